From an optimization exercise on the open Yosys and OpenROAD flow, aimed at small area and few clock cycles; shortcuts taken in it are not production practice. Only simulation tests tie the RTL to the original design; equivalence was not proved. Order is by start time. A run may have started before the one above it ended, and the first run may already hold edits. The series may have gaps, and a smaller design here may also do less where the tests do not look. Power is estimated from default activity; no workload was simulated.

$ cat flow/config.mk
export PLATFORM = sky130hd
export DESIGN_NAME = bbse_fc
export DESIGN_NICKNAME = bbse_fc
export VERILOG_FILES = /design/flow/design.v
export SDC_FILE = /design/flow/constraint.sdc
export NUM_CORES = 4
export LEC_CHECK = 0
export CAP_MARGIN = 20
export CORE_MARGIN = 2
export CORE_UTILIZATION = 40
export SLEW_MARGIN = 20
$ cat flow/run.sh
#!/bin/bash
# synth_recipe.tcl (not shown) runs the flow's synth.tcl, then flattens the netlist and writes it again
# the make line also repeats each setting of config.mk as NAME=value (left out here)
make -C /OpenROAD-flow-scripts/flow DESIGN_CONFIG=/design/flow/config.mk WORK_HOME=/design/flow/orfs CLKGATE_MAP_FILE= SYNTH_SCRIPT=/design/flow/synth_recipe.tcl finish
$ cat flow/constraint.sdc
create_clock -name core_clock -period 10.0 [get_ports {clk}]
set_input_delay 2.0000 -clock core_clock [delete_from_list [all_inputs] [get_ports {clk}]]
set_output_delay 2.0000 -clock core_clock [all_outputs]
set_load 0.01 [all_outputs]
$ cat flow/design.v
module bbse_fc (
    input  wire         clk,
    input  wire         rst,
    input  wire         req_valid,
    input  wire [31:0]  req_word,
    input  wire         buf_we,
    input  wire [2:0]   buf_idx,
    input  wire [7:0]   buf_wdata,
    output wire [7:0]   status,
    output wire [15:0]  result,
    output wire [55:0]  buf_q,
    output wire [127:0] rbuf_q,
    output wire         tx_valid,
    output wire [7:0]   tx_data,
    input  wire         tx_ready,
    input  wire         rx_valid,
    input  wire [7:0]   rx_data,
    input  wire         link_timeout,
    input  wire         link_closed
);
    localparam [2:0] P_IDLE  = 3'd0;
    localparam [2:0] P_OPEN  = 3'd1;
    localparam [2:0] P_CMD   = 3'd2;
    localparam [2:0] P_RSET  = 3'd3;
    localparam [2:0] P_RDAT  = 3'd4;
    localparam [2:0] P_WDAT  = 3'd5;
    localparam [2:0] P_CLOSE = 3'd6;
    localparam [2:0] P_SING  = 3'd7;
    localparam [4:0] C_TX0 = 5'd19;       
    localparam [4:0] C_HDR = 5'd30;       
    reg  [2:0]  ph;
    reg  [2:0]  st;          
    reg  [2:0]  bi;          
    reg  [2:0]  by;          
    reg  [4:0]  cnt;
    reg  [2:0]  err;
    reg  [15:0] res;
    reg  [7:0]  bufm  [0:6];
    reg  [7:0]  rbufm [0:15];
    wire busy  = (ph != P_IDLE);
    wire txing = cnt[4] & ~(cnt[3] & cnt[2] & cnt[1]);
    wire rxing = busy & ~txing;
    wire bb    = (by == 3'd7);
    wire [3:0]  w_op = req_word[31:28];
    wire [3:0]  w_n  = req_word[27:24];
    wire [7:0]  w_a  = req_word[23:16];
    wire [15:0] w_v  = req_word[15:0];
    reg [3:0] w_len;
    reg       w_cmd;
    always @(*) begin
        w_cmd = 1'b1;
        case (w_a)
            8'h60:        w_len = 4'd0;
            8'h62, 8'h63: w_len = 4'd1;
            8'h64, 8'h65: w_len = 4'd7;
            8'h66, 8'h67: w_len = 4'd3;
            8'h68, 8'h69: w_len = 4'd2;
            default: begin w_len = 4'd0; w_cmd = 1'b0; end
        endcase
    end
    reg wf;
    always @(*) begin
        case (w_op)
            4'h1, 4'h2: wf = (w_n == 4'd0) && (w_a == 8'd0) && (w_v[15:8] == 8'd0);
            4'h3:       wf = (w_n == 4'd0) && (w_a == 8'd0) && (w_v == 16'd0);
            4'h4:       wf = (w_n == 4'd0) && !w_a[0];
            4'h5:       wf = (w_n == 4'd0) && !w_a[0] && (w_v == 16'd0);
            4'h6:       wf = (w_n == 4'd0) && !w_a[0] && (w_v != 16'd0) && (w_v <= 16'd16);
            4'h7:       wf = w_cmd && (w_n == w_len) && (w_v == 16'd0);
            default:    wf = 1'b0;
        endcase
    end
    wire take   = req_valid && !busy;
    wire accept = take && wf;
    wire        is_rtc_rd = res[0];
    wire [2:0]  nm1 = (res[3:1] == 3'd1) ? 3'd0 :
                      (res[3:1] == 3'd2) ? 3'd6 :
                      (res[3:1] == 3'd3) ? 3'd2 : 3'd1;
    wire        last_byte = bb || (by == nm1);
    wire [63:0] wsrc = {res[7:0], bufm[6], bufm[5], bufm[4], bufm[3],
                        bufm[2], bufm[1], bufm[0]};
    wire        cbit = res[~bi];
    wire        dbit = wsrc[{by, bi}];
    reg        rd;
    reg [6:0]  addr7;
    reg [2:0]  v3;
    always @(*) begin
        rd    = 1'b0;
        addr7 = 7'h62;
        v3    = 3'd0;
        case (ph)
            P_OPEN: case (st[1:0])
                2'd0: begin addr7 = 7'h64; v3 = 3'd1; end
                2'd1: v3 = 3'd1;
                2'd2: v3 = 3'd5;
                default: begin addr7 = 7'h63; v3 = 3'd7; end
            endcase
            P_CMD:  v3 = {1'b1, cbit, st[1:0] == 2'd3};
            P_WDAT: v3 = {1'b1, dbit, st[1:0] == 2'd3};
            P_RSET: begin addr7 = 7'h63; v3 = 3'd5; end
            P_RDAT: begin
                if (st == 3'd6) begin rd = 1'b1; v3 = 3'd2; end
                else v3 = {1'b1, 1'b0, st == 3'd5};
            end
            P_CLOSE: begin
                if (st[2]) addr7 = 7'h64;
                else v3 = {st[0], 1'b0, 1'b1};
            end
            P_SING: begin
                rd    = st[2] | st[1];
                addr7 = {by, bi, st[0]};
            end
            default: ;
        endcase
    end
    wire       sing  = (ph == P_SING);
    wire       r16   = sing & st[1];
    wire       rn    = sing & st[2];
    wire [7:0] vlo   = sing ? (res[7:0] | {6'd0, r16, 1'b0}) : {5'd0, v3};
    wire [7:0] vhi   = sing ? res[15:8] : 8'd0;
    reg [7:0] fbyte;
    always @(*) begin
        case (cnt)
            5'd19:   fbyte = 8'h09;
            5'd21:   fbyte = rd ? 8'hF6 : 8'hF5;
            5'd22:   fbyte = {1'b0, addr7};
            5'd26:   fbyte = vlo;
            5'd27:   fbyte = vhi;
            default: fbyte = 8'h00;
        endcase
    end
    assign tx_valid = busy & txing;
    assign tx_data  = fbyte;
    wire [4:0] cnt_inc = cnt + 5'd1;
    wire [4:0] lastv   = !rd ? 5'd31 : (rn ? res[4:0] : 5'd2);
    wire       rx_ok   = rxing & rx_valid;
    wire       ok      = rx_ok & (cnt_inc == lastv);
    wire       fail    = rxing & (link_timeout | link_closed);
    wire [2:0] fcode   = link_timeout ? 3'd1 : (cnt == C_HDR) ? 3'd2 : 3'd3;
    wire       smp_x   = (ph == P_RDAT) & (st == 3'd6);
    wire       smp_en  = smp_x & ((rx_ok & (cnt == 5'd0)) | fail);
    wire       sbit    = rx_ok & rx_data[1];
    reg [2:0] nph, nst, nbi, nby;
    reg       fin;
    always @(*) begin
        nph = ph; nst = st + 3'd1; nbi = bi; nby = by; fin = 1'b0;
        if (fail) begin
            nst = 3'd0;
            if (ph == P_CLOSE || ph == P_SING || bb) fin = 1'b1;
            else nph = P_CLOSE;
        end else begin
            case (ph)
                P_OPEN: if (st[1:0] == 2'd3) begin nph = P_CMD; nst = 3'd0; end
                P_CMD: if (st[1:0] == 2'd3) begin
                    nst = 3'd0; nbi = bi + 3'd1;
                    if (bi == 3'd7) begin
                        if (bb) fin = 1'b1;
                        else if (res[3:0] == 4'd0) nph = P_CLOSE;
                        else if (is_rtc_rd) nph = P_RSET;
                        else nph = P_WDAT;
                    end
                end
                P_RSET: begin nph = P_RDAT; nst = 3'd0; end
                P_RDAT, P_WDAT:
                    if ((ph == P_RDAT) ? (st == 3'd6) : (st[1:0] == 2'd3)) begin
                        nst = 3'd0; nbi = bi + 3'd1;
                        if (bi == 3'd7) begin
                            if (last_byte) begin
                                if (bb) fin = 1'b1;
                                else nph = P_CLOSE;
                            end else nby = by + 3'd1;
                        end
                    end
                P_CLOSE: if (st[2]) fin = 1'b1;
                default: fin = 1'b1;
            endcase
        end
    end
    wire step = ok | fail;
    wire keep_res = (ph == P_RDAT & bb) | (r16 & !fail);
    always @(posedge clk) begin
        if (rst) begin
            ph  <= P_IDLE;
            cnt <= 5'd0;
            err <= 3'd0;
        end else if (!busy) begin
            if (req_valid) begin
                cnt <= C_TX0;
                if (wf) begin
                    err <= 3'd0;
                    case (w_op[2:0])
                        3'd1: ph <= P_CMD;
                        3'd2: ph <= P_WDAT;
                        3'd3: ph <= P_RDAT;
                        3'd7: ph <= P_OPEN;
                        default: ph <= P_SING;
                    endcase
                end else begin
                    err <= 3'd5;
                end
            end
        end else begin
            if (fail && err == 3'd0)
                err <= fcode;
            if (step) begin
                cnt <= C_TX0;
                ph  <= fin ? P_IDLE : nph;
            end else if (txing ? tx_ready : rx_valid) begin
                cnt <= cnt_inc;
            end
        end
    end
    always @(posedge clk) begin
        if (accept) begin
            if (w_op[2]) begin
                if (w_op[1:0] == 2'd3) begin
                    st <= 3'd0; bi <= 3'd0; by <= 3'd0;
                end else begin
                    st <= {w_op[1:0], w_a[1]};
                    bi <= w_a[4:2];
                    by <= w_a[7:5];
                end
            end else begin
                st <= 3'd0; bi <= 3'd0; by <= 3'd7;
            end
        end else if (busy && step) begin
            st <= nst; bi <= nbi; by <= nby;
        end
    end
    always @(posedge clk) begin
        if (rst)
            res <= 16'd0;
        else if (accept)
            res <= (w_op == 4'h7) ? {8'd0, w_a} : w_v;
        else if (busy && step && fin && !keep_res)
            res <= 16'd0;
        else begin
            if (r16 && rx_ok && cnt == 5'd0) res[7:0]  <= rx_data;
            if (r16 && rx_ok && cnt == 5'd1) res[15:8] <= rx_data;
            if (smp_en && bb) res[bi] <= sbit;
        end
    end
    integer k;
    always @(posedge clk) begin
        if (!busy && buf_we && buf_idx != 3'd7)
            bufm[buf_idx] <= buf_wdata;
        if (accept && w_op == 4'h7 && w_a[0])
            for (k = 0; k < 7; k = k + 1)
                if (k < w_n) bufm[k] <= 8'd0;
        if (smp_en && !bb)
            bufm[by][bi] <= sbit;
    end
    always @(posedge clk) begin
        if (rn && rx_ok && !cnt[4])
            rbufm[cnt[3:0]] <= rx_data;
    end
    assign status = {1'b0, err, 2'b00, cnt[4] & !busy, busy};
    assign result = res;
    genvar g;
    generate
        for (g = 0; g < 7; g = g + 1) begin : g_buf
            assign buf_q[8*g +: 8] = bufm[g];
        end
        for (g = 0; g < 16; g = g + 1) begin : g_rbuf
            assign rbuf_q[8*g +: 8] = rbufm[g];
        end
    endgenerate
endmodule
==> impl_metrics.py, run 1 <==
metrics = {
    "drt": {
        "drt_pre_antenna_iters": 5,
        "final_antenna_net_count": 0,
        "remaining_drc_errors": 0,
        "total_number_of_vias": 9189,
        "post_drt_via_cell_ratio": 5.90,
        "drt_iter0_markers": 952,
        "drt-total-wl_mm": 36.6,
        "drt-wirelength-per-cell_microns": 23.5,
    },
    "worst_setup_path": {
        "start_kind": "flop",
        "timing.critical_path.to_type": "output pin",
        "crit_type": "flop to output pin",
        "cp_data_arrival_time_ns": 3.77,
        "critical_path_peak_fanout": 12,
        "cp_data_required_time_ns": 8.00,
    },
    "synth": {
        "syn_area_sq_mm": 0.0108,
        "synth_edf_count": 137,
        "post_synth_xor_area_fraction_pct": 0.727,
        "postSynthAreaPerCell_sq_um": 11.4,
        "synth-seq-cells": 220,
        "postSynth.topFlopCell": "sky130_fd_sc_hd__edfxtp_1",
        "postSynth.asyncResetShare_pct": 0,
        "share_of_the_synthesized_area_in_compound_gates_ao_oa_aoi_oai_pct": 20.1,
        "synthesis.instances": 954,
        "post_synth_fa_ha_maj_area_fraction_pct": 2.54,
        "netlist-cell-type-count": 90,
        "dominant_combinational_cell_family_by_area_after_synthesis": "compound AO/OA/AOI/OAI gates",
        "yosysWarnings": 1,
        "post_synth_and_or_nand_nor_area_fraction_pct": 13.3,
        "synthMuxAreaShare_pct": 5.82,
        "synth.yosys.seq_area_share_pct": 53.3,
    },
    "timing": {
        "unrepaired_setup_endpoints_after_global_routing": "no",
        "worst-slew-pin-transition_ns": 1.10,
        "max_slew_margin_pct": 26.7,
        "clock.fmax_mhz": 173,
        "totalNegativeSetupSlack_ns": 0,
        "final-max-slew-violation-count": 0,
        "clock-skew-final_ns": 0.00771,
        "final.period_utilization_pct": 57.7,
        "layout_setup_ws_ns": 4.23,
        "finalHoldViolations": 0,
        "period_minus_slack_ns": 5.77,
        "setup-violations-final": 0,
    },
    "finish": {
        "area_growth_syn_to_fin_pct": 34.5,
        "final-instance-count-excl-fill": 1558,
        "commonest_cells_after_routing_fill_and_taps_aside": "sky130_fd_sc_hd__clkdlybuf4s50_1, sky130_fd_sc_hd__edfxtp_1, sky130_fd_sc_hd__a21oi_1, sky130_fd_sc_hd__dfxtp_1, sky130_fd_sc_hd__nor2_1",
        "fin_util_pct": 54.4,
        "final_nets": 1283,
        "drive_gt1_share_pct": 10.3,
        "num_antenna_cells": 0,
        "final_common_cell": "sky130_fd_sc_hd__clkdlybuf4s50_1",
    },
    "clock_network": {
        "ctsHtreeMaxLevel": 1,
        "postCtsResizedCells": 0,
        "clock_sink_count": 220,
        "cts_buffers": 23,
        "clk_pin_slew_ns": 0.06,
        "post_cts.repair.setup_buffers": 0,
        "clkLatencyLatePin_ns": 0.51,
        "clock_tree.root_cell": "sky130_fd_sc_hd__clkbuf_16",
        "clock_tree_from_tritoncts": "built",
        "clock_buffer_depth": 3,
        "cts_hold_repair.buffers": 0,
    },
    "die": {
        "dieArea_sq_mm": 0.0284,
        "die-width_microns": 169,
        "core_area_sq_mm": 0.0268,
        "fp.dieH_microns": 169,
        "start_util_pct": 40.4,
        "fp-row-count": 60,
        "boundaryPins": 276,
    },
    "power": {
        "peakVddDrop_uv": 146,
        "p_per_area_mw_per_mm2": 225,
        "p_leak_nw": 5.01,
    },
    "placement": {
        "detailedPlace.worstSlack_ns": 4.12,
        "place.port_buffers": 272,
        "numPlacedInstances": 1518,
        "dp_hpwl_mm": 25.7,
        "routabilityCongestion": 0.910,
    },
    "global_route": {
        "first_global_vias": 8587,
        "grt_overflow": 0,
        "grt_antenna_before_repair": 0,
        "grt_first_pass_wirelength_mm": 54.4,
        "grt_max_degree": 33,
        "global_route_usage_over_all_layers_pct": 25.0,
    },
    "hold_path": {
        "worst_hold_path_type": "flop to flop",
    },
    "outcome": {
        "run_status": "complete, no violations",
    },
    "job": {
        "max-cap-violations": 0,
    },
}
==> sequential cells by signal (all words and copies together) (netlist names) <==
signal,cells
rbufm,128
bi,3
ph,3
cnt,5
bufm,56
by,3
err,3
st,3
res,16
==> cell type report <==
type / count / area [sq um]
well taps: 341 / 427
clock buffers: 25 / 583
fillers: 2338 / 12200
flip-flops and latches: 220 / 5780
inverters: 26 / 97.6
clock inverters: 15 / 219
repair buffers: 286 / 2830
multi-input cells: 645 / 4640
==> cells by family (layout without fill, tap and decap cells) <==
logic type | count (synthesis) | after routing
compound gates | 302 | 302
buf+inv | 91 | 352
fa+ha+maj | 22 | 22
xor+xnor | 9 | 9
other cells | 1 | 3
mux | 34 | 34
flops | 220 | 220
simple gates | 275 | 275
==> stage by stage <==
step	cell area [sq um]	power (W)	hold WS, ns
6_report	14600	0.00328	0.486
5_1_grt	14600	0.00342	0.521
4_1_cts	14500	0.00328	0.476
3_5_place_dp	13700	0.00236	0.469
3_3_place_gp	13700	0.00236	0.465
2_1_floorplan	10800	0.00183	0.488
==> Yosys cell counts, drive strengths merged (3+ instances only) <==
cell type	count	area (sq um)
edfxtp	137	4110
a21oi	95	483
dfxtp	83	1660
nor2	69	262
nand2	66	253
a211oi	57	438
o21ai	40	211
buf	38	248
nand3	33	170
nor3	29	195
clkbuf	27	103
inv	25	93.8
mux4	23	518
ha	22	275
a221oi	16	159
a31oi	14	87.6
nor2b	13	81.3
nand4	12	81.3
o22ai	11	68.8
mux2i	9	90.1
a21o	8	60.1
nand2b	8	50.1
nor4	8	56.3
nand4b	7	67.6
a2111oi	5	81.3
a22oi	5	37.5
a31o	5	43.8
and2	5	31.3
or3	5	31.3
xor2	5	43.8
a21boi	4	41.3
and3	4	25.0
nand3b	4	30.0
o32ai	4	35.0
o41ai	4	98.9
xnor2	4	35.0
a2111o	3	33.8
a32oi	3	26.3
nor3b	3	22.5
o211ai	3	22.5
o21a	3	30.0
o21bai	3	22.5
o31ai	3	36.3
or4	3	26.3
==> worst max-delay path, stage by stage, from the launching register on <==
cell,delay (ns)
sky130_fd_sc_hd__edfxtp_1,0.71
sky130_fd_sc_hd__clkinv_1,0.57
sky130_fd_sc_hd__mux4_2,0.65
sky130_fd_sc_hd__mux4_2,0.54
sky130_fd_sc_hd__nand4_1,0.12
sky130_fd_sc_hd__nand4_1,0.15
sky130_fd_sc_hd__clkdlybuf4s50_1,0.52
==> worst paths after layout <==
kind	start	endpoint	slack, ns	cells past startpoint
min	err[2]$_SDFFE_PP0P_	err[2]$_SDFFE_PP0P_	0.49	2
min reg2reg	err[2]$_SDFFE_PP0P_	err[2]$_SDFFE_PP0P_	0.49	2
max	bi[2]$_DFFE_PP_	tx_data[1]	4.23	6
max reg2reg	bi[2]$_DFFE_PP_	bufm[0][3]$_SDFFE_PP0P_	5.99	8
==> layer usage <==
layer / GRT usage (%) / wire length (microns) / share of wire (%) / up-vias
li1: - / - / - / 4196
met1: 34.7 / 15900 / 43 / 4439
met2: 40.3 / 16800 / 46 / 485
met3: 4.23 / 2940 / 8.0 / 69
met4: 7.35 / 1020 / 2.8 / 0
met5: 0 / 0 / 0 / -
==> where the power goes <==
| part | internal, W | switching [W] | leakage [nW] |
|---|---|---|---|
| logic | 0.000516 | 0.000565 | 2.70 |
| registers | 0.00112 | 0.000169 | 1.92 |
| clock network | 0.000553 | 0.000360 | 0.387 |
Testbench counts, summed over its fixed seeds: cycles 988,596.
==> inputs of run 2 (changes only) <==
--- a/flow/design.v
+++ b/flow/design.v
@@ -72,14 +72,14 @@
     end
     wire take   = req_valid && !busy;
     wire accept = take && wf;
-    wire        is_rtc_rd = res[0];
-    wire [2:0]  nm1 = (res[3:1] == 3'd1) ? 3'd0 :
-                      (res[3:1] == 3'd2) ? 3'd6 :
-                      (res[3:1] == 3'd3) ? 3'd2 : 3'd1;
+    wire        is_rtc_rd = res[8];
+    wire [2:0]  nm1 = (res[11:9] == 3'd1) ? 3'd0 :
+                      (res[11:9] == 3'd2) ? 3'd6 :
+                      (res[11:9] == 3'd3) ? 3'd2 : 3'd1;
     wire        last_byte = bb || (by == nm1);
     wire [63:0] wsrc = {res[7:0], bufm[6], bufm[5], bufm[4], bufm[3],
                         bufm[2], bufm[1], bufm[0]};
-    wire        cbit = res[~bi];
+    wire        cbit = res[{~bb, ~bi}];
     wire        dbit = wsrc[{by, bi}];
     reg        rd;
     reg [6:0]  addr7;
@@ -155,7 +155,7 @@
                     nst = 3'd0; nbi = bi + 3'd1;
                     if (bi == 3'd7) begin
                         if (bb) fin = 1'b1;
-                        else if (res[3:0] == 4'd0) nph = P_CLOSE;
+                        else if (res[11:8] == 4'd0) nph = P_CLOSE;
                         else if (is_rtc_rd) nph = P_RSET;
                         else nph = P_WDAT;
                     end
@@ -227,28 +227,38 @@
             st <= nst; bi <= nbi; by <= nby;
         end
     end
-    always @(posedge clk) begin
+    reg [15:0] res_d;
+    always @(*) begin
+        res_d = res;
         if (rst)
-            res <= 16'd0;
+            res_d = 16'd0;
         else if (accept)
-            res <= (w_op == 4'h7) ? {8'd0, w_a} : w_v;
+            res_d = (w_op == 4'h7) ? {w_a, 8'd0} : w_v;
         else if (busy && step && fin && !keep_res)
-            res <= 16'd0;
+            res_d = 16'd0;
         else begin
-            if (r16 && rx_ok && cnt == 5'd0) res[7:0]  <= rx_data;
-            if (r16 && rx_ok && cnt == 5'd1) res[15:8] <= rx_data;
-            if (smp_en && bb) res[bi] <= sbit;
-        end
-    end
+            if (r16 && rx_ok && cnt == 5'd0) res_d[7:0]  = rx_data;
+            if (r16 && rx_ok && cnt == 5'd1) res_d[15:8] = rx_data;
+            if (smp_en) begin
+                if (bi == 3'd0) res_d[7:1] = 7'd0;
+                res_d[bi] = sbit;
+            end
+        end
+    end
+    always @(posedge clk)
+        res <= res_d;
+    wire [2:0] nrd = (res[11:9] == 3'd1) ? 3'd1 :
+                     (res[11:9] == 3'd2) ? 3'd7 :
+                     (res[11:9] == 3'd3) ? 3'd3 : 3'd2;
+    wire       bclr = (ph == P_OPEN) & is_rtc_rd;
+    wire [7:0] bufd = busy ? res_d[7:0] : buf_wdata;
     integer k;
     always @(posedge clk) begin
-        if (!busy && buf_we && buf_idx != 3'd7)
-            bufm[buf_idx] <= buf_wdata;
-        if (accept && w_op == 4'h7 && w_a[0])
-            for (k = 0; k < 7; k = k + 1)
-                if (k < w_n) bufm[k] <= 8'd0;
-        if (smp_en && !bb)
-            bufm[by][bi] <= sbit;
+        for (k = 0; k < 7; k = k + 1)
+            if ((!busy && buf_we && buf_idx == k) ||
+                (bclr && k < nrd) ||
+                (smp_en && !bb && by == k))
+                bufm[k] <= bufd;
     end
     always @(posedge clk) begin
         if (rn && rx_ok && !cnt[4])
==> impl_metrics.py, run 2 <==
metrics = {
    "synth": {
        "syn_area_sq_mm": 0.0104,
        "netlist-cell-type-count": 78,
        "yosys.area.top_type": "sky130_fd_sc_hd__edfxtp_1",
        "share_of_the_synthesized_area_in_compound_gates_ao_oa_aoi_oai_pct": 11.2,
        "postSynth.asyncResetShare_pct": 0,
        "synth.top_cell.area_share_pct": 55.8,
        "post_synth_xor_area_fraction_pct": 0.675,
        "synth-seq-cells": 220,
        "synthMuxAreaShare_pct": 7.78,
        "synth_common_cells": "sky130_fd_sc_hd__edfxtp_1, sky130_fd_sc_hd__nand2_1, sky130_fd_sc_hd__nor2_1",
        "synth_area_leaders": "sky130_fd_sc_hd__edfxtp_1, sky130_fd_sc_hd__mux4_2, sky130_fd_sc_hd__dfxtp_1, sky130_fd_sc_hd__ha_1, sky130_fd_sc_hd__nand2_1",
        "postSynth.topFlopCell": "sky130_fd_sc_hd__edfxtp_1",
        "synthesis.instances": 809,
        "post-synth-top-count-cell": "sky130_fd_sc_hd__edfxtp_1",
        "synth.yosys.seq_area_share_pct": 61.0,
        "post_synth_fa_ha_maj_area_fraction_pct": 2.89,
        "yosysWarnings": 2,
        "dominant_combinational_cell_family_by_area_after_synthesis": "simple AND/OR/NAND/NOR gates",
        "postSynthAreaPerCell_sq_um": 12.8,
        "post_synth_and_or_nand_nor_area_fraction_pct": 13.3,
        "synth_edf_count": 193,
    },
    "outcome": {
        "run_status": "complete, no violations",
    },
    "drt": {
        "drt-wirelength-per-cell_microns": 23.3,
        "drt_pre_antenna_iters": 5,
        "post_drt_via_cell_ratio": 5.67,
        "remaining_drc_errors": 0,
        "total_number_of_vias": 8125,
        "final_antenna_net_count": 0,
        "drt-total-wl_mm": 33.4,
        "drt_iter0_markers": 834,
    },
    "placement": {
        "routabilityCongestion": 0.956,
        "numPlacedInstances": 1389,
        "dp_hpwl_mm": 24.5,
        "detailedPlace.worstSlack_ns": 3.67,
        "place.port_buffers": 272,
    },
    "clock_network": {
        "cts_buffers": 24,
        "clk_pin_slew_ns": 0.06,
        "clock_tree.root_cell": "sky130_fd_sc_hd__clkbuf_16",
        "postCtsResizedCells": 0,
        "ctsHtreeMaxLevel": 1,
        "clkLatencyLatePin_ns": 0.52,
        "clock_tree_from_tritoncts": "built",
        "post_cts.repair.setup_buffers": 0,
        "clock_sink_count": 220,
        "cts_hold_repair.buffers": 0,
        "clock_buffer_depth": 3,
    },
    "worst_setup_path": {
        "cp_data_arrival_time_ns": 5.98,
        "cp_data_required_time_ns": 10.14,
        "timing.critical_path.to_type": "flop",
        "start_kind": "input pin",
        "critical_path_buf_inv_count": 2,
        "crit_family": "simple AND/OR/NAND/NOR gates",
        "crit_type": "input pin to flop",
        "worst_r2r_path_depth": 11,
        "max_stage_delay_cell_worst_path": "sky130_fd_sc_hd__clkdlybuf4s50_1",
        "cell_by_cell_listing_of_the_critical_path": "clkdlybuf4s50_1 > nand4b_1 > or4_1 > a311oi_1 > o2111a_2 > o41ai_4 > buf_4 > a31oi_4 > or3_1 > o21ai_0",
        "slowest_delay_ns": 0.74,
        "critical_path_peak_fanout": 24,
        "critical_path_cell_count": 10,
    },
    "timing": {
        "clock-skew-final_ns": 0.0117,
        "totalNegativeSetupSlack_ns": 0,
        "final.period_utilization_pct": 58.4,
        "layout_setup_ws_ns": 4.16,
        "unrepaired_setup_endpoints_after_global_routing": "no",
        "worst-slew-pin-transition_ns": 0.956,
        "final-max-slew-violation-count": 0,
        "period_minus_slack_ns": 5.84,
        "finalHoldViolations": 0,
        "setup-violations-final": 0,
        "max_slew_margin_pct": 36.1,
        "clock.fmax_mhz": 171,
    },
    "global_route": {
        "global_route_usage_over_all_layers_pct": 24.0,
        "grt_overflow": 0,
        "first_global_vias": 7788,
        "grt_antenna_before_repair": 0,
        "grt_first_pass_wirelength_mm": 48.3,
        "grt_max_degree": 36,
    },
    "die": {
        "start_util_pct": 41.0,
        "boundaryPins": 276,
        "dieArea_sq_mm": 0.0273,
        "fp-row-count": 58,
        "core_area_sq_mm": 0.0253,
        "fp.dieH_microns": 165,
        "die-width_microns": 165,
    },
    "finish": {
        "num_antenna_cells": 0,
        "final_common_cell": "sky130_fd_sc_hd__clkdlybuf4s50_1",
        "area_growth_syn_to_fin_pct": 37.4,
        "final_nets": 1169,
        "commonest_cells_after_routing_fill_and_taps_aside": "sky130_fd_sc_hd__clkdlybuf4s50_1, sky130_fd_sc_hd__edfxtp_1, sky130_fd_sc_hd__nand2_1, sky130_fd_sc_hd__nor2_1, sky130_fd_sc_hd__o21ai_0",
        "drive_gt1_share_pct": 9.15,
        "final-instance-count-excl-fill": 1434,
        "largest_register_ff_count": 128,
    },
    "power": {
        "power_w": 0.00290,
        "peakVddDrop_uv": 131,
        "p_per_area_mw_per_mm2": 203,
        "p_leak_nw": 5.01,
    },
    "job": {
        "max-cap-violations": 0,
    },
    "hold_path": {
        "timing.hold.worst_path_depth": 2,
        "worst_hold_path_type": "flop to flop",
    },
}
==> run 2: cell types whose count changed after synthesis, sizes merged, moves of 7 or more <==
cell and delta:
a21oi -58, dfxtp -56, edfxtp +56, a211oi -37
buf -25, a221oi -14, mux2i +12, o22ai -9
nor2 -8, o22a +8, nand4 -7, nor2b -7
==> run 2: cell families after synthesis <==
kind of cell,Yosys count
xor gates and xnor gates,8
buffers and inverters,75
and+or+nand+nor,265
muxes,48
DFF,220
other,1
AOI/OAI and AO/OA,168
adders and majority gates,24
==> run 2: tightest hold or removal path: stages (launching register included) <==
cell and delay [ns]:
sky130_fd_sc_hd__dfxtp_1 0.33, sky130_fd_sc_hd__nand2_1 0.06, sky130_fd_sc_hd__a21oi_1 0.05
==> run 2: routing by layer <==
layer / GRT usage (%) / part of all wire, % / routed length, microns / vias to the layer above
li1: - / - / - / 3691
met4: 7.59 / 2.8 / 951 / 0
met3: 5.04 / 9.5 / 3180 / 63
met2: 38.1 / 46 / 15200 / 500
met5: 1.33 / 0 / 0 / -
met1: 32.9 / 42 / 14000 / 3871
==> run 2: worst paths after layout <==
| path | startpoint | to | slack [ns] |
|---|---|---|---|
| hold / removal | err[2]$_SDFFE_PP0P_ | err[2]$_SDFFE_PP0P_ | 0.49 |
| hold reg to reg | err[2]$_SDFFE_PP0P_ | err[2]$_SDFFE_PP0P_ | 0.49 |
| setup reg to reg | st[0]$_DFFE_PN_ | bufm[5][1]$_DFFE_PP_ | 5.98 |
| setup / recovery | req_word[30] | bufm[5][1]$_DFFE_PP_ | 4.16 |
==> run 2: power breakdown <==
group,switching [W],internal [W],total (W)
sequential,0.0000809,0.00111,0.00119
combinational,0.000541,0.000324,0.000865
clock,0.000345,0.000492,0.000837
==> run 2: through the flow <==
step | hold slack [ns] | instance area [sq um] | util (%)
floorplan | 0.493 | 10400 | -
global placement | 0.474 | 13500 | 53.3
detailed placement | 0.475 | 13500 | 53.3
CTS | 0.486 | 14200 | 56.3
global route | 0.516 | 14300 | 56.3
finish | 0.487 | 14300 | 56.3
==> run 2: final cells by class <==
type	instances	area [sq um]
clock inverters	17	146
multi-input cells	516	3760
flip-flops and latches	220	6340
inverters	32	120
well taps	330	413
repair buffers	292	2870
fillers	2133	11100
clock buffers	27	612
Testbench counts for the RTL of run 2, summed over its fixed seeds: cycles 988,596.
==> inputs of run 3 (changes only) <==
--- a/flow/config.mk
+++ b/flow/config.mk
@@ -8,4 +8,5 @@
 export CAP_MARGIN = 20
 export CORE_MARGIN = 2
 export CORE_UTILIZATION = 40
+export CTS_BUF_LIST = sky130_fd_sc_hd__clkbuf_4
 export SLEW_MARGIN = 20
==> impl_metrics.py, run 3 <==
metrics = {
    "outcome": {
        "run_status": "complete, no violations",
    },
    "power": {
        "power.share.switching_pct": 35.0,
        "peakVddDrop_uv": 92.5,
        "combPwrFrac_pct": 30.6,
        "p_per_area_mw_per_mm2": 199,
        "seq_power_share_pct": 42.1,
        "p_leak_nw": 5.09,
        "power.clock.fraction_pct": 27.3,
        "internal-power_w": 0.00184,
        "power_w": 0.00283,
        "power.net_switching_w": 0.000989,
    },
    "die": {
        "fp-row-count": 58,
        "dieArea_sq_mm": 0.0273,
        "core_area_sq_mm": 0.0253,
        "fp.dieH_microns": 165,
        "boundaryPins": 276,
        "start_util_pct": 41.0,
        "die-width_microns": 165,
    },
    "clock_network": {
        "clkLatencyLatePin_ns": 0.66,
        "ctsHtreeMaxLevel": 2,
        "postCtsResizedCells": 0,
        "cts_hold_repair.buffers": 0,
        "cts_buffers": 56,
        "clock_tree.root_cell": "sky130_fd_sc_hd__clkbuf_4",
        "clock_sink_count": 220,
        "clock_tree_from_tritoncts": "built",
        "post_cts.repair.setup_buffers": 0,
        "clock_buffer_depth": 3,
        "clk_pin_slew_ns": 0.07,
    },
    "synth": {
        "syn_area_sq_mm": 0.0104,
        "post_synth_xor_area_fraction_pct": 0.675,
        "post_synth_and_or_nand_nor_area_fraction_pct": 13.3,
        "synthesis.instances": 809,
        "dominant_combinational_cell_family_by_area_after_synthesis": "simple AND/OR/NAND/NOR gates",
        "yosys.area.top_type": "sky130_fd_sc_hd__edfxtp_1",
        "share_of_the_synthesized_area_in_compound_gates_ao_oa_aoi_oai_pct": 11.2,
        "synth.top_cell.area_share_pct": 55.8,
        "synth_common_cells": "sky130_fd_sc_hd__edfxtp_1, sky130_fd_sc_hd__nand2_1, sky130_fd_sc_hd__nor2_1",
        "netlist-cell-type-count": 78,
        "post-synth-top-count-cell": "sky130_fd_sc_hd__edfxtp_1",
        "synth_edf_count": 193,
        "postSynthAreaPerCell_sq_um": 12.8,
        "post_synth_fa_ha_maj_area_fraction_pct": 2.89,
        "synth-seq-cells": 220,
        "postSynth.asyncResetShare_pct": 0,
        "synthMuxAreaShare_pct": 7.78,
        "yosysWarnings": 2,
        "postSynth.topFlopCell": "sky130_fd_sc_hd__edfxtp_1",
        "synth.yosys.seq_area_share_pct": 61.0,
        "synth_area_leaders": "sky130_fd_sc_hd__edfxtp_1, sky130_fd_sc_hd__mux4_2, sky130_fd_sc_hd__dfxtp_1, sky130_fd_sc_hd__ha_1, sky130_fd_sc_hd__nand2_1",
    },
    "finish": {
        "largest_register_ff_count": 128,
        "final_nets": 1201,
        "drive_gt1_share_pct": 13.6,
        "fill_cells": 2189,
        "commonest_cells_after_routing_fill_and_taps_aside": "sky130_fd_sc_hd__clkdlybuf4s50_1, sky130_fd_sc_hd__edfxtp_1, sky130_fd_sc_hd__clkbuf_4, sky130_fd_sc_hd__nand2_1, sky130_fd_sc_hd__nor2_1",
        "area_growth_syn_to_fin_pct": 37.2,
        "num_antenna_cells": 0,
        "final-instance-count-excl-fill": 1496,
        "fin_util_pct": 56.2,
        "final_common_cell": "sky130_fd_sc_hd__clkdlybuf4s50_1",
    },
    "timing": {
        "final-max-slew-violation-count": 0,
        "final.period_utilization_pct": 58.5,
        "worst-slew-pin-transition_ns": 0.951,
        "setup-violations-final": 0,
        "clock-skew-final_ns": 0.0603,
        "unrepaired_setup_endpoints_after_global_routing": "no",
        "clock.fmax_mhz": 171,
        "finalHoldViolations": 0,
        "period_minus_slack_ns": 5.85,
        "totalNegativeSetupSlack_ns": 0,
        "hold_ws_ns": 0.489,
        "max_slew_margin_pct": 36.5,
    },
    "global_route": {
        "grt_max_degree": 36,
        "grt_max_usage_layer": "met2",
        "met1_usage_pct": 32.4,
        "grt_antenna_before_repair": 0,
        "grt_first_pass_wirelength_mm": 49.1,
        "grt_overflow": 0,
        "first_global_vias": 8157,
        "grtUsageMet2_pct": 38.7,
        "global_route_usage_over_all_layers_pct": 24.4,
        "use_met3_pct": 6.69,
    },
    "worst_setup_path": {
        "crit_type": "flop to output pin",
        "crit_start": "bi[0]$_DFFE_PP_",
        "crit_end": "tx_data[1]",
        "critical_path_peak_fanout": 28,
        "cp_data_required_time_ns": 8.00,
        "timing.critical_path.to_type": "output pin",
        "r2r-end": "bufm[5][1]$_DFFE_PP_",
        "timing.rr.start": "st[0]$_DFFE_PN_",
        "ff_to_ff_setup_slack_ns": 5.93,
        "cp_data_arrival_time_ns": 3.85,
        "worst_r2r_path_depth": 11,
        "start_kind": "flop",
    },
    "placement": {
        "routabilityCongestion": 0.956,
        "dp_hpwl_mm": 24.5,
        "place.port_buffers": 272,
        "numPlacedInstances": 1389,
    },
    "drt": {
        "post_drt_via_cell_ratio": 5.59,
        "drt_iter0_markers": 795,
        "drt-total-wl_mm": 33.8,
        "final_antenna_net_count": 0,
        "total_number_of_vias": 8365,
        "drt_pre_antenna_iters": 5,
        "remaining_drc_errors": 0,
        "drt-wirelength-per-cell_microns": 22.6,
    },
    "hold_path": {
        "worst_hold_path_type": "flop to flop",
    },
    "job": {
        "max-cap-violations": 0,
    },
}
run 3: changes by cell type in the layout (fill, tap and decap cells not counted), sizes merged:
cell	change
clkbuf	+54
clkinv	+10
bufinv	-1
clkinvlp	-1
run 3: worst min path at each step:
stage                         from                  end  slack [ns]  depth (start not counted)
2_1_floorplan  err[2]$_SDFFE_PP0P_  err[2]$_SDFFE_PP0P_        0.49                          2
3_3_place_gp   err[2]$_SDFFE_PP0P_  err[2]$_SDFFE_PP0P_        0.47                          2
3_5_place_dp   err[2]$_SDFFE_PP0P_  err[2]$_SDFFE_PP0P_        0.47                          2
4_1_cts        err[2]$_SDFFE_PP0P_  err[2]$_SDFFE_PP0P_        0.49                          2
5_1_grt        err[2]$_SDFFE_PP0P_  err[2]$_SDFFE_PP0P_        0.52                          2
6_report       err[2]$_SDFFE_PP0P_  err[2]$_SDFFE_PP0P_        0.49                          2
run 3: power by group through the flow:
stage | clock network [W] | logic [W] | registers (W)
6_report | 0.000771 | 0.000866 | 0.00119
5_1_grt | 0.000837 | 0.000936 | 0.00120
4_1_cts | 0.000792 | 0.000859 | 0.00119
3_5_place_dp | 0 | 0.000855 | 0.00121
3_3_place_gp | 0 | 0.000850 | 0.00121
2_1_floorplan | 0 | 0.000528 | 0.00118
run 3: metal layers:
layer / share of wire, % / vias to the layer above
met5: 0 / -
met4: 2.7 / 0
met3: 10 / 70
met2: 46 / 517
met1: 41 / 3982
li1: - / 3796
run 3: logic make-up (layout without fill, tap and decap cells):
logic type,after synthesis,after routing
simple gates,265,265
flops,220,220
compound gates,168,168
buf+inv,75,430
mux,48,48
fa+ha+maj,24,24
xor+xnor,8,8
other cells,1,3
run 3: cell type report:
| type | count | area [sq um] | share of cell area, % |
|---|---|---|---|
| well taps | 330 | 413 | 2.90 |
| multi-input cells | 516 | 3760 | 26.4 |
| clock buffers | 81 | 608 | 4.27 |
| repair buffers | 292 | 2870 | 20.2 |
| flip-flops and latches | 220 | 6340 | 44.5 |
| clock inverters | 25 | 134 | 0.940 |
| inverters | 32 | 120 | 0.843 |
run 3: worst max-delay path: stages, from the launching register on:
cell and delay (ns):
sky130_fd_sc_hd__edfxtp_1 0.39, sky130_fd_sc_hd__buf_4 0.43, sky130_fd_sc_hd__mux4_2 0.57, sky130_fd_sc_hd__mux4_2 0.51
sky130_fd_sc_hd__mux4_2 0.53, sky130_fd_sc_hd__nand3_1 0.11, sky130_fd_sc_hd__nand3_1 0.10, sky130_fd_sc_hd__clkdlybuf4s50_1 0.51
run 3: metrics by stage:
step | area (sq um) | setup WS, ns
3_5_place_dp | 13500 | 3.67
6_report | 14200 | 4.15
3_3_place_gp | 13500 | 3.81
2_1_floorplan | 10400 | 5.01
4_1_cts | 14200 | 4.07
5_1_grt | 14200 | 3.96
==> inputs of run 4 (changes only) <==
==> flow/flow/run.sh (new file) <==
#!/bin/bash
# Layout flow: the standard ORFS flow, with the port buffers made of
# sky130_fd_sc_hd__buf_1 and clock tree synthesis without dummy loads.
set -euo pipefail
cd "$(dirname "$0")/.."
bash standard.sh \
  "BUFFER_PORTS_ARGS=-buffer_cell sky130_fd_sc_hd__buf_1" \
  "CTS_ARGS=-sink_clustering_enable -repair_clock_nets -dont_use_dummy_load" \
  finish > flow_make.log 2>&1
==> flow/standard.sh (new file) <==
#!/bin/bash
# synth_recipe.tcl (not shown) runs the flow's synth.tcl, then flattens the netlist and writes it again
# the make line also repeats each setting of config.mk as NAME=value (left out here)
make -C /OpenROAD-flow-scripts/flow DESIGN_CONFIG=/design/flow/config.mk WORK_HOME=/design/flow/orfs CLKGATE_MAP_FILE= SYNTH_SCRIPT=/design/flow/synth_recipe.tcl "${@:-finish}"
--- a/flow/config.mk
+++ b/flow/config.mk
@@ -8,5 +8,4 @@
 export CAP_MARGIN = 20
 export CORE_MARGIN = 2
 export CORE_UTILIZATION = 40
-export CTS_BUF_LIST = sky130_fd_sc_hd__clkbuf_4
 export SLEW_MARGIN = 20
removed: flow/run.sh
==> impl_metrics.py, run 4 <==
metrics = {
    "timing": {
        "final.period_utilization_pct": 56.3,
        "max_slew_margin_pct": 29.0,
        "finalHoldViolations": 0,
        "clock.fmax_mhz": 178,
        "period_minus_slack_ns": 5.63,
        "hold_ws_ns": 0.484,
        "totalNegativeSetupSlack_ns": 0,
        "clock-skew-final_ns": 0.0239,
        "setup-violations-final": 0,
        "unrepaired_setup_endpoints_after_global_routing": "no",
        "worst-slew-pin-transition_ns": 1.06,
        "final-max-slew-violation-count": 0,
    },
    "synth": {
        "synth.top_cell.area_share_pct": 55.8,
        "post_synth_and_or_nand_nor_area_fraction_pct": 13.3,
        "postSynth.topFlopCell": "sky130_fd_sc_hd__edfxtp_1",
        "yosys.area.top_type": "sky130_fd_sc_hd__edfxtp_1",
        "synthesis.instances": 809,
        "post-synth-top-count-cell": "sky130_fd_sc_hd__edfxtp_1",
        "post_synth_xor_area_fraction_pct": 0.675,
        "yosysWarnings": 2,
        "synth_common_cells": "sky130_fd_sc_hd__edfxtp_1, sky130_fd_sc_hd__nand2_1, sky130_fd_sc_hd__nor2_1",
        "postSynthAreaPerCell_sq_um": 12.8,
        "dominant_combinational_cell_family_by_area_after_synthesis": "simple AND/OR/NAND/NOR gates",
        "postSynth.asyncResetShare_pct": 0,
        "post_synth_fa_ha_maj_area_fraction_pct": 2.89,
        "synth_edf_count": 193,
        "share_of_the_synthesized_area_in_compound_gates_ao_oa_aoi_oai_pct": 11.2,
        "syn_area_sq_mm": 0.0104,
        "synthMuxAreaShare_pct": 7.78,
        "synth.yosys.seq_area_share_pct": 61.0,
        "synth-seq-cells": 220,
        "netlist-cell-type-count": 78,
        "synth_area_leaders": "sky130_fd_sc_hd__edfxtp_1, sky130_fd_sc_hd__mux4_2, sky130_fd_sc_hd__dfxtp_1, sky130_fd_sc_hd__ha_1, sky130_fd_sc_hd__nand2_1",
    },
    "die": {
        "die-width_microns": 165,
        "dieArea_sq_mm": 0.0273,
        "boundaryPins": 276,
        "fp.dieH_microns": 165,
        "start_util_pct": 41.0,
        "core_area_sq_mm": 0.0253,
        "fp-row-count": 58,
    },
    "drt": {
        "drt_pre_antenna_iters": 5,
        "drt_iter0_markers": 860,
        "drt-wirelength-per-cell_microns": 23.0,
        "drt-total-wl_mm": 32.5,
        "final_antenna_net_count": 0,
        "remaining_drc_errors": 0,
        "post_drt_via_cell_ratio": 5.74,
        "total_number_of_vias": 8102,
    },
    "clock_network": {
        "clock_tree.root_cell": "sky130_fd_sc_hd__clkbuf_16",
        "clk_pin_slew_ns": 0.06,
        "cts_buffers": 23,
        "clock_sink_count": 220,
        "postCtsResizedCells": 0,
        "clock_tree_from_tritoncts": "built",
        "clkLatencyLatePin_ns": 0.50,
        "cts_hold_repair.buffers": 0,
        "clock_buffer_depth": 3,
        "ctsHtreeMaxLevel": 1,
        "post_cts.repair.setup_buffers": 0,
    },
    "finish": {
        "num_antenna_cells": 0,
        "final_common_cell": "sky130_fd_sc_hd__buf_1",
        "largest_register_ff_count": 128,
        "area_growth_syn_to_fin_pct": 19.2,
        "drive_gt1_share_pct": 8.32,
        "final_nets": 1167,
        "commonest_cells_after_routing_fill_and_taps_aside": "sky130_fd_sc_hd__buf_1, sky130_fd_sc_hd__edfxtp_1, sky130_fd_sc_hd__nand2_1, sky130_fd_sc_hd__nor2_1, sky130_fd_sc_hd__o21ai_0",
        "fin_util_pct": 48.8,
    },
    "global_route": {
        "grt_max_degree": 36,
        "grtUsageMet2_pct": 36.5,
        "first_global_vias": 7449,
        "use_met3_pct": 3.97,
        "global_route_usage_over_all_layers_pct": 23.0,
        "grt_max_usage_layer": "met2",
        "grt_antenna_before_repair": 0,
        "met1_usage_pct": 32.1,
        "grt_first_pass_wirelength_mm": 46.5,
        "grt_overflow": 0,
    },
    "worst_setup_path": {
        "timing.critical_path.to_type": "flop",
        "critical_path_peak_fanout": 24,
        "crit_type": "input pin to flop",
        "cp_data_arrival_time_ns": 5.76,
        "cp_data_required_time_ns": 10.13,
        "start_kind": "input pin",
    },
    "power": {
        "p_per_area_mw_per_mm2": 218,
        "power.net_switching_w": 0.000925,
        "combPwrFrac_pct": 29.5,
        "p_leak_nw": 4.19,
        "power.share.switching_pct": 34.4,
        "internal-power_w": 0.00177,
        "seq_power_share_pct": 44.2,
        "power.clock.fraction_pct": 26.3,
        "peakVddDrop_uv": 129,
    },
    "placement": {
        "routabilityCongestion": 0.936,
        "dp_hpwl_mm": 23.7,
        "place.port_buffers": 272,
    },
    "outcome": {
        "run_status": "complete, no violations",
    },
    "job": {
        "max-cap-violations": 0,
    },
    "hold_path": {
        "worst_hold_path_type": "flop to flop",
    },
}
-- run 4: critical path: stages --
cell and delay (ns):
sky130_fd_sc_hd__buf_1 0.43, sky130_fd_sc_hd__nand4b_1 0.65, sky130_fd_sc_hd__or4_1 0.68, sky130_fd_sc_hd__a311oi_1 0.27, sky130_fd_sc_hd__o2111a_2 0.28, sky130_fd_sc_hd__o41ai_4 0.08
sky130_fd_sc_hd__buf_4 0.23, sky130_fd_sc_hd__a31oi_4 0.45, sky130_fd_sc_hd__or3_1 0.35, sky130_fd_sc_hd__o21ai_0 0.32
-- run 4: per-stage QoR --
step	cells	setup slack, ns	instance area [sq um]	power, W
5_1_grt	1412	4.16	12400	0.00282
3_3_place_gp	1389	4.09	11800	0.00198
6_report	1412	4.37	12400	0.00269
3_5_place_dp	1389	3.95	11800	0.00199
2_1_floorplan	811	5.01	10400	0.00171
4_1_cts	1412	4.47	12400	0.00269
-- run 4: final timing paths --
kind                            start              endpoint  slack, ns  cells after the start
setup / recovery         req_word[30]  bufm[4][4]$_DFFE_PP_       4.37                     10
hold / removal    err[2]$_SDFFE_PP0P_   err[2]$_SDFFE_PP0P_       0.48                      2
setup reg to reg      st[0]$_DFFE_PN_  bufm[4][4]$_DFFE_PP_       5.97                     11
hold reg to reg   err[2]$_SDFFE_PP0P_   err[2]$_SDFFE_PP0P_       0.48                      2
-- run 4: logic make-up after synthesis --
| family | count (synthesis) |
|---|---|
| compound gates | 168 |
| xor+xnor | 8 |
| fa+ha+maj | 24 |
| buf+inv | 75 |
| flops | 220 |
| mux | 48 |
| other cells | 1 |
| simple gates | 265 |
-- run 4: layer usage --
metal,up-vias,share of wire [%]
li1,3660,-
met2,485,45
met1,3890,42
met4,0,3.3
met5,-,0
met3,67,9.0
-- run 4: cell type report --
cell class	instances	area (sq um)
repair buffers	291	1160
flip-flops and latches	220	6340
well taps	330	413
fillers	2352	13000
clock buffers	23	576
inverters	32	120
multi-input cells	516	3760
-- run 4: power groups by stage --
stage               clock, W  combinational [W]  sequential (W)
floorplan                  0           0.000528         0.00118
global placement           0           0.000774         0.00120
detailed placement         0           0.000781         0.00120
CTS                 0.000722           0.000785         0.00119
global route        0.000758           0.000869         0.00119
finish              0.000709           0.000794         0.00119
==> inputs of run 5 (changes only) <==
--- a/flow/flow/run.sh
+++ b/flow/flow/run.sh
@@ -5,5 +5,5 @@
 cd "$(dirname "$0")/.."
 bash standard.sh \
   "BUFFER_PORTS_ARGS=-buffer_cell sky130_fd_sc_hd__buf_1" \
-  "CTS_ARGS=-sink_clustering_enable -repair_clock_nets -dont_use_dummy_load" \
+  "CTS_ARGS=-sink_clustering_enable -repair_clock_nets -dont_use_dummy_load -sink_clustering_size 25 -sink_clustering_max_diameter 120 -buf_list sky130_fd_sc_hd__clkbuf_16" \
   finish > flow_make.log 2>&1
==> impl_metrics.py, run 5 <==
metrics = {
    "worst_setup_path": {
        "start_kind": "input pin",
        "cp_data_required_time_ns": 10.10,
        "timing.critical_path.to_type": "flop",
        "critical_path_peak_fanout": 24,
        "cell_by_cell_listing_of_the_critical_path": "buf_1 > nand4b_1 > or4_1 > a311oi_1 > o2111a_2 > o41ai_4 > buf_4 > a31oi_4 > or3_1 > o21ai_0",
        "critical_path_buf_inv_count": 2,
        "crit_type": "input pin to flop",
        "slowest_delay_ns": 0.67,
        "crit_family": "simple AND/OR/NAND/NOR gates",
        "max_stage_delay_cell_worst_path": "sky130_fd_sc_hd__or4_1",
        "cp_data_arrival_time_ns": 5.76,
    },
    "job": {
        "max-cap-violations": 0,
    },
    "synth": {
        "synthesis.instances": 809,
        "synth_area_leaders": "sky130_fd_sc_hd__edfxtp_1, sky130_fd_sc_hd__mux4_2, sky130_fd_sc_hd__dfxtp_1, sky130_fd_sc_hd__ha_1, sky130_fd_sc_hd__nand2_1",
        "yosysWarnings": 2,
        "postSynth.asyncResetShare_pct": 0,
        "synth-seq-cells": 220,
        "postSynth.topFlopCell": "sky130_fd_sc_hd__edfxtp_1",
        "post-synth-top-count-cell": "sky130_fd_sc_hd__edfxtp_1",
        "synth_common_cells": "sky130_fd_sc_hd__edfxtp_1, sky130_fd_sc_hd__nand2_1, sky130_fd_sc_hd__nor2_1",
        "yosys.area.top_type": "sky130_fd_sc_hd__edfxtp_1",
        "synth.yosys.seq_area_share_pct": 61.0,
        "netlist-cell-type-count": 78,
        "synth.top_cell.area_share_pct": 55.8,
        "syn_area_sq_mm": 0.0104,
        "postSynthAreaPerCell_sq_um": 12.8,
        "synth_edf_count": 193,
    },
    "drt": {
        "final_antenna_net_count": 0,
        "drt-wirelength-per-cell_microns": 22.9,
        "total_number_of_vias": 8063,
        "drt_iter0_markers": 939,
        "remaining_drc_errors": 0,
        "drt-total-wl_mm": 32.1,
        "drt_pre_antenna_iters": 5,
        "post_drt_via_cell_ratio": 5.76,
    },
    "clock_network": {
        "post_cts.repair.setup_buffers": 0,
        "clock_tree_from_tritoncts": "built",
        "cts_buffers": 12,
        "clock_tree.root_cell": "sky130_fd_sc_hd__clkbuf_16",
        "clock_buffer_depth": 3,
        "ctsHtreeMaxLevel": 1,
        "postCtsResizedCells": 0,
        "cts_hold_repair.buffers": 0,
        "clkLatencyLatePin_ns": 0.47,
        "clk_pin_slew_ns": 0.09,
        "clock_sink_count": 220,
    },
    "timing": {
        "max_slew_margin_pct": 29.8,
        "unrepaired_setup_endpoints_after_global_routing": "no",
        "final-max-slew-violation-count": 0,
        "hold_ws_ns": 0.487,
        "layout_setup_ws_ns": 4.34,
        "clock-skew-final_ns": 0.0224,
        "final.period_utilization_pct": 56.6,
        "setup-violations-final": 0,
        "totalNegativeSetupSlack_ns": 0,
        "clock.fmax_mhz": 177,
        "worst-slew-pin-transition_ns": 1.05,
        "period_minus_slack_ns": 5.66,
        "finalHoldViolations": 0,
    },
    "finish": {
        "final_common_cell": "sky130_fd_sc_hd__buf_1",
        "num_antenna_cells": 0,
        "finished_cell_area_sq_mm": 0.0121,
        "final_nets": 1156,
        "area_growth_syn_to_fin_pct": 16.5,
        "commonest_cells_after_routing_fill_and_taps_aside": "sky130_fd_sc_hd__buf_1, sky130_fd_sc_hd__edfxtp_1, sky130_fd_sc_hd__nand2_1, sky130_fd_sc_hd__nor2_1, sky130_fd_sc_hd__o21ai_0",
        "largest_register_ff_count": 128,
        "drive_gt1_share_pct": 7.38,
    },
    "die": {
        "fp-row-count": 58,
        "start_util_pct": 41.0,
        "dieArea_sq_mm": 0.0273,
        "boundaryPins": 276,
        "fp.dieH_microns": 165,
        "die-width_microns": 165,
        "core_area_sq_mm": 0.0253,
    },
    "placement": {
        "place.port_buffers": 272,
        "routabilityCongestion": 0.936,
        "placement.cell_area_sq_mm": 0.0118,
        "detailedPlace.worstSlack_ns": 3.95,
        "dp_hpwl_mm": 23.7,
    },
    "global_route": {
        "grt_antenna_before_repair": 0,
        "grt_first_pass_wirelength_mm": 45.9,
        "grt_max_degree": 36,
        "global_route_usage_over_all_layers_pct": 22.7,
        "first_global_vias": 7312,
        "grt_overflow": 0,
    },
    "power": {
        "p_leak_nw": 4.06,
        "power_w": 0.00246,
        "p_per_area_mw_per_mm2": 204,
        "peakVddDrop_uv": 91.9,
    },
    "hold_path": {
        "worst_hold_path_type": "flop to flop",
    },
    "outcome": {
        "run_status": "complete, no violations",
    },
}
==> run 5: cell counts after synthesis <==
No cell type changed its count.
==> run 5: area by class of cell <==
class                      instances  area (sq um)
sequential                       220          6340
timing repair buffer             291          1160
inverter                          32           120
clock buffer                      12           300
multi-input combinational        516          3760
tap                              330           413
fill                            2382         13200
==> run 5: tightest hold or removal path: stages, from the launching register on <==
cell and delay [ns]:
sky130_fd_sc_hd__dfxtp_1 0.33, sky130_fd_sc_hd__nand2_1 0.06, sky130_fd_sc_hd__a21oi_1 0.05
==> run 5: cell families (layout without fill, tap and decap cells) <==
family	Yosys count	after routing	share of synthesized area, %
xor gates and xnor gates	8	8	0.675
muxes	48	48	7.78
AOI/OAI and AO/OA	168	168	11.2
buffers and inverters	75	335	3.01
and+or+nand+nor	265	265	13.3
DFF	220	220	61.0
adders and majority gates	24	24	2.89
other	1	3	0.0361
==> run 5: worst paths after layout <==
check / start / endpoint / slack [ns] / cells past startpoint
worst max-delay path: req_word[30] / bufm[6][1]$_DFFE_PP_ / 4.34 / 10
worst min-delay path: err[2]$_SDFFE_PP0P_ / err[2]$_SDFFE_PP0P_ / 0.49 / 2
worst max register to register: st[0]$_DFFE_PN_ / bufm[6][1]$_DFFE_PP_ / 5.91 / 11
worst min register to register: err[2]$_SDFFE_PP0P_ / err[2]$_SDFFE_PP0P_ / 0.49 / 2
==> run 5: layer usage <==
metal  track usage [%]  up-vias  part of all wire [%]
met5                 0        -                     0
met4              6.72        0                   3.0
met3              3.90       67                   8.6
met2              36.1      469                    46
met1              32.0     3886                    43
li1                  -     3641                     -
==> run 5: metrics by stage <==
step,instances,utilization [%]
3_5_place_dp,1389,46.6
6_report,1401,47.8
5_1_grt,1401,47.8
3_3_place_gp,1389,46.6
2_1_floorplan,811,-
4_1_cts,1401,47.7
==> run 5: report_power, final <==
group	switching [W]	leakage (nW)	internal (W)
Sequential	0.0000776	1.96	0.00111
Combinational	0.000541	1.95	0.000253
Clock	0.000267	0.148	0.000216
Total	0.000885	4.06	0.00158
==> inputs of run 6 (changes only) <==
==> flow/flow/run.sh (replaced) <==
#!/bin/bash
# Layout flow: the standard ORFS flow, with the port buffers made of
# sky130_fd_sc_hd__buf_1 and clock tree synthesis without dummy loads.
set -euo pipefail
cd "$(dirname "$0")/.."
bash standard.sh \
  "BUFFER_PORTS_ARGS=-buffer_cell sky130_fd_sc_hd__buf_1" \
  "CTS_ARGS=-sink_clustering_enable -repair_clock_nets -dont_use_dummy_load -sink_clustering_size 16 -sink_clustering_max_diameter 80 -buf_list sky130_fd_sc_hd__clkbuf_8" \
  finish > flow_make.log 2>&1
==> impl_metrics.py, run 6 <==
metrics = {
    "timing": {
        "final.period_utilization_pct": 56.0,
        "max_slew_margin_pct": 30.4,
        "unrepaired_setup_endpoints_after_global_routing": "no",
        "setup-violations-final": 0,
        "totalNegativeSetupSlack_ns": 0,
        "clock.fmax_mhz": 179,
        "period_minus_slack_ns": 5.60,
        "final-max-slew-violation-count": 0,
        "finalHoldViolations": 0,
        "clock-skew-final_ns": 0.0462,
        "worst-slew-pin-transition_ns": 1.04,
    },
    "finish": {
        "multi_input_area_sq_mm": 0.00376,
        "final_nets": 1162,
        "area_growth_syn_to_fin_pct": 16.0,
        "area.sequential_sq_mm": 0.00634,
        "largest_register_ff_count": 128,
        "drive_gt1_share_pct": 7.89,
        "finished_cell_area_sq_mm": 0.0120,
        "fill_cells": 2389,
        "fin_util_pct": 47.5,
        "num_antenna_cells": 0,
        "commonest_cells_after_routing_fill_and_taps_aside": "sky130_fd_sc_hd__buf_1, sky130_fd_sc_hd__edfxtp_1, sky130_fd_sc_hd__nand2_1, sky130_fd_sc_hd__nor2_1, sky130_fd_sc_hd__o21ai_0",
        "final_common_cell": "sky130_fd_sc_hd__buf_1",
    },
    "synth": {
        "dominant_combinational_cell_family_by_area_after_synthesis": "simple AND/OR/NAND/NOR gates",
        "synthesis.instances": 809,
        "postSynth.asyncResetShare_pct": 0,
        "post_synth_and_or_nand_nor_area_fraction_pct": 13.3,
        "syn_area_sq_mm": 0.0104,
        "synth.top_cell.area_share_pct": 55.8,
        "synth.yosys.seq_area_share_pct": 61.0,
        "yosys.area.top_type": "sky130_fd_sc_hd__edfxtp_1",
        "synth_area_leaders": "sky130_fd_sc_hd__edfxtp_1, sky130_fd_sc_hd__mux4_2, sky130_fd_sc_hd__dfxtp_1, sky130_fd_sc_hd__ha_1, sky130_fd_sc_hd__nand2_1",
        "post_synth_fa_ha_maj_area_fraction_pct": 2.89,
        "synth-seq-cells": 220,
        "netlist-cell-type-count": 78,
        "postSynthAreaPerCell_sq_um": 12.8,
        "synth_edf_count": 193,
        "yosysWarnings": 2,
        "share_of_the_synthesized_area_in_compound_gates_ao_oa_aoi_oai_pct": 11.2,
        "synthMuxAreaShare_pct": 7.78,
        "synth_common_cells": "sky130_fd_sc_hd__edfxtp_1, sky130_fd_sc_hd__nand2_1, sky130_fd_sc_hd__nor2_1",
        "postSynth.topFlopCell": "sky130_fd_sc_hd__edfxtp_1",
        "post-synth-top-count-cell": "sky130_fd_sc_hd__edfxtp_1",
        "post_synth_xor_area_fraction_pct": 0.675,
    },
    "die": {
        "core_area_sq_mm": 0.0253,
        "dieArea_sq_mm": 0.0273,
        "fp-row-count": 58,
        "die-width_microns": 165,
        "fp.dieH_microns": 165,
        "boundaryPins": 276,
        "start_util_pct": 41.0,
    },
    "drt": {
        "remaining_drc_errors": 0,
        "drt_pre_antenna_iters": 7,
        "post_drt_via_cell_ratio": 5.73,
        "drt_iter0_markers": 867,
        "total_number_of_vias": 8068,
        "drt-wirelength-per-cell_microns": 22.9,
        "final_antenna_net_count": 0,
        "drt-total-wl_mm": 32.3,
    },
    "power": {
        "p_leak_nw": 4.04,
        "combPwrFrac_pct": 32.8,
        "peakVddDrop_uv": 105,
        "seq_power_share_pct": 49.3,
        "power.clock.fraction_pct": 17.9,
        "power.share.switching_pct": 36.7,
        "internal-power_w": 0.00153,
        "p_per_area_mw_per_mm2": 200,
        "power.net_switching_w": 0.000885,
    },
    "worst_setup_path": {
        "timing.critical_path.to_type": "flop",
        "start_kind": "input pin",
        "timing.rr.start": "st[0]$_DFFE_PN_",
        "cp_data_arrival_time_ns": 5.74,
        "worst_r2r_path_depth": 11,
        "cp_data_required_time_ns": 10.14,
        "crit_type": "input pin to flop",
        "r2r-end": "bufm[2][1]$_DFFE_PP_",
        "critical_path_peak_fanout": 24,
        "ff_to_ff_setup_slack_ns": 5.95,
    },
    "clock_network": {
        "postCtsResizedCells": 0,
        "clock_tree.root_cell": "sky130_fd_sc_hd__clkbuf_8",
        "clk_pin_slew_ns": 0.09,
        "clkLatencyLatePin_ns": 0.53,
        "clock_tree_from_tritoncts": "built",
        "post_cts.repair.setup_buffers": 0,
        "ctsHtreeMaxLevel": 1,
        "clock_sink_count": 220,
        "clock_buffer_depth": 3,
        "cts_hold_repair.buffers": 0,
        "cts_buffers": 18,
    },
    "hold_path": {
        "timing.hold.worst_endpoint": "err[2]$_SDFFE_PP0P_",
        "timing.hold.worst_path_depth": 2,
        "min_from": "err[2]$_SDFFE_PP0P_",
        "worst_hold_path_type": "flop to flop",
    },
    "global_route": {
        "grt_max_degree": 36,
        "first_global_vias": 7356,
        "global_route_usage_over_all_layers_pct": 22.8,
        "grt_antenna_before_repair": 0,
        "grt_overflow": 0,
        "grt_first_pass_wirelength_mm": 46.0,
    },
    "placement": {
        "routabilityCongestion": 0.936,
        "place.port_buffers": 272,
        "placement.cell_area_sq_mm": 0.0118,
        "dp_hpwl_mm": 23.7,
    },
    "job": {
        "max-cap-violations": 0,
    },
    "outcome": {
        "run_status": "complete, no violations",
    },
}
[run 6: metrics by stage]
| stage | cells | setup slack [ns] | hold slack (ns) | power, W |
|---|---|---|---|---|
| floorplan | 811 | 5.01 | 0.493 | 0.00171 |
| global placement | 1389 | 4.09 | 0.467 | 0.00198 |
| detailed placement | 1389 | 3.95 | 0.477 | 0.00199 |
| CTS | 1407 | 4.50 | 0.484 | 0.00241 |
| global route | 1407 | 4.20 | 0.519 | 0.00254 |
| finish | 1407 | 4.40 | 0.483 | 0.00241 |
[run 6: worst max path at each step]
stage               startpoint              endpoint  cells after the start
6_report          req_word[30]  bufm[2][1]$_DFFE_PP_                     10
3_3_place_gp      req_word[30]  bufm[0][1]$_DFFE_PP_                     10
2_1_floorplan  bi[0]$_DFFE_PP_            tx_data[1]                      8
4_1_cts           req_word[30]  bufm[2][1]$_DFFE_PP_                     10
3_5_place_dp      req_word[30]  bufm[3][1]$_DFFE_PP_                     10
5_1_grt           req_word[30]  bufm[2][1]$_DFFE_PP_                     10
[run 6: kinds of logic after synthesis]
family	after synthesis
multiplexers	48
flip-flops	220
AND/OR/NAND/NOR	265
AO/OA/AOI/OAI	168
buffers and inverters	75
adder cells (fa/ha/maj)	24
XOR/XNOR	8
other	1
[run 6: worst max-delay path, stage by stage]
cell,delay [ns]
sky130_fd_sc_hd__buf_1,0.43
sky130_fd_sc_hd__nand4b_1,0.64
sky130_fd_sc_hd__or4_1,0.67
sky130_fd_sc_hd__a311oi_1,0.27
sky130_fd_sc_hd__o2111a_2,0.28
sky130_fd_sc_hd__o41ai_4,0.08
sky130_fd_sc_hd__buf_4,0.23
sky130_fd_sc_hd__a31oi_4,0.44
sky130_fd_sc_hd__or3_1,0.34
sky130_fd_sc_hd__o21ai_0,0.34
[run 6: power by group through the flow]
stage	combinational, W	sequential, W	clock (W)
final	0.000791	0.00119	0.000432
after global routing	0.000869	0.00119	0.000477
after CTS	0.000785	0.00118	0.000442
after detailed placement	0.000781	0.00120	0
after global placement	0.000774	0.00120	0
after floorplan	0.000528	0.00118	0
[run 6: layout make-up]
class                   instances  share of cell area (%)
clock buffers                  18                    2.06
multi-input cells             516                    31.2
flip-flops and latches        220                    52.6
inverters                      32                   0.997
well taps                     330                    3.43
repair buffers                291                    9.66
[run 6: per-layer routing]
| layer | vias up | share of wire, % | GRT usage [%] |
|---|---|---|---|
| met5 | - | 0 | 0 |
| met4 | 0 | 3.4 | 7.83 |
| met3 | 70 | 9.4 | 4.00 |
| met2 | 497 | 45 | 36.0 |
| met1 | 3857 | 42 | 32.0 |
| li1 | 3644 | - | - |
==> inputs of run 7 (changes only) <==
==> flow/config.mk (replaced) <==
export PLATFORM = sky130hd
export DESIGN_NAME = bbse_fc
export DESIGN_NICKNAME = bbse_fc
export VERILOG_FILES = /design/flow/design.v
export SDC_FILE = /design/flow/constraint.sdc
export NUM_CORES = 4
export LEC_CHECK = 0
export CAP_MARGIN = 0
export CORE_MARGIN = 2
export CORE_UTILIZATION = 60
export SLEW_MARGIN = 0
==> impl_metrics.py, run 7 <==
metrics = {
    "outcome": {
        "run_status": "complete, no violations",
    },
    "worst_setup_path": {
        "cp_data_arrival_time_ns": 5.74,
        "timing.critical_path.to_type": "flop",
        "start_kind": "input pin",
        "critical_path_peak_fanout": 24,
        "crit_type": "input pin to flop",
        "cp_data_required_time_ns": 10.17,
    },
    "timing": {
        "clock.fmax_mhz": 179,
        "setup-violations-final": 0,
        "finalHoldViolations": 0,
        "period_minus_slack_ns": 5.57,
        "final.period_utilization_pct": 55.7,
        "totalNegativeSetupSlack_ns": 0,
        "worst-slew-pin-transition_ns": 1.10,
        "max_slew_margin_pct": 25.8,
        "final-max-slew-violation-count": 0,
        "clock-skew-final_ns": 0.0279,
        "unrepaired_setup_endpoints_after_global_routing": "no",
    },
    "finish": {
        "fin_util_pct": 69.4,
        "drive_gt1_share_pct": 7.64,
        "largest_register_ff_count": 128,
        "num_antenna_cells": 0,
        "final_nets": 1159,
        "final_common_cell": "sky130_fd_sc_hd__buf_1",
        "area_growth_syn_to_fin_pct": 14.5,
        "commonest_cells_after_routing_fill_and_taps_aside": "sky130_fd_sc_hd__buf_1, sky130_fd_sc_hd__edfxtp_1, sky130_fd_sc_hd__nand2_1, sky130_fd_sc_hd__nor2_1, sky130_fd_sc_hd__o21ai_0",
    },
    "clock_network": {
        "post_cts.repair.setup_buffers": 0,
        "clkLatencyLatePin_ns": 0.52,
        "clock_tree.root_cell": "sky130_fd_sc_hd__clkbuf_8",
        "clock_buffer_depth": 3,
        "clock_tree_from_tritoncts": "built",
        "cts_hold_repair.buffers": 0,
        "ctsHtreeMaxLevel": 1,
        "cts_buffers": 17,
        "postCtsResizedCells": 0,
        "clk_pin_slew_ns": 0.10,
        "clock_sink_count": 220,
    },
    "drt": {
        "drt_pre_antenna_iters": 5,
        "remaining_drc_errors": 0,
        "total_number_of_vias": 8134,
        "post_drt_via_cell_ratio": 6.26,
        "drt_iter0_markers": 662,
        "drt-total-wl_mm": 30.0,
        "drt-wirelength-per-cell_microns": 23.1,
        "final_antenna_net_count": 0,
    },
    "power": {
        "p_per_area_mw_per_mm2": 201,
        "peakVddDrop_uv": 152,
        "p_leak_nw": 4.02,
    },
    "global_route": {
        "grt_first_pass_wirelength_mm": 43.8,
        "grt_max_degree": 36,
        "global_route_usage_over_all_layers_pct": 31.9,
        "first_global_vias": 7464,
        "grt_antenna_before_repair": 0,
        "grt_overflow": 0,
    },
    "synth": {
        "synthesis.instances": 809,
        "postSynth.asyncResetShare_pct": 0,
        "netlist-cell-type-count": 78,
        "synth.yosys.seq_area_share_pct": 61.0,
        "synth_common_cells": "sky130_fd_sc_hd__edfxtp_1, sky130_fd_sc_hd__nand2_1, sky130_fd_sc_hd__nor2_1",
        "postSynthAreaPerCell_sq_um": 12.8,
        "synth-seq-cells": 220,
        "post-synth-top-count-cell": "sky130_fd_sc_hd__edfxtp_1",
        "yosys.area.top_type": "sky130_fd_sc_hd__edfxtp_1",
        "synth_edf_count": 193,
        "yosysWarnings": 2,
        "syn_area_sq_mm": 0.0104,
        "postSynth.topFlopCell": "sky130_fd_sc_hd__edfxtp_1",
        "synth.top_cell.area_share_pct": 55.8,
        "synth_area_leaders": "sky130_fd_sc_hd__edfxtp_1, sky130_fd_sc_hd__mux4_2, sky130_fd_sc_hd__dfxtp_1, sky130_fd_sc_hd__ha_1, sky130_fd_sc_hd__nand2_1",
    },
    "die": {
        "fp-row-count": 48,
        "boundaryPins": 276,
        "core_area_sq_mm": 0.0171,
        "dieArea_sq_mm": 0.0184,
        "die-width_microns": 136,
        "start_util_pct": 60.6,
        "fp.dieH_microns": 136,
    },
    "placement": {
        "routabilityCongestion": 0.968,
        "place.port_buffers": 272,
        "dp_hpwl_mm": 22.0,
    },
    "hold_path": {
        "worst_hold_path_type": "flop to flop",
    },
    "job": {
        "max-cap-violations": 0,
    },
}
==> run 7: cell count changes in the layout (fill, tap and decap cells not counted) <==
cell / before / now
sky130_fd_sc_hd__buf_4: 19 / 17
sky130_fd_sc_hd__nor3_1: 29 / 30
sky130_fd_sc_hd__nor3_2: 2 / 1
sky130_fd_sc_hd__o311ai_2: 2 / 3
sky130_fd_sc_hd__o311ai_1: 1 / 0
sky130_fd_sc_hd__clkbuf_8: 18 / 17
==> run 7: final timing paths <==
path / start / endpoint / slack, ns / depth (start not counted)
setup / recovery: req_word[30] / bufm[1][3]$_DFFE_PP_ / 4.43 / 10
hold / removal: err[2]$_SDFFE_PP0P_ / err[2]$_SDFFE_PP0P_ / 0.49 / 2
hold reg to reg: err[2]$_SDFFE_PP0P_ / err[2]$_SDFFE_PP0P_ / 0.49 / 2
setup reg to reg: st[0]$_DFFE_PN_ / bufm[1][3]$_DFFE_PP_ / 5.95 / 11
==> run 7: critical path, stage by stage <==
cell,delay (ns)
sky130_fd_sc_hd__buf_1,0.43
sky130_fd_sc_hd__nand4b_1,0.66
sky130_fd_sc_hd__or4_1,0.67
sky130_fd_sc_hd__a311oi_1,0.24
sky130_fd_sc_hd__o2111a_2,0.28
sky130_fd_sc_hd__o41ai_4,0.09
sky130_fd_sc_hd__buf_4,0.23
sky130_fd_sc_hd__a31oi_4,0.46
sky130_fd_sc_hd__or3_1,0.34
sky130_fd_sc_hd__o21ai_0,0.32
==> run 7: layout make-up <==
type	instances	area, sq um
clock buffer	17	234
timing repair buffer	289	1150
tap	225	282
inverter	32	120
sequential	220	6340
fill	1298	5230
multi-input combinational	516	3760
==> run 7: metal layers <==
metal	GRT usage, %	up-vias	wire length, microns
li1	-	3631	-
met1	45.8	3877	11900
met2	50.6	555	14000
met3	5.50	71	3130
met4	9.49	0	942
met5	0	-	0
==> run 7: report_power, final <==
part           switching, W  internal, W  total (W)
Combinational      0.000533     0.000253   0.000786
Sequential        0.0000766      0.00111    0.00119
Clock              0.000260     0.000154   0.000414
Total              0.000870      0.00152    0.00239
==> run 7: per-stage QoR <==
step	power [W]	cells	hold WS, ns	area, sq um	setup slack (ns)
finish	0.00239	1299	0.492	11900	4.43
detailed placement	0.00197	1282	0.480	11700	3.95
global placement	0.00197	1282	0.469	11700	4.12
global route	0.00249	1299	0.517	11900	4.07
CTS	0.00237	1299	0.494	11900	4.49
floorplan	0.00171	811	0.493	10400	5.01
==> run 7: logic make-up after synthesis <==
family / synth area share [%]
AND/OR/NAND/NOR: 13.3
adder cells (fa/ha/maj): 2.89
other: 0.0361
flip-flops: 61.0
buffers and inverters: 3.01
AO/OA/AOI/OAI: 11.2
multiplexers: 7.78
XOR/XNOR: 0.675
==> inputs of run 8 (changes only) <==
==> flow/flow/run.sh (replaced) <==
#!/bin/bash
# Layout flow: the standard ORFS flow with
# - synthesis: the standard flow's synthesis script, but ABC maps with an area-oriented
#   script (flow/area.abc) and adders are left to ABC (no ha/fa extraction);
#   the registers are those of the standard synthesis;
# - port buffers made of sky130_fd_sc_hd__buf_1;
# - clock tree synthesis with clkbuf_8 clusters of at most 16 sinks and no
#   dummy loads.
# make's output goes to flow_make.log; ORFS keeps each step's log under orfs/logs.
set -euo pipefail
cd "$(dirname "$0")/.."
export AREA_ABC_SCRIPT="$PWD/flow/area.abc"
cat flow/abc_override.tcl synth_recipe.tcl > area_synth.tcl
bash standard.sh \
  "SYNTH_SCRIPT=$PWD/area_synth.tcl" \
  "ADDER_MAP_FILE=" \
  "BUFFER_PORTS_ARGS=-buffer_cell sky130_fd_sc_hd__buf_1" \
  "CTS_ARGS=-sink_clustering_enable -repair_clock_nets -dont_use_dummy_load -sink_clustering_size 16 -sink_clustering_max_diameter 80 -buf_list sky130_fd_sc_hd__clkbuf_8" \
  finish > flow_make.log 2>&1
==> flow/flow/abc_override.tcl (new file) <==
# Prepended to the standard flow's synthesis script: ABC maps the logic with the
# area-oriented script in area.abc instead of ORFS's speed script, at a
# 10 ns delay target. Nothing else in the synthesis changes.
proc abc {args} {
  set out [list -script $::env(AREA_ABC_SCRIPT)]
  set skip 0
  foreach a $args {
    if {$skip} { set skip 0; continue }
    if {$a eq "-script" || $a eq "-D"} { set skip 1; continue }
    lappend out $a
  }
  lappend out -D 10000
  puts "area abc: $out"
  yosys abc {*}$out
}
==> flow/flow/area.abc (new file) <==
strash; ifraig; scorr; dc2; dretime; strash; &get -n; &deepsyn -T 40; &dch -f; &nf -a -R 1000; &put
==> impl_metrics.py, run 8 <==
metrics = {
    "timing": {
        "clock.fmax_mhz": 177,
        "final-max-slew-violation-count": 0,
        "totalNegativeSetupSlack_ns": 0,
        "max_slew_margin_pct": 23.6,
        "unrepaired_setup_endpoints_after_global_routing": "no",
        "final.period_utilization_pct": 56.5,
        "clock-skew-final_ns": 0.0418,
        "period_minus_slack_ns": 5.65,
        "worst-slew-pin-transition_ns": 1.14,
        "finalHoldViolations": 0,
        "setup-violations-final": 0,
    },
    "synth": {
        "postSynthAreaPerCell_sq_um": 12.6,
        "synth_edf_count": 193,
        "synth.top_cell.area_share_pct": 63.7,
        "synth_area_leaders": "sky130_fd_sc_hd__edfxtp_1, sky130_fd_sc_hd__dfxtp_1, sky130_fd_sc_hd__nand2_1, sky130_fd_sc_hd__nor2_1, sky130_fd_sc_hd__o21ai_0",
        "yosysWarnings": 2,
        "postSynth.topFlopCell": "sky130_fd_sc_hd__edfxtp_1",
        "synth-seq-cells": 220,
        "synth.yosys.seq_area_share_pct": 69.6,
        "post-synth-top-count-cell": "sky130_fd_sc_hd__edfxtp_1",
        "postSynth.asyncResetShare_pct": 0,
        "netlist-cell-type-count": 50,
        "syn_area_sq_mm": 0.00910,
        "synthesis.instances": 723,
        "yosys.area.top_type": "sky130_fd_sc_hd__edfxtp_1",
        "synth_common_cells": "sky130_fd_sc_hd__edfxtp_1, sky130_fd_sc_hd__nand2_1, sky130_fd_sc_hd__nor2_1",
    },
    "finish": {
        "drive_gt1_share_pct": 3.32,
        "commonest_cells_after_routing_fill_and_taps_aside": "sky130_fd_sc_hd__buf_1, sky130_fd_sc_hd__edfxtp_1, sky130_fd_sc_hd__nand2_1, sky130_fd_sc_hd__nor2_1, sky130_fd_sc_hd__o21ai_0",
        "final_nets": 1085,
        "area_growth_syn_to_fin_pct": 17.4,
        "final_common_cell": "sky130_fd_sc_hd__buf_1",
        "largest_register_ff_count": 128,
        "fin_util_pct": 71.1,
        "num_antenna_cells": 0,
    },
    "clock_network": {
        "ctsHtreeMaxLevel": 1,
        "clock_sink_count": 220,
        "clock_buffer_depth": 3,
        "cts_buffers": 17,
        "postCtsResizedCells": 0,
        "post_cts.repair.setup_buffers": 0,
        "cts_hold_repair.buffers": 0,
        "clkLatencyLatePin_ns": 0.52,
        "clock_tree.root_cell": "sky130_fd_sc_hd__clkbuf_8",
        "clock_tree_from_tritoncts": "built",
        "clk_pin_slew_ns": 0.11,
    },
    "die": {
        "fp-row-count": 45,
        "die-width_microns": 127,
        "boundaryPins": 276,
        "fp.dieH_microns": 127,
        "dieArea_sq_mm": 0.0162,
        "start_util_pct": 60.5,
        "core_area_sq_mm": 0.0150,
    },
    "worst_setup_path": {
        "crit_type": "input pin to flop",
        "cp_data_required_time_ns": 10.28,
        "timing.critical_path.to_type": "flop",
        "start_kind": "input pin",
        "cp_data_arrival_time_ns": 5.93,
        "critical_path_peak_fanout": 15,
    },
    "outcome": {
        "run_status": "complete, no violations",
    },
    "drt": {
        "drt_pre_antenna_iters": 6,
        "post_drt_via_cell_ratio": 6.42,
        "drt_iter0_markers": 983,
        "drt-wirelength-per-cell_microns": 22.9,
        "remaining_drc_errors": 0,
        "final_antenna_net_count": 0,
        "total_number_of_vias": 7783,
        "drt-total-wl_mm": 27.8,
    },
    "placement": {
        "place.port_buffers": 272,
        "dp_hpwl_mm": 20.4,
        "routabilityCongestion": 0.983,
    },
    "global_route": {
        "grt_overflow": 0,
        "grt_antenna_before_repair": 0,
        "use_met3_pct": 6.03,
        "global_route_usage_over_all_layers_pct": 33.8,
        "grt_max_degree": 20,
        "grt_max_usage_layer": "met2",
        "grt_first_pass_wirelength_mm": 41.9,
        "met1_usage_pct": 44.7,
        "first_global_vias": 7314,
        "grtUsageMet2_pct": 56.2,
    },
    "hold_path": {
        "worst_hold_path_type": "flop to flop",
    },
    "job": {
        "max-cap-violations": 0,
    },
    "power": {
        "p_leak_nw": 3.33,
        "peakVddDrop_uv": 180,
        "p_per_area_mw_per_mm2": 206,
    },
}
## run 8: area by class of cell
| type | count | area (sq um) |
|---|---|---|
| sequential | 220 | 6340 |
| multi-input combinational | 489 | 2700 |
| fill | 1081 | 4350 |
| inverter | 11 | 41.3 |
| clock buffer | 17 | 234 |
| tap | 188 | 235 |
| timing repair buffer | 287 | 1130 |
## run 8: power by group
part           switching [W]  total (W)  leakage (nW)  internal [W]
sequential         0.0000843    0.00124          1.96       0.00115
combinational       0.000405   0.000552          1.25      0.000147
clock               0.000256   0.000410         0.122      0.000154
## run 8: kinds of logic after synthesis
logic type,synth area share [%]
AND/OR/NAND/NOR,15.4
XOR/XNOR,0.770
flip-flops,69.6
buffers and inverters,0.866
other,0.0412
multiplexers,0.550
AO/OA/AOI/OAI,12.7
## run 8: per-layer routing
layer | vias to the layer above | part of all wire (%)
met5 | - | 0
met4 | 0 | 3.9
met3 | 81 | 9.8
met2 | 571 | 49
met1 | 3716 | 37
li1 | 3415 | -
## run 8: critical path, stage by stage
cell and delay, ns:
sky130_fd_sc_hd__buf_1 0.12, sky130_fd_sc_hd__nor4_1 0.78, sky130_fd_sc_hd__nand2_1 0.17, sky130_fd_sc_hd__o211ai_1 0.14
sky130_fd_sc_hd__o31ai_1 0.09, sky130_fd_sc_hd__nand2_1 0.08, sky130_fd_sc_hd__a2111oi_0 0.09, sky130_fd_sc_hd__o21ai_0 0.16
sky130_fd_sc_hd__buf_4 0.23, sky130_fd_sc_hd__clkinv_1 0.14, sky130_fd_sc_hd__nor3_1 0.70, sky130_fd_sc_hd__nand3_1 0.30
sky130_fd_sc_hd__nor2_1 0.28, sky130_fd_sc_hd__a221o_1 0.23, sky130_fd_sc_hd__nor2_1 0.07, sky130_fd_sc_hd__nor2_1 0.36
## run 8: path summary, 6_finish.rpt
path | from | endpoint | slack (ns) | cells past startpoint
setup / recovery | req_word[0] | bufm[0][3]$_DFFE_PP_ | 4.35 | 16
hold / removal | err[0]$_SDFFE_PP0P_ | err[1]$_SDFFE_PP0P_ | 0.51 | 1
setup reg to reg | ph[0]$_SDFFE_PP0P_ | bufm[0][3]$_DFFE_PP_ | 5.20 | 16
hold reg to reg | err[0]$_SDFFE_PP0P_ | err[1]$_SDFFE_PP0P_ | 0.51 | 1
## run 8: per-stage QoR
stage	total power (W)	instances	hold slack [ns]	setup WS, ns	area [sq um]
floorplan	0.00156	725	0.503	4.61	9110
global placement	0.00176	1195	0.463	4.23	10400
detailed placement	0.00179	1195	0.491	4.01	10400
CTS	0.00219	1212	0.508	4.54	10700
global route	0.00228	1212	0.535	4.09	10700
finish	0.00220	1212	0.512	4.35	10700
==> inputs of run 9 (changes only) <==
--- a/flow/design.v
+++ b/flow/design.v
@@ -139,7 +139,7 @@
     wire [2:0] fcode   = link_timeout ? 3'd1 : (cnt == C_HDR) ? 3'd2 : 3'd3;
     wire       smp_x   = (ph == P_RDAT) & (st == 3'd6);
     wire       smp_en  = smp_x & ((rx_ok & (cnt == 5'd0)) | fail);
-    wire       sbit    = rx_ok & rx_data[1];
+    wire       sbit    = smp_x & rx_ok & rx_data[1];
     reg [2:0] nph, nst, nbi, nby;
     reg       fin;
     always @(*) begin
@@ -251,7 +251,12 @@
                      (res[11:9] == 3'd2) ? 3'd7 :
                      (res[11:9] == 3'd3) ? 3'd3 : 3'd2;
     wire       bclr = (ph == P_OPEN) & is_rtc_rd;
-    wire [7:0] bufd = busy ? res_d[7:0] : buf_wdata;
+    reg  [7:0] smpd;
+    integer j;
+    always @(*)
+        for (j = 0; j < 8; j = j + 1)
+            smpd[j] = (bi == j) ? sbit : ((bi == 3'd0) ? 1'b0 : res[j]);
+    wire [7:0] bufd = busy ? smpd : buf_wdata;
     integer k;
     always @(posedge clk) begin
         for (k = 0; k < 7; k = k + 1)
==> flow/flow/area.abc (replaced) <==
strash; ifraig; scorr; dc2; dretime; strash; &get -n; &deepsyn -T 40; &dch -f; &nf -a -p -R 1000 -F 8 -A 4 -C 32; &put
==> impl_metrics.py, run 9 <==
metrics = {
    "synth": {
        "synth-seq-cells": 220,
        "postSynth.asyncResetShare_pct": 0,
        "synth.yosys.seq_area_share_pct": 69.9,
        "synthMuxAreaShare_pct": 0.345,
        "postSynth.topFlopCell": "sky130_fd_sc_hd__edfxtp_1",
        "yosys.area.top_type": "sky130_fd_sc_hd__edfxtp_1",
        "netlist-cell-type-count": 53,
        "synth.top_cell.area_share_pct": 63.9,
        "synth_common_cells": "sky130_fd_sc_hd__edfxtp_1, sky130_fd_sc_hd__nand2_1, sky130_fd_sc_hd__nor2_1",
        "post_synth_fa_ha_maj_area_fraction_pct": 0,
        "post_synth_xor_area_fraction_pct": 0.676,
        "yosysWarnings": 2,
        "postSynthAreaPerCell_sq_um": 12.7,
        "synth_edf_count": 193,
        "synth_area_leaders": "sky130_fd_sc_hd__edfxtp_1, sky130_fd_sc_hd__dfxtp_1, sky130_fd_sc_hd__nand2_1, sky130_fd_sc_hd__nor2_1, sky130_fd_sc_hd__o21ai_0",
        "synthesis.instances": 713,
        "syn_area_sq_mm": 0.00907,
        "share_of_the_synthesized_area_in_compound_gates_ao_oa_aoi_oai_pct": 13.8,
        "dominant_combinational_cell_family_by_area_after_synthesis": "simple AND/OR/NAND/NOR gates",
        "post-synth-top-count-cell": "sky130_fd_sc_hd__edfxtp_1",
        "post_synth_and_or_nand_nor_area_fraction_pct": 14.3,
    },
    "power": {
        "peakVddDrop_uv": 126,
        "p_per_area_mw_per_mm2": 173,
        "combPwrFrac_pct": 17.0,
        "power.share.switching_pct": 28.9,
        "power.net_switching_w": 0.000531,
        "p_leak_nw": 3.37,
        "power.clock.fraction_pct": 22.4,
        "internal-power_w": 0.00130,
        "seq_power_share_pct": 60.6,
    },
    "die": {
        "die-width_microns": 127,
        "dieArea_sq_mm": 0.0161,
        "start_util_pct": 61.9,
        "fp.dieH_microns": 127,
        "core_area_sq_mm": 0.0146,
        "fp-row-count": 44,
        "boundaryPins": 276,
    },
    "finish": {
        "finished_cell_area_sq_mm": 0.0106,
        "final-instance-count-excl-fill": 1195,
        "commonest_cells_after_routing_fill_and_taps_aside": "sky130_fd_sc_hd__buf_1, sky130_fd_sc_hd__edfxtp_1, sky130_fd_sc_hd__nand2_1, sky130_fd_sc_hd__nor2_1, sky130_fd_sc_hd__o21ai_0",
        "area.sequential_sq_mm": 0.00634,
        "final_nets": 1072,
        "area_growth_syn_to_fin_pct": 17.1,
        "num_antenna_cells": 0,
        "drive_gt1_share_pct": 2.97,
        "multi_input_area_sq_mm": 0.00266,
        "fill_cells": 1048,
        "largest_register_ff_count": 128,
        "final_common_cell": "sky130_fd_sc_hd__buf_1",
    },
    "clock_network": {
        "clock_buffer_depth": 3,
        "ctsHtreeMaxLevel": 1,
        "postCtsResizedCells": 0,
        "cts_hold_repair.buffers": 0,
        "clock_sink_count": 220,
        "post_cts.repair.setup_buffers": 0,
        "clkLatencyLatePin_ns": 0.50,
        "clock_tree.root_cell": "sky130_fd_sc_hd__clkbuf_8",
        "clock_tree_from_tritoncts": "built",
        "clk_pin_slew_ns": 0.11,
        "cts_buffers": 17,
    },
    "hold_path": {
        "min_from": "err[2]$_SDFFE_PP0P_",
        "worst_hold_path_type": "flop to flop",
        "timing.hold.worst_path_depth": 2,
        "timing.hold.worst_endpoint": "err[2]$_SDFFE_PP0P_",
    },
    "worst_setup_path": {
        "critical_path_peak_fanout": 12,
        "max_stage_delay_cell_worst_path": "sky130_fd_sc_hd__edfxtp_1",
        "crit_family": "simple AND/OR/NAND/NOR gates",
        "timing.rr.start": "ph[2]$_SDFFE_PP0P_",
        "timing.critical_path.to_type": "output pin",
        "cp_data_arrival_time_ns": 3.44,
        "critical_path_buf_inv_count": 2,
        "start_kind": "flop",
        "crit_type": "flop to output pin",
        "slowest_delay_ns": 0.56,
        "r2r-end": "res[9]$_SDFFE_PP0P_",
        "worst_path_most_repeated_cell": "sky130_fd_sc_hd__o21ai_0",
        "worst_r2r_path_depth": 13,
        "cp_data_required_time_ns": 8.00,
        "cell_by_cell_listing_of_the_critical_path": "or2_0 > buf_4 > o21ai_0 > nor3_1 > or4_1 > a21oi_1 > o21ai_0 > a41oi_1 > o21ai_0 > buf_1",
        "ff_to_ff_setup_slack_ns": 5.59,
    },
    "drt": {
        "total_number_of_vias": 7741,
        "drt_pre_antenna_iters": 6,
        "drt-total-wl_mm": 27.6,
        "final_antenna_net_count": 0,
        "drt_iter0_markers": 1081,
        "remaining_drc_errors": 0,
        "post_drt_via_cell_ratio": 6.48,
        "drt-wirelength-per-cell_microns": 23.1,
    },
    "timing": {
        "unrepaired_setup_endpoints_after_global_routing": "no",
        "setup-violations-final": 0,
        "max_slew_margin_pct": 17.3,
        "final.period_utilization_pct": 54.4,
        "final-max-slew-violation-count": 0,
        "totalNegativeSetupSlack_ns": 0,
        "finalHoldViolations": 0,
        "clock-skew-final_ns": 0.0299,
        "period_minus_slack_ns": 5.44,
        "worst-slew-pin-transition_ns": 1.23,
        "clock.fmax_mhz": 184,
    },
    "global_route": {
        "grt_first_pass_wirelength_mm": 40.8,
        "grt_max_degree": 21,
        "grt_overflow": 0,
        "global_route_usage_over_all_layers_pct": 33.1,
        "grt_antenna_before_repair": 0,
        "first_global_vias": 7247,
    },
    "job": {
        "max-cap-violations": 0,
    },
    "placement": {
        "place.port_buffers": 272,
        "routabilityCongestion": 0.971,
        "placement.cell_area_sq_mm": 0.0104,
        "numPlacedInstances": 1178,
        "dp_hpwl_mm": 20.0,
    },
    "outcome": {
        "run_status": "complete, no violations",
    },
}
-- run 9: cell count changes in the layout (fill, tap and decap cells not counted), moves of 4 or more --
cell,before,now
sky130_fd_sc_hd__a21oi_1,33,26
sky130_fd_sc_hd__a32oi_1,2,6
sky130_fd_sc_hd__o2111ai_1,5,0
sky130_fd_sc_hd__o21ai_0,45,51
sky130_fd_sc_hd__o32ai_1,4,0
sky130_fd_sc_hd__nand3_1,32,26
sky130_fd_sc_hd__o22ai_1,8,22
sky130_fd_sc_hd__nor2_1,86,70
-- run 9: power groups by stage --
stage / clock network (W) / registers, W / logic, W
floorplan: 0 / 0.00112 / 0.000175
global placement: 0 / 0.00113 / 0.000298
detailed placement: 0 / 0.00113 / 0.000304
CTS: 0.000412 / 0.00111 / 0.000305
global route: 0.000443 / 0.00112 / 0.000338
finish: 0.000411 / 0.00111 / 0.000313
-- run 9: how the worst max path moves through the flow --
stage,from,endpoint,slack (ns),cells past startpoint
CTS,bi[0]$_DFFE_PP_,tx_data[1],4.57,10
detailed placement,req_word[0],res[8]$_SDFF_PP0_,4.65,12
global route,bi[0]$_DFFE_PP_,tx_data[1],4.39,9
global placement,req_word[0],res[13]$_SDFFE_PP0P_,4.88,12
floorplan,req_word[0],res[13]$_SDFFE_PP0P_,4.93,10
finish,bi[0]$_DFFE_PP_,tx_data[1],4.56,10
-- run 9: stage by stage --
stage                     worst slack (ns)  power [W]  hold slack [ns]  util [%]
after CTS                             4.57    0.00183            0.551      72.5
after global placement                4.88    0.00143            0.501      70.9
after detailed placement              4.65    0.00143            0.534      70.9
after floorplan                       4.93    0.00130            0.506         -
final                                 4.56    0.00184            0.558      72.5
after global routing                  4.39    0.00190            0.580      72.5
-- run 9: area by class of cell --
| cell class | instances | share of cell area (%) |
|---|---|---|
| sequential | 220 | 59.6 |
| multi-input combinational | 476 | 25.0 |
| timing repair buffer | 284 | 10.5 |
| clock buffer | 17 | 2.20 |
| tap | 184 | 2.17 |
| inverter | 14 | 0.495 |
-- run 9: metal layers --
| metal | vias up | routed length, microns | GRT usage, % |
|---|---|---|---|
| met3 | 77 | 3030 | 5.86 |
| li1 | 3414 | - | - |
| met1 | 3720 | 10200 | 44.0 |
| met4 | 0 | 913 | 11.2 |
| met2 | 530 | 13500 | 55.9 |
| met5 | - | 0 | 0 |
-- run 9: worst register-to-register path, delay by kind of cell, from the launching register on --
family	cells	cell delay [ns]
simple gates	7	2.78
buf+inv	1	0.08
compound gates	5	0.85
flops	1	0.63
-- run 9: cells by family (layout without fill, tap and decap cells) --
logic type | count (synthesis) | after routing
and+or+nand+nor | 278 | 278
DFF | 220 | 220
AOI/OAI and AO/OA | 185 | 185
buffers and inverters | 19 | 315
xor gates and xnor gates | 7 | 7
muxes | 3 | 3
other | 1 | 3
Testbench counts for the RTL of run 9, summed over its fixed seeds: cycles 988,596.
==> inputs of run 10 (changes only) <==
--- a/flow/flow/run.sh
+++ b/flow/flow/run.sh
@@ -15,5 +15,5 @@
   "SYNTH_SCRIPT=$PWD/area_synth.tcl" \
   "ADDER_MAP_FILE=" \
   "BUFFER_PORTS_ARGS=-buffer_cell sky130_fd_sc_hd__buf_1" \
-  "CTS_ARGS=-sink_clustering_enable -repair_clock_nets -dont_use_dummy_load -sink_clustering_size 16 -sink_clustering_max_diameter 80 -buf_list sky130_fd_sc_hd__clkbuf_8" \
+  "CTS_ARGS=-sink_clustering_enable -repair_clock_nets -dont_use_dummy_load -sink_clustering_size 20 -sink_clustering_max_diameter 60 -buf_list sky130_fd_sc_hd__clkbuf_8" \
   finish > flow_make.log 2>&1
==> impl_metrics.py, run 10 <==
metrics = {
    "outcome": {
        "run_status": "complete, no violations",
    },
    "synth": {
        "synthesis.instances": 713,
        "synth-seq-cells": 220,
        "post_synth_and_or_nand_nor_area_fraction_pct": 14.3,
        "synth.yosys.seq_area_share_pct": 69.9,
        "yosys.area.top_type": "sky130_fd_sc_hd__edfxtp_1",
        "share_of_the_synthesized_area_in_compound_gates_ao_oa_aoi_oai_pct": 13.8,
        "post-synth-top-count-cell": "sky130_fd_sc_hd__edfxtp_1",
        "dominant_combinational_cell_family_by_area_after_synthesis": "simple AND/OR/NAND/NOR gates",
        "synthMuxAreaShare_pct": 0.345,
        "synth_area_leaders": "sky130_fd_sc_hd__edfxtp_1, sky130_fd_sc_hd__dfxtp_1, sky130_fd_sc_hd__nand2_1, sky130_fd_sc_hd__nor2_1, sky130_fd_sc_hd__o21ai_0",
        "synth.top_cell.area_share_pct": 63.9,
        "post_synth_fa_ha_maj_area_fraction_pct": 0,
        "postSynth.topFlopCell": "sky130_fd_sc_hd__edfxtp_1",
        "netlist-cell-type-count": 53,
        "synth_edf_count": 193,
        "postSynth.asyncResetShare_pct": 0,
        "yosysWarnings": 2,
        "postSynthAreaPerCell_sq_um": 12.7,
        "post_synth_xor_area_fraction_pct": 0.676,
        "syn_area_sq_mm": 0.00907,
        "synth_common_cells": "sky130_fd_sc_hd__edfxtp_1, sky130_fd_sc_hd__nand2_1, sky130_fd_sc_hd__nor2_1",
    },
    "clock_network": {
        "clkLatencyLatePin_ns": 0.52,
        "clock_buffer_depth": 3,
        "clock_sink_count": 220,
        "cts_hold_repair.buffers": 0,
        "cts_buffers": 16,
        "postCtsResizedCells": 0,
        "clk_pin_slew_ns": 0.11,
        "clock_tree_from_tritoncts": "built",
        "ctsHtreeMaxLevel": 1,
        "clock_tree.root_cell": "sky130_fd_sc_hd__clkbuf_8",
        "post_cts.repair.setup_buffers": 0,
    },
    "hold_path": {
        "min_from": "err[2]$_SDFFE_PP0P_",
        "worst_hold_path_type": "flop to flop",
    },
    "worst_setup_path": {
        "timing.critical_path.to_type": "output pin",
        "critical_path_buf_inv_count": 2,
        "crit_family": "simple AND/OR/NAND/NOR gates",
        "max_stage_delay_cell_worst_path": "sky130_fd_sc_hd__or4_1",
        "critical_path_peak_fanout": 12,
        "start_kind": "flop",
        "cp_data_arrival_time_ns": 3.47,
        "crit_start": "bi[0]$_DFFE_PP_",
        "slowest_delay_ns": 0.57,
        "worst_path_most_repeated_cell": "sky130_fd_sc_hd__o21ai_0",
        "cp_data_required_time_ns": 8.00,
        "cell_by_cell_listing_of_the_critical_path": "or2_0 > buf_4 > o21ai_0 > nor3_1 > or4_1 > a21oi_1 > o21ai_0 > a41oi_1 > o21ai_0 > buf_1",
        "crit_type": "flop to output pin",
        "timing.rr.start": "ph[2]$_SDFFE_PP0P_",
    },
    "finish": {
        "final_common_cell": "sky130_fd_sc_hd__buf_1",
        "largest_register_ff_count": 128,
        "commonest_cells_after_routing_fill_and_taps_aside": "sky130_fd_sc_hd__buf_1, sky130_fd_sc_hd__edfxtp_1, sky130_fd_sc_hd__nand2_1, sky130_fd_sc_hd__nor2_1, sky130_fd_sc_hd__o21ai_0",
        "num_antenna_cells": 0,
        "area_growth_syn_to_fin_pct": 17.0,
        "fill_cells": 1052,
        "drive_gt1_share_pct": 2.87,
        "final_nets": 1071,
        "multi_input_area_sq_mm": 0.00266,
        "area.sequential_sq_mm": 0.00634,
    },
    "power": {
        "p_leak_nw": 3.36,
        "p_per_area_mw_per_mm2": 173,
        "peakVddDrop_uv": 139,
    },
    "job": {
        "max-cap-violations": 0,
    },
    "timing": {
        "clock-skew-final_ns": 0.0378,
        "final-max-slew-violation-count": 0,
        "clock.fmax_mhz": 183,
        "totalNegativeSetupSlack_ns": 0,
        "worst-slew-pin-transition_ns": 1.25,
        "setup-violations-final": 0,
        "period_minus_slack_ns": 5.47,
        "max_slew_margin_pct": 15.6,
        "layout_setup_ws_ns": 4.53,
        "hold_ws_ns": 0.559,
        "finalHoldViolations": 0,
        "unrepaired_setup_endpoints_after_global_routing": "no",
        "final.period_utilization_pct": 54.7,
    },
    "global_route": {
        "grt_overflow": 0,
        "grt_max_degree": 21,
        "grt_antenna_before_repair": 0,
        "grt_first_pass_wirelength_mm": 40.9,
        "first_global_vias": 7245,
        "global_route_usage_over_all_layers_pct": 33.2,
    },
    "placement": {
        "dp_hpwl_mm": 20.0,
        "place.port_buffers": 272,
        "detailedPlace.worstSlack_ns": 4.65,
        "routabilityCongestion": 0.971,
    },
    "drt": {
        "total_number_of_vias": 7813,
        "remaining_drc_errors": 0,
        "drt_iter0_markers": 1029,
        "final_antenna_net_count": 0,
        "post_drt_via_cell_ratio": 6.54,
        "drt-wirelength-per-cell_microns": 23.3,
        "drt-total-wl_mm": 27.8,
        "drt_pre_antenna_iters": 6,
    },
    "die": {
        "fp-row-count": 44,
        "dieArea_sq_mm": 0.0161,
        "fp.dieH_microns": 127,
        "boundaryPins": 276,
        "core_area_sq_mm": 0.0146,
        "start_util_pct": 61.9,
        "die-width_microns": 127,
    },
}
## run 10: metrics by stage
step	std cells	util (%)	instance area (sq um)	total power [W]
after floorplan	715	-	9080	0.00130
after global placement	1178	70.9	10400	0.00143
after detailed placement	1178	70.9	10400	0.00143
after CTS	1194	72.4	10600	0.00182
after global routing	1194	72.4	10600	0.00189
final	1194	72.4	10600	0.00183
## run 10: worst register-to-register path, stage by stage, from the launching register on
cell	delay [ns]
sky130_fd_sc_hd__dfxtp_1	0.61
sky130_fd_sc_hd__nor2b_1	0.34
sky130_fd_sc_hd__nand3_1	0.26
sky130_fd_sc_hd__nor2_1	0.33
sky130_fd_sc_hd__a21oi_1	0.17
sky130_fd_sc_hd__clkinv_1	0.08
sky130_fd_sc_hd__o22ai_1	0.08
sky130_fd_sc_hd__a32oi_1	0.24
sky130_fd_sc_hd__a211oi_1	0.12
sky130_fd_sc_hd__nor2b_1	0.50
sky130_fd_sc_hd__nor3_1	0.18
sky130_fd_sc_hd__nor4_1	1.04
sky130_fd_sc_hd__a22oi_1	0.25
sky130_fd_sc_hd__nand2_1	0.14
## run 10: layer usage
layer,track usage [%],wire length [microns],vias to the layer above
li1,-,-,3395
met1,44.2,10500,3779
met2,56.6,13600,565
met3,5.74,2960,74
met4,10.2,768,0
met5,0,0,-
## run 10: cell type report
cell class / count / share of cell area, %
Timing Repair Buffer: 284 / 10.5
Inverter: 14 / 0.495
Multi-Input combinational cell: 476 / 25.1
Sequential cell: 220 / 59.7
Tap cell: 184 / 2.17
Clock buffer: 16 / 2.08
## run 10: cells by family (layout without fill, tap and decap cells)
logic type | Yosys count | count (layout)
simple gates | 278 | 278
other cells | 1 | 3
buf+inv | 19 | 314
compound gates | 185 | 185
flops | 220 | 220
xor+xnor | 7 | 7
mux | 3 | 3
## run 10: path summary, 6_finish.rpt
kind	cells past startpoint	to	slack [ns]
setup / recovery	10	tx_data[1]	4.53
hold / removal	2	err[2]$_SDFFE_PP0P_	0.56
setup reg to reg	13	res[9]$_SDFFE_PP0P_	5.60
hold reg to reg	2	err[2]$_SDFFE_PP0P_	0.56
## run 10: where the power goes
group          internal [W]  leakage, nW  switching [W]  total [W]
clock              0.000145        0.115       0.000262   0.000407
combinational     0.0000877         1.29       0.000224   0.000312
sequential          0.00106         1.96      0.0000483    0.00111
total               0.00130         3.36       0.000535    0.00183
==> inputs of run 11 (changes only) <==
--- a/flow/flow/run.sh
+++ b/flow/flow/run.sh
@@ -15,5 +15,5 @@
   "SYNTH_SCRIPT=$PWD/area_synth.tcl" \
   "ADDER_MAP_FILE=" \
   "BUFFER_PORTS_ARGS=-buffer_cell sky130_fd_sc_hd__buf_1" \
-  "CTS_ARGS=-sink_clustering_enable -repair_clock_nets -dont_use_dummy_load -sink_clustering_size 20 -sink_clustering_max_diameter 60 -buf_list sky130_fd_sc_hd__clkbuf_8" \
+  "CTS_ARGS=-sink_clustering_enable -repair_clock_nets -dont_use_dummy_load -sink_clustering_size 10 -sink_clustering_max_diameter 50 -buf_list sky130_fd_sc_hd__clkbuf_4" \
   finish > flow_make.log 2>&1
==> impl_metrics.py, run 11 <==
metrics = {
    "outcome": {
        "run_status": "complete, no violations",
    },
    "synth": {
        "yosys.area.top_type": "sky130_fd_sc_hd__edfxtp_1",
        "synth.top_cell.area_share_pct": 63.9,
        "post-synth-top-count-cell": "sky130_fd_sc_hd__edfxtp_1",
        "synth-seq-cells": 220,
        "synthesis.instances": 713,
        "netlist-cell-type-count": 53,
        "postSynthAreaPerCell_sq_um": 12.7,
        "postSynth.asyncResetShare_pct": 0,
        "synth_common_cells": "sky130_fd_sc_hd__edfxtp_1, sky130_fd_sc_hd__nand2_1, sky130_fd_sc_hd__nor2_1",
        "syn_area_sq_mm": 0.00907,
        "synth.yosys.seq_area_share_pct": 69.9,
        "synth_edf_count": 193,
        "postSynth.topFlopCell": "sky130_fd_sc_hd__edfxtp_1",
        "yosysWarnings": 2,
        "synth_area_leaders": "sky130_fd_sc_hd__edfxtp_1, sky130_fd_sc_hd__dfxtp_1, sky130_fd_sc_hd__nand2_1, sky130_fd_sc_hd__nor2_1, sky130_fd_sc_hd__o21ai_0",
    },
    "die": {
        "die-width_microns": 127,
        "boundaryPins": 276,
        "fp-row-count": 44,
        "start_util_pct": 61.9,
        "fp.dieH_microns": 127,
        "dieArea_sq_mm": 0.0161,
        "core_area_sq_mm": 0.0146,
    },
    "drt": {
        "drt_iter0_markers": 1070,
        "post_drt_via_cell_ratio": 6.50,
        "final_antenna_net_count": 0,
        "total_number_of_vias": 7831,
        "drt_pre_antenna_iters": 7,
        "drt-total-wl_mm": 27.8,
        "remaining_drc_errors": 0,
        "drt-wirelength-per-cell_microns": 23.1,
    },
    "job": {
        "max-cap-violations": 0,
    },
    "timing": {
        "worst-slew-pin-transition_ns": 1.23,
        "period_minus_slack_ns": 5.62,
        "unrepaired_setup_endpoints_after_global_routing": "no",
        "setup-violations-final": 0,
        "totalNegativeSetupSlack_ns": 0,
        "layout_setup_ws_ns": 4.38,
        "clock-skew-final_ns": 0.0524,
        "finalHoldViolations": 0,
        "final.period_utilization_pct": 56.2,
        "final-max-slew-violation-count": 0,
        "max_slew_margin_pct": 17.2,
        "clock.fmax_mhz": 178,
    },
    "worst_setup_path": {
        "cp_data_required_time_ns": 8.00,
        "timing.rr.start": "ph[2]$_SDFFE_PP0P_",
        "critical_path_buf_inv_count": 2,
        "max_stage_delay_cell_worst_path": "sky130_fd_sc_hd__edfxtp_1",
        "start_kind": "flop",
        "crit_family": "simple AND/OR/NAND/NOR gates",
        "worst_r2r_path_depth": 13,
        "timing.critical_path.to_type": "output pin",
        "worst_path_most_repeated_cell": "sky130_fd_sc_hd__o21ai_0",
        "ff_to_ff_setup_slack_ns": 5.64,
        "critical_path_peak_fanout": 12,
        "r2r-end": "res[9]$_SDFFE_PP0P_",
        "slowest_delay_ns": 0.57,
        "cp_data_arrival_time_ns": 3.62,
        "crit_type": "flop to output pin",
        "cell_by_cell_listing_of_the_critical_path": "or2_0 > buf_4 > o21ai_0 > nor3_1 > or4_1 > a21oi_1 > o21ai_0 > a41oi_1 > o21ai_0 > buf_1",
    },
    "global_route": {
        "first_global_vias": 7329,
        "global_route_usage_over_all_layers_pct": 33.3,
        "grt_first_pass_wirelength_mm": 41.1,
        "grt_antenna_before_repair": 1,
        "grt_overflow": 0,
        "grt_max_degree": 21,
    },
    "clock_network": {
        "ctsHtreeMaxLevel": 1,
        "clk_pin_slew_ns": 0.10,
        "cts_hold_repair.buffers": 0,
        "clock_sink_count": 220,
        "post_cts.repair.setup_buffers": 0,
        "cts_buffers": 26,
        "clock_buffer_depth": 3,
        "postCtsResizedCells": 0,
        "clock_tree.root_cell": "sky130_fd_sc_hd__clkbuf_4",
        "clock_tree_from_tritoncts": "built",
        "clkLatencyLatePin_ns": 0.66,
    },
    "finish": {
        "final_nets": 1081,
        "final_common_cell": "sky130_fd_sc_hd__buf_1",
        "finished_cell_area_sq_mm": 0.0106,
        "area_growth_syn_to_fin_pct": 16.7,
        "drive_gt1_share_pct": 3.82,
        "commonest_cells_after_routing_fill_and_taps_aside": "sky130_fd_sc_hd__buf_1, sky130_fd_sc_hd__edfxtp_1, sky130_fd_sc_hd__nand2_1, sky130_fd_sc_hd__nor2_1, sky130_fd_sc_hd__o21ai_0",
        "largest_register_ff_count": 128,
        "fill_cells": 1065,
    },
    "placement": {
        "dp_hpwl_mm": 20.0,
        "placement.cell_area_sq_mm": 0.0104,
        "detailedPlace.worstSlack_ns": 4.65,
        "routabilityCongestion": 0.971,
        "place.port_buffers": 272,
    },
    "power": {
        "p_per_area_mw_per_mm2": 171,
        "power_w": 0.00181,
        "p_leak_nw": 3.37,
        "peakVddDrop_uv": 156,
    },
    "hold_path": {
        "worst_hold_path_type": "flop to flop",
        "timing.hold.worst_path_depth": 2,
        "min_from": "err[2]$_SDFFE_PP0P_",
        "timing.hold.worst_endpoint": "err[2]$_SDFFE_PP0P_",
    },
}
==> run 11: cell counts after synthesis <==
No cell type changed its count.
==> run 11: layout make-up <==
class,count,area (sq um),share of cell area [%]
well taps,184,230,2.17
inverters,14,52.6,0.496
clock buffers,26,195,1.84
diodes,1,2.50,0.0236
repair buffers,284,1110,10.5
flip-flops and latches,220,6340,59.9
multi-input cells,476,2660,25.1
==> run 11: how the worst max path moves through the flow <==
stage	from	to	slack, ns	cells past startpoint
2_1_floorplan	req_word[0]	res[13]$_SDFFE_PP0P_	4.93	10
3_3_place_gp	req_word[0]	res[13]$_SDFFE_PP0P_	4.88	12
3_5_place_dp	req_word[0]	res[8]$_SDFF_PP0_	4.65	12
4_1_cts	bi[0]$_DFFE_PP_	tx_data[1]	4.41	10
5_1_grt	bi[0]$_DFFE_PP_	tx_data[1]	4.23	9
6_report	bi[0]$_DFFE_PP_	tx_data[1]	4.38	10
==> run 11: cell families after synthesis <==
group	synth area share [%]
DFF	69.9
AOI/OAI and AO/OA	13.8
xor gates and xnor gates	0.676
and+or+nand+nor	14.3
other	0.0413
muxes	0.345
buffers and inverters	0.993
==> run 11: layer usage <==
| layer | GRT usage, % | vias up | wire length [microns] |
|---|---|---|---|
| li1 | - | 3432 | - |
| met1 | 44.3 | 3742 | 10400 |
| met2 | 56.3 | 579 | 13500 |
| met3 | 6.20 | 78 | 3120 |
| met4 | 10.6 | 0 | 835 |
| met5 | 0 | - | 0 |
==> run 11: worst register-to-register path, stage by stage, from the launching register on <==
cell and delay (ns):
sky130_fd_sc_hd__dfxtp_1 0.62, sky130_fd_sc_hd__nor2b_1 0.34, sky130_fd_sc_hd__nand3_1 0.26, sky130_fd_sc_hd__nor2_1 0.31, sky130_fd_sc_hd__a21oi_1 0.16, sky130_fd_sc_hd__clkinv_1 0.08, sky130_fd_sc_hd__o22ai_1 0.08, sky130_fd_sc_hd__a32oi_1 0.24
sky130_fd_sc_hd__a211oi_1 0.12, sky130_fd_sc_hd__nor2b_1 0.50, sky130_fd_sc_hd__nor3_1 0.19, sky130_fd_sc_hd__nor4_1 1.02, sky130_fd_sc_hd__a22oi_1 0.24, sky130_fd_sc_hd__nand2_1 0.14
==> run 11: per-stage QoR <==
step           std cells  hold WS [ns]  util (%)
5_1_grt             1205         0.580      72.3
6_report            1205         0.556      72.3
2_1_floorplan        715         0.506         -
3_5_place_dp        1178         0.534      70.9
4_1_cts             1204         0.550      72.3
3_3_place_gp        1178         0.501      70.9
==> run 11: power breakdown <==
part | internal, W | switching (W) | leakage, nW | total (W)
logic | 0.0000877 | 0.000225 | 1.29 | 0.000313
registers | 0.00106 | 0.0000485 | 1.96 | 0.00111
clock network | 0.000119 | 0.000267 | 0.120 | 0.000387
total | 0.00127 | 0.000541 | 3.37 | 0.00181
==> inputs of run 12 (changes only) <==
--- a/flow/flow/run.sh
+++ b/flow/flow/run.sh
@@ -4,7 +4,7 @@
 #   script (flow/area.abc) and adders are left to ABC (no ha/fa extraction);
 #   the registers are those of the standard synthesis;
 # - port buffers made of sky130_fd_sc_hd__buf_1;
-# - clock tree synthesis with clkbuf_8 clusters of at most 16 sinks and no
+# - clock tree synthesis with clkbuf_4 clusters of at most 10 sinks and no
 #   dummy loads.
 # make's output goes to flow_make.log; ORFS keeps each step's log under orfs/logs.
 set -euo pipefail
==> impl_metrics.py, run 12 <==
metrics = {
    "synth": {
        "synth.top_cell.area_share_pct": 63.9,
        "syn_area_sq_mm": 0.00907,
        "postSynth.asyncResetShare_pct": 0,
        "postSynth.topFlopCell": "sky130_fd_sc_hd__edfxtp_1",
        "synth_edf_count": 193,
        "netlist-cell-type-count": 53,
        "synth-seq-cells": 220,
        "postSynthAreaPerCell_sq_um": 12.7,
        "synth_area_leaders": "sky130_fd_sc_hd__edfxtp_1, sky130_fd_sc_hd__dfxtp_1, sky130_fd_sc_hd__nand2_1, sky130_fd_sc_hd__nor2_1, sky130_fd_sc_hd__o21ai_0",
        "synth_common_cells": "sky130_fd_sc_hd__edfxtp_1, sky130_fd_sc_hd__nand2_1, sky130_fd_sc_hd__nor2_1",
        "post-synth-top-count-cell": "sky130_fd_sc_hd__edfxtp_1",
        "yosys.area.top_type": "sky130_fd_sc_hd__edfxtp_1",
        "synth.yosys.seq_area_share_pct": 69.9,
        "yosysWarnings": 2,
        "synthesis.instances": 713,
    },
    "timing": {
        "period_minus_slack_ns": 5.62,
        "max_slew_margin_pct": 17.2,
        "clock.fmax_mhz": 178,
        "setup-violations-final": 0,
        "finalHoldViolations": 0,
        "clock-skew-final_ns": 0.0524,
        "final.period_utilization_pct": 56.2,
        "final-max-slew-violation-count": 0,
        "unrepaired_setup_endpoints_after_global_routing": "no",
        "worst-slew-pin-transition_ns": 1.23,
        "totalNegativeSetupSlack_ns": 0,
    },
    "global_route": {
        "met1_usage_pct": 44.3,
        "grtUsageMet2_pct": 56.3,
        "first_global_vias": 7329,
        "global_route_usage_over_all_layers_pct": 33.3,
        "grt_overflow": 0,
        "use_met3_pct": 6.20,
        "grt_max_degree": 21,
        "grt_first_pass_wirelength_mm": 41.1,
        "grt_antenna_before_repair": 1,
        "grt_max_usage_layer": "met2",
    },
    "power": {
        "power.net_switching_w": 0.000541,
        "internal-power_w": 0.00127,
        "seq_power_share_pct": 61.4,
        "peakVddDrop_uv": 156,
        "combPwrFrac_pct": 17.3,
        "p_leak_nw": 3.37,
        "power.share.switching_pct": 29.9,
        "power.clock.fraction_pct": 21.4,
        "p_per_area_mw_per_mm2": 171,
    },
    "die": {
        "die-width_microns": 127,
        "core_area_sq_mm": 0.0146,
        "fp.dieH_microns": 127,
        "fp-row-count": 44,
        "start_util_pct": 61.9,
        "dieArea_sq_mm": 0.0161,
        "boundaryPins": 276,
    },
    "finish": {
        "largest_register_ff_count": 128,
        "final_nets": 1081,
        "drive_gt1_share_pct": 3.82,
        "commonest_cells_after_routing_fill_and_taps_aside": "sky130_fd_sc_hd__buf_1, sky130_fd_sc_hd__edfxtp_1, sky130_fd_sc_hd__nand2_1, sky130_fd_sc_hd__nor2_1, sky130_fd_sc_hd__o21ai_0",
        "fill_cells": 1065,
        "area_growth_syn_to_fin_pct": 16.7,
        "fin_util_pct": 72.3,
        "final_common_cell": "sky130_fd_sc_hd__buf_1",
    },
    "clock_network": {
        "postCtsResizedCells": 0,
        "clk_pin_slew_ns": 0.10,
        "cts_hold_repair.buffers": 0,
        "clkLatencyLatePin_ns": 0.66,
        "clock_tree.root_cell": "sky130_fd_sc_hd__clkbuf_4",
        "clock_buffer_depth": 3,
        "clock_tree_from_tritoncts": "built",
        "post_cts.repair.setup_buffers": 0,
        "ctsHtreeMaxLevel": 1,
        "cts_buffers": 26,
        "clock_sink_count": 220,
    },
    "worst_setup_path": {
        "crit_type": "flop to output pin",
        "worst_r2r_path_depth": 13,
        "cp_data_required_time_ns": 8.00,
        "timing.critical_path.to_type": "output pin",
        "cp_data_arrival_time_ns": 3.62,
        "start_kind": "flop",
        "critical_path_peak_fanout": 12,
        "timing.rr.start": "ph[2]$_SDFFE_PP0P_",
        "r2r-end": "res[9]$_SDFFE_PP0P_",
        "ff_to_ff_setup_slack_ns": 5.64,
    },
    "hold_path": {
        "worst_hold_path_type": "flop to flop",
        "timing.hold.worst_path_depth": 2,
        "timing.hold.worst_endpoint": "err[2]$_SDFFE_PP0P_",
        "min_from": "err[2]$_SDFFE_PP0P_",
    },
    "drt": {
        "drt_iter0_markers": 1070,
        "post_drt_via_cell_ratio": 6.50,
        "final_antenna_net_count": 0,
        "drt_pre_antenna_iters": 7,
        "total_number_of_vias": 7831,
        "drt-total-wl_mm": 27.8,
        "drt-wirelength-per-cell_microns": 23.1,
        "remaining_drc_errors": 0,
    },
    "placement": {
        "place.port_buffers": 272,
        "dp_hpwl_mm": 20.0,
        "routabilityCongestion": 0.971,
    },
    "outcome": {
        "run_status": "complete, no violations",
    },
    "job": {
        "max-cap-violations": 0,
    },
}
## run 12: worst max path at each step
stage                         start                   end  slack [ns]  cells past startpoint
floorplan               req_word[0]  res[13]$_SDFFE_PP0P_        4.93                     10
global placement        req_word[0]  res[13]$_SDFFE_PP0P_        4.88                     12
detailed placement      req_word[0]     res[8]$_SDFF_PP0_        4.65                     12
CTS                 bi[0]$_DFFE_PP_            tx_data[1]        4.41                     10
global route        bi[0]$_DFFE_PP_            tx_data[1]        4.23                      9
finish              bi[0]$_DFFE_PP_            tx_data[1]        4.38                     10
## run 12: final cells by class
cell class	count	area (sq um)	area share, %
flip-flops and latches	220	6340	59.9
multi-input cells	476	2660	25.1
repair buffers	284	1110	10.5
well taps	184	230	2.17
clock buffers	26	195	1.84
inverters	14	52.6	0.496
diodes	1	2.50	0.0236
## run 12: per-layer routing
| metal | vias up | wire length, microns |
|---|---|---|
| met2 | 579 | 13500 |
| met5 | - | 0 |
| met3 | 78 | 3120 |
| met4 | 0 | 835 |
| met1 | 3742 | 10400 |
| li1 | 3432 | - |
## run 12: kinds of logic (layout without fill, tap and decap cells)
logic type             after synthesis  count (layout)  share of synthesized area [%]
multiplexers                         3               3                          0.345
XOR/XNOR                             7               7                          0.676
buffers and inverters               19             324                          0.993
other                                1               4                         0.0413
AO/OA/AOI/OAI                      185             185                           13.8
AND/OR/NAND/NOR                    278             278                           14.3
flip-flops                         220             220                           69.9
## run 12: stage by stage
| step | hold WS [ns] | power (W) | setup slack, ns | std cells | cell area [sq um] |
|---|---|---|---|---|---|
| floorplan | 0.506 | 0.00130 | 4.93 | 715 | 9080 |
| global route | 0.580 | 0.00187 | 4.23 | 1205 | 10600 |
| detailed placement | 0.534 | 0.00143 | 4.65 | 1178 | 10400 |
| CTS | 0.550 | 0.00180 | 4.41 | 1204 | 10600 |
| finish | 0.556 | 0.00181 | 4.38 | 1205 | 10600 |
| global placement | 0.501 | 0.00143 | 4.88 | 1178 | 10400 |
## run 12: power groups by stage
| stage | combinational [W] | sequential (W) | clock (W) |
|---|---|---|---|
| floorplan | 0.000175 | 0.00112 | 0 |
| finish | 0.000313 | 0.00111 | 0.000387 |
| detailed placement | 0.000304 | 0.00113 | 0 |
| global placement | 0.000298 | 0.00113 | 0 |
| global route | 0.000338 | 0.00112 | 0.000420 |
| CTS | 0.000306 | 0.00111 | 0.000388 |
## run 12: worst max-delay path, cell delays in order (launching register included)
cell and delay (ns):
sky130_fd_sc_hd__edfxtp_1 0.57, sky130_fd_sc_hd__or2_0 0.45, sky130_fd_sc_hd__buf_4 0.27, sky130_fd_sc_hd__o21ai_0 0.15, sky130_fd_sc_hd__nor3_1 0.06, sky130_fd_sc_hd__or4_1 0.57, sky130_fd_sc_hd__a21oi_1 0.17, sky130_fd_sc_hd__o21ai_0 0.14
sky130_fd_sc_hd__a41oi_1 0.28, sky130_fd_sc_hd__o21ai_0 0.17, sky130_fd_sc_hd__buf_1 0.17
==> inputs of run 13 (changes only) <==
==> flow/flow/area.abc (replaced) <==
strash; ifraig; scorr; dc2; dretime; strash; &get -n; &deepsyn -T 150; &dch -f; &nf -a -p -R 1000 -F 8 -A 4 -C 32; &put
==> impl_metrics.py, run 13 <==
metrics = {
    "synth": {
        "netlist-cell-type-count": 53,
        "synth.yosys.seq_area_share_pct": 69.7,
        "synth_area_leaders": "sky130_fd_sc_hd__edfxtp_1, sky130_fd_sc_hd__dfxtp_1, sky130_fd_sc_hd__nor2_1, sky130_fd_sc_hd__o21ai_0, sky130_fd_sc_hd__nand2_1",
        "yosys.area.top_type": "sky130_fd_sc_hd__edfxtp_1",
        "postSynth.topFlopCell": "sky130_fd_sc_hd__edfxtp_1",
        "synth_edf_count": 193,
        "synth_common_cells": "sky130_fd_sc_hd__edfxtp_1, sky130_fd_sc_hd__nor2_1, sky130_fd_sc_hd__nand2_1",
        "post-synth-top-count-cell": "sky130_fd_sc_hd__edfxtp_1",
        "postSynthAreaPerCell_sq_um": 12.7,
        "postSynth.asyncResetShare_pct": 0,
        "syn_area_sq_mm": 0.00908,
        "synth-seq-cells": 220,
        "synthesis.instances": 713,
        "synth.top_cell.area_share_pct": 63.8,
        "yosysWarnings": 2,
    },
    "clock_network": {
        "clock_buffer_depth": 3,
        "clk_pin_slew_ns": 0.11,
        "ctsHtreeMaxLevel": 1,
        "clock_sink_count": 220,
        "post_cts.repair.setup_buffers": 0,
        "postCtsResizedCells": 0,
        "cts_buffers": 26,
        "clock_tree_from_tritoncts": "built",
        "clkLatencyLatePin_ns": 0.65,
        "cts_hold_repair.buffers": 0,
        "clock_tree.root_cell": "sky130_fd_sc_hd__clkbuf_4",
    },
    "global_route": {
        "grt_max_degree": 24,
        "global_route_usage_over_all_layers_pct": 34.3,
        "grt_overflow": 0,
        "grt_antenna_before_repair": 1,
        "grt_first_pass_wirelength_mm": 42.6,
        "first_global_vias": 7480,
    },
    "worst_setup_path": {
        "slowest_delay_ns": 0.61,
        "cp_data_arrival_time_ns": 3.47,
        "max_stage_delay_cell_worst_path": "sky130_fd_sc_hd__edfxtp_1",
        "timing.rr.start": "ph[1]$_SDFFE_PP0P_",
        "crit_start": "bi[0]$_DFFE_PP_",
        "timing.critical_path.to_type": "output pin",
        "crit_type": "flop to output pin",
        "cell_by_cell_listing_of_the_critical_path": "or2_0 > buf_4 > o22ai_1 > nor2_1 > o21ai_0 > o21ai_0 > o31ai_1 > a21oi_1 > o2111ai_1 > a21oi_1 > o31ai_1 > nand3_1 > buf_1",
        "start_kind": "flop",
        "crit_family": "compound AO/OA/AOI/OAI gates",
        "critical_path_buf_inv_count": 2,
        "cp_data_required_time_ns": 8.00,
        "critical_path_peak_fanout": 14,
    },
    "die": {
        "boundaryPins": 276,
        "dieArea_sq_mm": 0.0161,
        "fp-row-count": 44,
        "start_util_pct": 62.0,
        "die-width_microns": 127,
        "core_area_sq_mm": 0.0146,
        "fp.dieH_microns": 127,
    },
    "hold_path": {
        "worst_hold_path_type": "flop to flop",
        "min_from": "err[0]$_SDFFE_PP0P_",
    },
    "finish": {
        "area_growth_syn_to_fin_pct": 16.7,
        "largest_register_ff_count": 128,
        "final_common_cell": "sky130_fd_sc_hd__buf_1",
        "final_nets": 1080,
        "drive_gt1_share_pct": 3.83,
        "final-instance-count-excl-fill": 1206,
        "commonest_cells_after_routing_fill_and_taps_aside": "sky130_fd_sc_hd__buf_1, sky130_fd_sc_hd__edfxtp_1, sky130_fd_sc_hd__nor2_1, sky130_fd_sc_hd__nand2_1, sky130_fd_sc_hd__o21ai_0",
    },
    "drt": {
        "drt-total-wl_mm": 28.3,
        "drt_iter0_markers": 1176,
        "drt-wirelength-per-cell_microns": 23.4,
        "post_drt_via_cell_ratio": 6.54,
        "total_number_of_vias": 7886,
        "remaining_drc_errors": 0,
        "final_antenna_net_count": 0,
        "drt_pre_antenna_iters": 9,
    },
    "placement": {
        "numPlacedInstances": 1177,
        "routabilityCongestion": 0.978,
        "place.port_buffers": 272,
        "dp_hpwl_mm": 20.3,
    },
    "timing": {
        "max_slew_margin_pct": 18.5,
        "period_minus_slack_ns": 5.47,
        "finalHoldViolations": 0,
        "clock.fmax_mhz": 183,
        "clock-skew-final_ns": 0.0686,
        "setup-violations-final": 0,
        "totalNegativeSetupSlack_ns": 0,
        "unrepaired_setup_endpoints_after_global_routing": "no",
        "final.period_utilization_pct": 54.7,
        "final-max-slew-violation-count": 0,
        "worst-slew-pin-transition_ns": 1.21,
    },
    "power": {
        "peakVddDrop_uv": 172,
        "p_leak_nw": 3.30,
        "p_per_area_mw_per_mm2": 208,
        "power_w": 0.00221,
    },
    "outcome": {
        "run_status": "complete, no violations",
    },
    "job": {
        "max-cap-violations": 0,
    },
}
==> run 13: cell types whose count changed after synthesis, sizes merged, moves of 5 or more <==
cell and change:
o311ai -5, o22ai -5, a22oi +6, nand2 -21, nor2 +10, nor4 +5
==> run 13: metrics by stage <==
| step | hold WS [ns] | instance area, sq um | util [%] | worst slack, ns |
|---|---|---|---|---|
| 2_1_floorplan | 0.506 | 9090 | - | 5.43 |
| 3_5_place_dp | 0.504 | 10400 | 71.0 | 4.69 |
| 6_report | 0.539 | 10600 | 72.4 | 4.53 |
| 5_1_grt | 0.558 | 10600 | 72.4 | 4.24 |
| 3_3_place_gp | 0.508 | 10400 | 71.0 | 4.86 |
| 4_1_cts | 0.530 | 10600 | 72.4 | 4.66 |
==> run 13: final timing paths <==
kind / slack, ns / end / depth (start not counted)
setup / recovery: 4.53 / tx_data[1] / 13
hold reg to reg: 0.54 / err[0]$_SDFFE_PP0P_ / 1
hold / removal: 0.54 / err[0]$_SDFFE_PP0P_ / 1
setup reg to reg: 5.35 / res[7]$_SDFF_PP0_ / 13
==> run 13: power by group <==
group          internal (W)  switching (W)
clock              0.000120       0.000259
combinational      0.000161       0.000432
sequential          0.00114      0.0000960
==> run 13: layer usage <==
layer  part of all wire, %  wire length (microns)  vias to the layer above  GRT usage, %
met2                    48                  13600                      638          57.2
met5                     0                      0                        -             0
li1                      -                      -                     3419             -
met4                   3.3                    943                        0          12.5
met3                    11                   3150                       89          5.28
met1                    37                  10600                     3740          46.5
==> run 13: worst reg2reg max path: stages, from the launching register on <==
cell and delay (ns):
sky130_fd_sc_hd__dfxtp_1 0.57, sky130_fd_sc_hd__nor2_1 0.28, sky130_fd_sc_hd__nand3_1 0.23, sky130_fd_sc_hd__nor2_1 0.39
sky130_fd_sc_hd__o21ai_0 0.28, sky130_fd_sc_hd__nand2b_1 0.25, sky130_fd_sc_hd__o221ai_1 0.30, sky130_fd_sc_hd__a21boi_0 0.46
sky130_fd_sc_hd__o21ai_0 0.20, sky130_fd_sc_hd__o21ai_0 0.59, sky130_fd_sc_hd__nor3_1 0.30, sky130_fd_sc_hd__a22o_1 0.31
sky130_fd_sc_hd__a222oi_1 0.30, sky130_fd_sc_hd__clkinv_1 0.11
==> run 13: final cells by class <==
cell class	instances	area, sq um
tap	184	230
antenna	3	7.51
clock buffer	26	195
sequential	220	6340
inverter	11	41.3
multi-input combinational	479	2690
fill	1058	4040
timing repair buffer	283	1100
==> run 13: logic make-up (layout without fill, tap and decap cells) <==
| family | count (synthesis) | count (layout) | synth area share (%) |
|---|---|---|---|
| simple gates | 279 | 279 | 14.6 |
| mux | 3 | 3 | 0.344 |
| compound gates | 185 | 185 | 13.5 |
| buf+inv | 16 | 320 | 0.868 |
| other cells | 1 | 6 | 0.0413 |
| xor+xnor | 9 | 9 | 0.868 |
| flops | 220 | 220 | 69.7 |
==> inputs of run 14 (changes only) <==
==> flow/flow/area.abc (replaced) <==
strash; ifraig; scorr; dc2; dretime; strash; &get -n; &deepsyn -T 40; &dch -f; &nf -a -p -R 1000 -F 8 -A 4 -C 32; &put
--- a/flow/config.mk
+++ b/flow/config.mk
@@ -8,4 +8,5 @@
 export CAP_MARGIN = 0
 export CORE_MARGIN = 2
 export CORE_UTILIZATION = 60
+export GPL_TIMING_DRIVEN = 0
 export SLEW_MARGIN = 0
==> impl_metrics.py, run 14 <==
metrics = {
    "global_route": {
        "grt_antenna_before_repair": 0,
        "grt_max_usage_layer": "met2",
        "grtUsageMet2_pct": 57.4,
        "use_met3_pct": 5.69,
        "global_route_usage_over_all_layers_pct": 33.8,
        "first_global_vias": 7340,
        "grt_first_pass_wirelength_mm": 41.7,
        "grt_overflow": 0,
        "met1_usage_pct": 44.6,
        "grt_max_degree": 21,
    },
    "hold_path": {
        "timing.hold.worst_endpoint": "err[1]$_SDFFE_PP0P_",
        "timing.hold.worst_path_depth": 2,
        "min_from": "err[1]$_SDFFE_PP0P_",
        "worst_hold_path_type": "flop to flop",
    },
    "drt": {
        "post_drt_via_cell_ratio": 6.45,
        "drt-wirelength-per-cell_microns": 23.5,
        "drt-total-wl_mm": 28.2,
        "drt_pre_antenna_iters": 8,
        "remaining_drc_errors": 0,
        "total_number_of_vias": 7752,
        "drt_iter0_markers": 1025,
        "final_antenna_net_count": 0,
    },
    "worst_setup_path": {
        "timing.rr.start": "ph[1]$_SDFFE_PP0P_",
        "crit_type": "flop to output pin",
        "slowest_delay_ns": 0.70,
        "start_kind": "flop",
        "critical_path_peak_fanout": 18,
        "cp_data_arrival_time_ns": 3.85,
        "worst_path_most_repeated_cell": "sky130_fd_sc_hd__o21ai_0",
        "timing.critical_path.to_type": "output pin",
        "max_stage_delay_cell_worst_path": "sky130_fd_sc_hd__or2_0",
        "cp_data_required_time_ns": 8.00,
        "r2r-end": "res[7]$_SDFF_PP0_",
        "ff_to_ff_setup_slack_ns": 5.65,
        "worst_r2r_path_depth": 13,
        "cell_by_cell_listing_of_the_critical_path": "or2_0 > o21ai_0 > nor3_1 > or4_1 > a21oi_1 > o21ai_0 > a41oi_1 > o21ai_0 > buf_1",
    },
    "synth": {
        "post_synth_fa_ha_maj_area_fraction_pct": 0,
        "post-synth-top-count-cell": "sky130_fd_sc_hd__edfxtp_1",
        "synth_common_cells": "sky130_fd_sc_hd__edfxtp_1, sky130_fd_sc_hd__nand2_1, sky130_fd_sc_hd__nor2_1",
        "synth_area_leaders": "sky130_fd_sc_hd__edfxtp_1, sky130_fd_sc_hd__dfxtp_1, sky130_fd_sc_hd__nand2_1, sky130_fd_sc_hd__nor2_1, sky130_fd_sc_hd__o21ai_0",
        "synthMuxAreaShare_pct": 0.345,
        "netlist-cell-type-count": 53,
        "synthesis.instances": 713,
        "post_synth_and_or_nand_nor_area_fraction_pct": 14.3,
        "postSynthAreaPerCell_sq_um": 12.7,
        "share_of_the_synthesized_area_in_compound_gates_ao_oa_aoi_oai_pct": 13.8,
        "postSynth.topFlopCell": "sky130_fd_sc_hd__edfxtp_1",
        "synth.top_cell.area_share_pct": 63.9,
        "post_synth_xor_area_fraction_pct": 0.676,
        "postSynth.asyncResetShare_pct": 0,
        "yosysWarnings": 2,
        "synth.yosys.seq_area_share_pct": 69.9,
        "yosys.area.top_type": "sky130_fd_sc_hd__edfxtp_1",
        "synth_edf_count": 193,
        "synth-seq-cells": 220,
        "syn_area_sq_mm": 0.00907,
        "dominant_combinational_cell_family_by_area_after_synthesis": "simple AND/OR/NAND/NOR gates",
    },
    "die": {
        "fp-row-count": 44,
        "fp.dieH_microns": 127,
        "start_util_pct": 61.9,
        "dieArea_sq_mm": 0.0161,
        "die-width_microns": 127,
        "core_area_sq_mm": 0.0146,
        "boundaryPins": 276,
    },
    "timing": {
        "clock.fmax_mhz": 171,
        "clock-skew-final_ns": 0.0740,
        "setup-violations-final": 0,
        "final.period_utilization_pct": 58.5,
        "totalNegativeSetupSlack_ns": 0,
        "final-max-slew-violation-count": 0,
        "max_slew_margin_pct": 16.3,
        "unrepaired_setup_endpoints_after_global_routing": "no",
        "worst-slew-pin-transition_ns": 1.25,
        "layout_setup_ws_ns": 4.15,
        "finalHoldViolations": 0,
        "period_minus_slack_ns": 5.85,
    },
    "clock_network": {
        "clock_sink_count": 220,
        "cts_buffers": 26,
        "ctsHtreeMaxLevel": 1,
        "clk_pin_slew_ns": 0.08,
        "clock_buffer_depth": 3,
        "clkLatencyLatePin_ns": 0.67,
        "clock_tree_from_tritoncts": "built",
        "clock_tree.root_cell": "sky130_fd_sc_hd__clkbuf_4",
        "postCtsResizedCells": 0,
        "post_cts.repair.setup_buffers": 0,
        "cts_hold_repair.buffers": 0,
    },
    "placement": {
        "dp_hpwl_mm": 19.7,
        "detailedPlace.worstSlack_ns": 3.65,
        "routabilityCongestion": 0.968,
        "place.port_buffers": 272,
    },
    "finish": {
        "area_growth_syn_to_fin_pct": 16.6,
        "commonest_cells_after_routing_fill_and_taps_aside": "sky130_fd_sc_hd__buf_1, sky130_fd_sc_hd__edfxtp_1, sky130_fd_sc_hd__nand2_1, sky130_fd_sc_hd__nor2_1, sky130_fd_sc_hd__o21ai_0",
        "fill_cells": 1085,
        "fin_util_pct": 72.2,
        "largest_register_ff_count": 128,
        "drive_gt1_share_pct": 3.83,
        "final_common_cell": "sky130_fd_sc_hd__buf_1",
        "num_antenna_cells": 0,
        "final_nets": 1078,
    },
    "power": {
        "p_per_area_mw_per_mm2": 172,
        "p_leak_nw": 3.35,
        "peakVddDrop_uv": 97.3,
    },
    "job": {
        "max-cap-violations": 0,
    },
    "outcome": {
        "run_status": "complete, no violations",
    },
}
-- run 14: cell count changes after synthesis, sizes merged, moves of 4 or more --
cell    previous run  this run
or3                5         1
o311ai             1         6
nand2b            13         9
nand2             67        88
nor2              80        70
a32oi              2         6
o22ai             17        22
o41ai              4         0
nor4              13         8
nor2b             10        14
a22oi             15         9
-- run 14: kinds of logic (layout without fill, tap and decap cells) --
group / after synthesis / count (layout)
buffers and inverters: 19 / 321
AND/OR/NAND/NOR: 278 / 278
AO/OA/AOI/OAI: 185 / 185
XOR/XNOR: 7 / 7
flip-flops: 220 / 220
multiplexers: 3 / 3
other: 1 / 3
-- run 14: stage by stage --
| stage | hold WS, ns | instances | area, sq um | power [W] |
|---|---|---|---|---|
| floorplan | 0.506 | 715 | 9080 | 0.00130 |
| global placement | 0.500 | 1171 | 10300 | 0.00142 |
| detailed placement | 0.539 | 1174 | 10400 | 0.00144 |
| CTS | 0.551 | 1200 | 10600 | 0.00181 |
| global route | 0.580 | 1201 | 10600 | 0.00188 |
| finish | 0.561 | 1201 | 10600 | 0.00182 |
-- run 14: critical path, delay by kind of cell (launching register included) --
kind	cells	cell delay, ns
buf+inv	1	0.17
flops	1	0.60
simple gates	3	1.35
compound gates	5	1.15
-- run 14: worst max-delay path by stage --
stage / startpoint / endpoint / slack [ns] / cells after the start
after floorplan: req_word[0] / res[13]$_SDFFE_PP0P_ / 4.93 / 10
after global placement: req_word[28] / res[8]$_SDFF_PP0_ / 3.25 / 10
after detailed placement: req_word[28] / res[8]$_SDFF_PP0_ / 3.65 / 10
after CTS: bi[0]$_DFFE_PP_ / tx_data[1] / 4.22 / 9
after global routing: req_word[28] / res[8]$_SDFF_PP0_ / 3.94 / 10
final: bi[0]$_DFFE_PP_ / tx_data[1] / 4.15 / 9
-- run 14: area by class of cell --
type	instances	area (sq um)	share of cell area, %
plain buffers	5	37.5	0.355
flip-flops and latches	220	6340	59.9
repair buffers	276	1050	9.90
inverters	14	52.6	0.497
clock buffers	26	195	1.85
multi-input cells	476	2680	25.3
well taps	184	230	2.18
-- run 14: where the power goes --
part	leakage, nW	switching, W	internal, W	total [W]
clock network	0.120	0.000267	0.000119	0.000386
logic	1.28	0.000228	0.0000917	0.000320
registers	1.96	0.0000504	0.00106	0.00111
total	3.35	0.000546	0.00127	0.00182
-- run 14: layer usage --
layer  part of all wire, %  vias to the layer above
li1                      -                     3427
met1                    38                     3655
met2                    49                      585
met3                    10                       85
met4                   3.0                        0
met5                     0                        -

==> what the ideal ports hide <==
In the flow no input, the clock included, has a driving cell. The finished layouts below were timed again as built, in two steps. Step 1 (the two cells are an assumption about what drives the block):
set clk [get_ports {clk}]
set_driving_cell -lib_cell sky130_fd_sc_hd__clkbuf_16 $clk
set_driving_cell -lib_cell sky130_fd_sc_hd__buf_2 [delete_from_list [all_inputs] $clk]
Step 2 moves the port delays by t, midway between the first and last clock arrival at a register: inputs arrive t later, outputs are due t later. That takes back most of the time a late clock gives input paths. a / b / c = ideal ports / drivers / drivers and shift; a / b = the first two.
run | t (ns) | setup WS [ns] | worst setup path at the end | clock arrival spread, ns
run 1 | 0.561 | 4.230 / 4.177 / 4.050 | input to register | 0.009 / 0.009
run 2 | 0.554 | 4.161 / 4.179 / 3.625 | input to register | 0.012 / 0.012
run 3 | 0.672 | 4.153 / 4.115 / 3.637 | input to register | 0.060 / 0.060
run 4 | 0.540 | 4.371 / 4.393 / 3.853 | input to register | 0.025 / 0.025
run 5 | 0.499 | 4.341 / 4.358 / 3.858 | input to register | 0.023 / 0.023
run 6 | 0.552 | 4.400 / 4.418 / 3.866 | input to register | 0.046 / 0.046
run 7 | 0.545 | 4.428 / 4.444 / 3.899 | input to register | 0.030 / 0.030
run 8 | 0.538 | 4.345 / 4.360 / 3.822 | input to register | 0.048 / 0.048
run 9 | 0.527 | 4.558 / 4.516 / 4.521 | input to register | 0.030 / 0.030
run 10 | 0.536 | 4.529 / 4.489 / 4.499 | input to register | 0.039 / 0.039
run 11 | 0.670 | 4.377 / 4.336 / 4.527 | input to register | 0.052 / 0.052
run 12 | 0.670 | 4.377 / 4.336 / 4.527 | input to register | 0.052 / 0.052
run 13 | 0.659 | 4.529 / 4.485 / 4.568 | input to register | 0.069 / 0.069
run 14 | 0.673 | 4.151 / 4.113 / 3.520 | input to register | 0.074 / 0.074
After both steps every run listed still meets setup and hold. The setup slack of run 14, which loses most, moves by -0.038 ns with the drivers and by -0.631 ns with both steps.
